Background: an optimization exercise with open tools, aiming at small area, a short achievable clock period and few clock cycles. Do not read the settings as production practice.
Only simulation tests tie the RTL to the original design; equivalence was not proved.
Runs are listed by start time; runs that overlapped did not see each other's results, and the first one shown may already differ from the original design.
Some runs may be left out. An edit can pass the tests and still lose a function that they never use.
Power figures rest on the tool's default switching activity, not on a simulated workload.

**design/flow/design.v**
```verilog
module pic32bl_hexdec (
    input  wire [351:0] line,       
    input  wire [5:0]   line_len,
    input  wire         line_ovf,
    output reg  [3:0]   fault,      
    output wire [7:0]   rec_len,
    output wire [15:0]  rec_addr,
    output wire [7:0]   rec_type,
    output wire [175:0] rec_bytes   
);
    localparam F_DIGIT = 4'd1, F_CSUM = 4'd2, F_LEN = 4'd3, F_OVF = 4'd4;
    function [4:0] hex_digit;  
        input [7:0] c;
        begin
            if (c >= 8'h30 && c <= 8'h39)      hex_digit = {1'b1, c[3:0]};
            else if (c >= 8'h41 && c <= 8'h46) hex_digit = {1'b1, c[3:0] + 4'd9};
            else if (c >= 8'h61 && c <= 8'h66) hex_digit = {1'b1, c[3:0] + 4'd9};
            else                               hex_digit = 5'b0;
        end
    endfunction
    reg [4:0]  dig [0:43];
    reg        all_digits;
    reg [7:0]  sum;
    reg [175:0] bytes;
    integer i;
    always @* begin
        all_digits = 1'b1;
        for (i = 0; i < 44; i = i + 1) begin
            dig[i] = hex_digit(line[8*i +: 8]);
            if (i < line_len && !dig[i][4])
                all_digits = 1'b0;
        end
        sum = 8'd0;
        for (i = 0; i < 22; i = i + 1) begin
            bytes[8*i +: 8] = {dig[2*i][3:0], dig[2*i+1][3:0]};
            if (2*i < line_len)
                sum = sum + bytes[8*i +: 8];
        end
    end
    assign rec_bytes = bytes;
    assign rec_len   = bytes[7:0];
    assign rec_addr  = {bytes[15:8], bytes[23:16]};
    assign rec_type  = bytes[31:24];
    always @* begin
        if (line_ovf)
            fault = F_OVF;
        else if (line_len < 6'd10 || line_len[0])
            fault = F_LEN;
        else if (!all_digits)
            fault = F_DIGIT;
        else if (rec_len > 8'd16 || {2'b0, line_len} != ({rec_len[6:0], 1'b0} + 8'd10))
            fault = F_LEN;
        else if (sum != 8'd0)
            fault = F_CSUM;
        else
            fault = 4'd0;
    end
endmodule
module pic32bl_frontend (
    input  wire        clk,
    input  wire        rst,             
    input  wire        in_valid,
    input  wire [7:0]  in_byte,
    output wire        in_ready,
    output reg         ev_valid,
    output reg  [3:0]  ev_kind,
    output reg  [31:0] ev_arg,
    output reg  [31:0] ev_data,
    output wire        idle,
    output wire [3:0]  st_state,
    output wire [15:0] st_crc,
    output wire [2:0]  st_cmd_len,
    output wire [39:0] st_cmd_buf,
    output wire        st_cmd_ovf,
    output wire [5:0]  st_line_len,
    output wire        st_line_ovf,
    output wire [31:0] st_hex_base,
    output wire [3:0]  st_resp_len,
    output wire [3:0]  st_resp_cursor,
    output wire [3:0]  st_hex_status,
    output wire [3:0]  st_fault_flags
);
    localparam [3:0] WFC = 4'd0, RC = 4'd1, RCE = 4'd2, WFH = 4'd3, WFHE = 4'd4,
                     RH = 4'd5, RHE = 4'd6, ERASING = 4'd7, SENDING = 4'd8;
    localparam [7:0] OP_CRC_RESET = 8'hA0, OP_CRC_UPDATE = 8'hA1,
                     OP_RX_BYTE = 8'hB0, OP_RX_REARM = 8'hB1, OP_HOLD_ERASE = 8'hB2,
                     OP_TX_ENCODE = 8'hC0, OP_TX_POP = 8'hC1;
    localparam [3:0] EV_CMD_READY = 4'd1, EV_HEX_ENTER = 4'd2, EV_REC_OK = 4'd3,
                     EV_REC_DISCARD = 4'd4, EV_PROG_WORD = 4'd5, EV_BASE_SET = 4'd6,
                     EV_TX_BYTE = 4'd7, EV_RESP_DONE = 4'd8, EV_FAULT = 4'd9;
    localparam [7:0] F_LINE_OVF = 8'd4, F_CMD_OVF = 8'd7, F_RESP_OVF = 8'd8,
                     F_REFUSED = 8'd9, F_UNKNOWN_TYPE = 8'd5, F_ELA_SHORT = 8'd6;
    localparam [2:0] P_OP = 3'd0, P_ARG = 3'd1, P_CNT = 3'd2, P_PAY = 3'd3,
                     P_CLOSE = 3'd4, P_WORDS = 3'd5, P_LAST = 3'd6;
    function [15:0] crc_update;
        input [15:0] acc;
        input [7:0]  b;
        reg   [15:0] a;
        integer k;
        begin
            a = acc ^ {b, 8'h00};
            for (k = 0; k < 8; k = k + 1)
                a = a[15] ? ({a[14:0], 1'b0} ^ 16'h1021) : {a[14:0], 1'b0};
            crc_update = a;
        end
    endfunction
    reg [3:0]   state;
    reg [15:0]  crc;
    reg [7:0]   cmd_buf [0:4];
    reg [2:0]   cmd_len;
    reg         cmd_ovf;
    reg [351:0] line_buf;
    reg [5:0]   line_len;
    reg         line_ovf;
    reg [31:0]  hex_base;
    reg [7:0]   resp_buf [0:9];
    reg [3:0]   resp_len;
    reg [3:0]   resp_cursor;
    reg [3:0]   hex_status;
    reg [3:0]   fault_flags;
    reg [2:0]   pstate;
    reg [7:0]   opcode;
    reg [7:0]   pay_left;       
    reg         enc_legal;      
    reg         enc_ovf;        
    reg [3:0]   enc_len;        
    reg [15:0]  enc_crc;
    reg [2:0]   chunk;          
    reg [3:0]   last_kind;      
    reg [31:0]  last_arg;
    assign in_ready = (pstate == P_OP) || (pstate == P_ARG) ||
                      (pstate == P_CNT) || (pstate == P_PAY);
    assign idle     = (pstate == P_OP);
    wire accept = in_valid && in_ready;
    wire [3:0]   dec_fault;
    wire [7:0]   rec_len;
    wire [15:0]  rec_addr;
    wire [7:0]   rec_type;
    wire [175:0] rec_bytes;
    pic32bl_hexdec u_dec (
        .line(line_buf), .line_len(line_len), .line_ovf(line_ovf),
        .fault(dec_fault), .rec_len(rec_len), .rec_addr(rec_addr),
        .rec_type(rec_type), .rec_bytes(rec_bytes)
    );
    wire [31:0] rec_abs   = hex_base + {16'h0, rec_addr};
    wire [4:0]  chunk_off = {chunk, 2'b00};
    reg  [31:0] chunk_word;
    reg  [7:0]  chunk_idx;
    integer j;
    always @* begin
        for (j = 0; j < 4; j = j + 1) begin
            chunk_idx = {3'b000, chunk_off} + j[7:0];
            chunk_word[8*j +: 8] = (chunk_idx < rec_len) ?
                                   rec_bytes[8*(4 + chunk_idx) +: 8] : 8'hFF;
        end
    end
    wire [4:0] rec_len_up = rec_len[4:0] + 5'd3;
    wire [2:0] n_chunks   = rec_len_up[4:2];
    wire special = (in_byte == 8'h01) || (in_byte == 8'h04) || (in_byte == 8'h10);
    wire [3:0] stuff_n  = special ? 4'd2 : 4'd1;
    wire       pay_fits = !enc_ovf && (enc_len + stuff_n <= 4'd7);
    assign st_state       = state;
    assign st_crc         = crc;
    assign st_cmd_len     = cmd_len;
    assign st_cmd_buf     = {cmd_buf[4], cmd_buf[3], cmd_buf[2], cmd_buf[1], cmd_buf[0]};
    assign st_cmd_ovf     = cmd_ovf;
    assign st_line_len    = line_len;
    assign st_line_ovf    = line_ovf;
    assign st_hex_base    = hex_base;
    assign st_resp_len    = resp_len;
    assign st_resp_cursor = resp_cursor;
    assign st_hex_status  = hex_status;
    assign st_fault_flags = fault_flags;
    task emit;
        input [3:0]  kind;
        input [31:0] arg;
        input [31:0] data;
        begin
            ev_valid <= 1'b1;
            ev_kind  <= kind;
            ev_arg   <= arg;
            ev_data  <= data;
        end
    endtask
    task rearm;
        begin
            state   <= WFC;
            crc     <= 16'h0000;
            cmd_len <= 3'd0;
            cmd_ovf <= 1'b0;
        end
    endtask
    task refuse;
        begin
            fault_flags[3] <= 1'b1;
            emit(EV_FAULT, {24'h0, F_REFUSED}, 32'h0);
        end
    endtask
    task cmd_append;
        input [7:0] b;
        begin
            if (cmd_len == 3'd5) begin
                cmd_ovf        <= 1'b1;
                fault_flags[0] <= 1'b1;
                emit(EV_FAULT, {24'h0, F_CMD_OVF}, 32'h0);
            end else begin
                cmd_buf[cmd_len] <= b;
                cmd_len          <= cmd_len + 3'd1;
            end
        end
    endtask
    task line_append;
        input [7:0] b;
        begin
            if (line_len == 6'd44) begin
                line_ovf       <= 1'b1;
                fault_flags[1] <= 1'b1;
                emit(EV_FAULT, {24'h0, F_LINE_OVF}, 32'h0);
            end else begin
                line_buf[8*line_len +: 8] <= b;
                line_len                  <= line_len + 6'd1;
            end
        end
    endtask
    task rx_byte;
        input [7:0] b;
        begin
            case (state)
                WFC: if (b == 8'h01) begin
                    crc        <= crc_update(16'h0000, 8'h01);
                    cmd_buf[0] <= 8'h01;
                    cmd_len    <= 3'd1;
                    state      <= RC;
                end
                RC: begin
                    crc <= crc_update(crc, b);
                    if (b == 8'h03 && cmd_len == 3'd1) begin
                        hex_base <= 32'h0;
                        line_len <= 6'd0;
                        line_ovf <= 1'b0;
                        state    <= WFH;
                        emit(EV_HEX_ENTER, 32'h0, 32'h0);
                    end else if (b == 8'h04) begin
                        if (cmd_len == 3'd5) begin
                            fault_flags[0] <= 1'b1;
                            emit(EV_FAULT, {24'h0, F_CMD_OVF}, 32'h0);
                            rearm;
                        end else begin
                            cmd_buf[cmd_len] <= 8'h04;
                            cmd_len          <= cmd_len + 3'd1;
                            emit(EV_CMD_READY,
                                 {24'h0, (cmd_len == 3'd1) ? 8'h04 : cmd_buf[1]},
                                 {29'h0, cmd_len + 3'd1});
                        end
                    end else if (b == 8'h10) begin
                        state <= RCE;
                    end else begin
                        cmd_append(b);
                    end
                end
                RCE: begin
                    crc   <= crc_update(crc, b);
                    state <= RC;
                    cmd_append(b);
                end
                WFH: if (b == 8'h3A) begin
                    line_len <= 6'd0;
                    line_ovf <= 1'b0;
                    state    <= RH;
                end else if (b == 8'h10) begin
                    state <= WFHE;
                end
                WFHE: state <= WFH;
                RH: if (b == 8'h0A) begin
                    pstate <= P_CLOSE;
                end else if (b == 8'h10) begin
                    state <= RHE;
                end else begin
                    line_append(b);
                end
                RHE: begin
                    state <= RH;
                    line_append(b);
                end
                default: refuse;
            endcase
        end
    endtask
    always @(posedge clk) begin
        ev_valid <= 1'b0;
        if (rst) begin
            state       <= WFC;
            crc         <= 16'h0000;
            cmd_len     <= 3'd0;
            cmd_ovf     <= 1'b0;
            line_len    <= 6'd0;
            line_ovf    <= 1'b0;
            hex_base    <= 32'h0;
            resp_len    <= 4'd0;
            resp_cursor <= 4'd0;
            hex_status  <= 4'd0;
            fault_flags <= 4'd0;
            pstate      <= P_OP;
        end else begin
            case (pstate)
                P_OP: if (accept) begin
                    opcode <= in_byte;
                    case (in_byte)
                        OP_CRC_RESET:  crc <= 16'h0000;
                        OP_CRC_UPDATE, OP_RX_BYTE: pstate <= P_ARG;
                        OP_RX_REARM:   if (state == RC || state == RCE) rearm; else refuse;
                        OP_HOLD_ERASE: if (state == RC) state <= ERASING; else refuse;
                        OP_TX_ENCODE:  pstate <= P_CNT;
                        OP_TX_POP: if (state == SENDING) begin
                            emit(EV_TX_BYTE, {24'h0, resp_buf[resp_cursor]}, 32'h0);
                            resp_cursor <= resp_cursor + 4'd1;
                            if (resp_cursor + 4'd1 == resp_len) begin
                                rearm;
                                last_kind <= EV_RESP_DONE;
                                last_arg  <= 32'h0;
                                pstate    <= P_LAST;
                            end
                        end else begin
                            refuse;
                        end
                        default: refuse;
                    endcase
                end
                P_ARG: if (accept) begin
                    pstate <= P_OP;
                    if (opcode == OP_CRC_UPDATE)
                        crc <= crc_update(crc, in_byte);
                    else
                        rx_byte(in_byte);
                end
                P_CNT: if (accept) begin
                    enc_legal   <= (state == RC) || (state == ERASING);
                    enc_ovf     <= 1'b0;
                    enc_len     <= 4'd1;
                    enc_crc     <= 16'h0000;
                    pay_left    <= in_byte;
                    if (state == RC || state == ERASING)
                        resp_buf[0] <= 8'h01;
                    if (in_byte == 8'h00) begin
                        pstate <= P_OP;
                        if (state == RC || state == ERASING) begin
                            resp_buf[1] <= 8'h00;
                            resp_buf[2] <= 8'h00;
                            resp_buf[3] <= 8'h04;
                            resp_len    <= 4'd4;
                            resp_cursor <= 4'd0;
                            crc         <= 16'h0000;
                            state       <= SENDING;
                        end else begin
                            refuse;
                        end
                    end else begin
                        pstate <= P_PAY;
                    end
                end
                P_PAY: if (accept) begin
                    enc_crc  <= crc_update(enc_crc, in_byte);
                    pay_left <= pay_left - 8'd1;
                    if (enc_legal && pay_fits) begin
                        if (special) begin
                            resp_buf[enc_len]        <= 8'h10;
                            resp_buf[enc_len + 4'd1] <= in_byte;
                        end else begin
                            resp_buf[enc_len] <= in_byte;
                        end
                        enc_len <= enc_len + stuff_n;
                    end else begin
                        enc_ovf <= 1'b1;
                    end
                    if (pay_left == 8'd1) begin
                        if (!enc_legal) begin
                            refuse;
                            pstate <= P_OP;
                        end else if (!pay_fits) begin
                            fault_flags[2] <= 1'b1;
                            emit(EV_FAULT, {24'h0, F_RESP_OVF}, 32'h0);
                            pstate <= P_OP;
                        end else begin
                            last_kind <= 4'd0;   
                            pstate    <= P_LAST;
                        end
                    end
                end
                P_LAST: begin
                    if (last_kind == 4'd0) begin
                        resp_buf[enc_len]        <= enc_crc[15:8];
                        resp_buf[enc_len + 4'd1] <= enc_crc[7:0];
                        resp_buf[enc_len + 4'd2] <= 8'h04;
                        resp_len                 <= enc_len + 4'd3;
                        resp_cursor              <= 4'd0;
                        crc                      <= enc_crc;
                        state                    <= SENDING;
                    end else begin
                        emit(last_kind, last_arg, 32'h0);
                    end
                    pstate <= P_OP;
                end
                P_CLOSE: begin
                    if (dec_fault != 4'd0) begin
                        hex_status <= dec_fault;
                        state      <= WFH;
                        emit(EV_REC_DISCARD, {28'h0, dec_fault}, 32'h0);
                        pstate     <= P_OP;
                    end else begin
                        case (rec_type)
                            8'h00: begin
                                chunk  <= 3'd0;
                                pstate <= P_WORDS;
                            end
                            8'h04: if (rec_len < 8'd2) begin
                                hex_status <= F_ELA_SHORT[3:0];
                                state      <= WFH;
                                emit(EV_REC_DISCARD, {24'h0, F_ELA_SHORT}, 32'h0);
                                pstate     <= P_OP;
                            end else begin
                                hex_base   <= {rec_bytes[39:32], rec_bytes[47:40], 16'h0000};
                                hex_status <= 4'd0;
                                state      <= WFH;
                                emit(EV_BASE_SET, {rec_bytes[39:32], rec_bytes[47:40], 16'h0000}, 32'h0);
                                last_kind  <= EV_REC_OK;
                                last_arg   <= 32'h04;
                                pstate     <= P_LAST;
                            end
                            8'h01: begin
                                hex_status <= 4'd0;
                                emit(EV_REC_OK, 32'h01, 32'h0);
                                rearm;
                                pstate     <= P_OP;
                            end
                            default: begin
                                hex_status <= F_UNKNOWN_TYPE[3:0];
                                state      <= WFH;
                                emit(EV_REC_DISCARD, {24'h0, F_UNKNOWN_TYPE}, 32'h0);
                                pstate     <= P_OP;
                            end
                        endcase
                    end
                end
                P_WORDS: begin
                    if (chunk == n_chunks) begin
                        hex_status <= 4'd0;
                        state      <= WFH;
                        emit(EV_REC_OK, 32'h00, 32'h0);
                        pstate     <= P_OP;
                    end else begin
                        emit(EV_PROG_WORD, rec_abs + {27'h0, chunk_off}, chunk_word);
                        chunk <= chunk + 3'd1;
                    end
                end
                default: pstate <= P_OP;
            endcase
        end
    end
endmodule
```
**design/flow/run.sh**
```bash
#!/bin/bash
# synth_recipe.tcl (not shown) runs the flow's synth.tcl, then flattens the netlist and writes it again
# the make line also repeats each setting of config.mk as NAME=value (left out here)
make -C /OpenROAD-flow-scripts/flow DESIGN_CONFIG=/design/flow/config.mk WORK_HOME=/design/flow/orfs CLKGATE_MAP_FILE= SYNTH_SCRIPT=/design/flow/synth_recipe.tcl finish
```
**design/flow/constraint.sdc**
```tcl
create_clock -name core_clock -period 24.0 [get_ports {clk}]
set_input_delay 4.8000 -clock core_clock [delete_from_list [all_inputs] [get_ports {clk}]]
set_output_delay 4.8000 -clock core_clock [all_outputs]
set_load 0.01 [all_outputs]
```
**design/flow/config.mk**
```make
export PLATFORM = sky130hd
export DESIGN_NAME = pic32bl_frontend
export DESIGN_NICKNAME = pic32bl_frontend
export VERILOG_FILES = /design/flow/design.v
export SDC_FILE = /design/flow/constraint.sdc
export NUM_CORES = 4
export LEC_CHECK = 0
export CAP_MARGIN = 20
export CORE_MARGIN = 2
export CORE_UTILIZATION = 40
export SLEW_MARGIN = 20
```
==> impl_metrics.csv, run 1 <==
group,metric,value,unit
outcome,outcome,"finished clean",
timing,finalHoldViolations,0,
final_layout,final_cell_mix,"674 x nand2_1, 513 x nor2_1, 504 x edfxtp_1",
timing,fin_crit,23.02,ns
place,gp_congestion,1.03,
worst_setup_path,critPathKind,"flip-flop to flip-flop",
place,dp_cells,7142,
synthesis,synthArstFlopShare,0,
drt,drtAntennaViolNets,0,
global_route,grt_max_degree,78,
synthesis,synth-seq-cells,670,
floorplanning,core_area,124000,um^2
global_route,track_usage,0.282,
cts,cts_buffer_depth,3,
drt,routedWlPerCell,25.4,um
final_layout,finalNetCount,5951,
floorplanning,die_area,127000,um^2
floorplanning,core.rowCount,129,
run,cap_violations,0,
cts,path_clk_slew,0.06,ns
worst_setup_path,start_kind,"flip-flop",
place,portBuffers,183,
cts,cts_tree,"done",
timing,slew_headroom,0.150,
worst_hold_path,hold_path_class,"flip-flop to flip-flop",
synthesis,synth_ff_type,"edfxtp_1",
worst_setup_path,slowest_delay,0.50,ns
floorplanning,io_pins,201,
place,hpwlAfterDp,140000,um
final_layout,final_common_cell,"nand2_1",
drt,drt-total-wl,186000,um
timing,clock.fmax,43.4,MHz
synthesis,syn_inst,5381,
cts,cts_buffers,81,
timing,period_share,0.959,
worst_setup_path,worst_path_most_repeated_cell,"ha_1",
global_route,antenna_found_initial,12,
global_route,grt_first_pass_wirelength,271000,um
worst_setup_path,worstPathMaxFanout,12,
worst_setup_path,cp_top_family,"adder cells",
global_route,overflow,0,
drt,via_count,44500,
cts,cts_sinks,670,
floorplanning,die_h,357,um
cts,worstSkewPairLatency,0.71,ns
worst_setup_path,crit_buf_inv,11,
drt,first_pass_iters,9,
drt,via_per_inst,6.07,
synthesis,ys_seq_area_frac,0.370,
timing,tightest_slew,1.26,ns
worst_setup_path,endpoint_kind,"flip-flop",
drt,drc,0,
power,p_leak,0.0220,uW
cts,clockRootBuffer,"clkbuf_16",
synthesis,yosysWarnings,3,
cts,htreeDepth,3,
worst_setup_path,critical_path.slowest_cell,"or4_4",
floorplanning,fp.dieW,357,um
synthesis,syn_avg_cell_area,9.26,um^2
synthesis,syn_area,49800,um^2
synthesis,synth_top_cell_by_area,"edfxtp_1",
synthesis,synth.distinct_cells,109,
synthesis,synth_edf_count,504,
power,p_per_area,44.7,nW/um^2
final_layout,drive_gt1_frac,0.157,
floorplanning,start_util,0.403,
timing,drv_slew,0,
worst_setup_path,cp_data_arrival_time,23.63,ns
synthesis,synth_top_area_frac,0.304,
drt,drtIter0Drc,4939,
final_layout,synthToLayoutAreaGrowth,16.0,%
timing,setup_violations,0,
synthesis,yosys-top-cells-area,"edfxtp_1 30%, ha_1 7.4%, mux2_2 7.1%",
place,dp_slack,-0.283,ns
worst_setup_path,required,24.61,ns
power,peakVddDrop,0.0510,mV
global_route,grt_pass1_vias,40900,
timing,finClkSkew,0.0582,ns
final_layout,fin_cells,7332,
timing,setup_slack,0.982,ns
## layer usage
| layer | vias to the layer above | wire (um) | track usage |
|---|---|---|---|
| met5 | - | 67 | 0 |
| met4 | 10 | 8990 | 0.124 |
| met3 | 392 | 16800 | 0.0477 |
| met2 | 2059 | 81400 | 0.436 |
| met1 | 21800 | 78800 | 0.388 |
| li1 | 20200 | - | - |
## logic make-up after synthesis
logic type | count (synthesis) | share of synthesized area
muxes | 405 | 0.103
and+or+nand+nor | 1818 | 0.169
xor gates and xnor gates | 269 | 0.0517
DFF | 670 | 0.370
other | 1 | 0.0000752
adders and majority gates | 335 | 0.0865
buffers and inverters | 506 | 0.0397
AOI/OAI and AO/OA | 1377 | 0.180
## synth_stat cells (43+ instances only)
master,n
mux4_2,53
nand2_1,675
nor2b_1,60
dfxtp_1,166
inv_1,245
edfxtp_1,504
xor2_1,83
and3_1,67
nand2b_1,43
clkbuf_1,209
nor3_1,72
a21oi_1,294
ha_1,295
a21o_1,74
mux2_2,314
o21ai_0,412
and2_1,52
o21bai_1,72
a22oi_1,51
xnor2_1,170
nor2_1,517
a31oi_1,46
o211ai_1,49
a211oi_1,46
nand3_1,130
## metrics by stage
stage	utilization	cell area (um^2)	setup TNS (ns)	total power (uW)	hold WS, ns
finish	0.468	57800	0	2580	0.452
global route	0.468	57800	-5.13	2650	0.470
CTS	0.461	56900	0	2600	0.451
detailed placement	0.439	54200	-4.54	1350	0.442
global placement	0.438	54200	0	1350	0.438
floorplan	-	49900	0	1310	0.429
## tightest hold or removal path, stage by stage (launching register included)
cell and delay [ns]:
dfxtp_1 0.31, nand2_1 0.05, a21oi_1 0.05
## repair_timing
item / in CTS / in global routing
setup buffers: 0 / 33
gates resized for setup: 10 / 111
cloned: 0 / 2
pin swaps: 0 / 47
endpoints found under the setup margin: 80 / 143
hold buffers: 0 / 0
## final cells by class
class	count	area, um^2
Antenna cell	5	12.5
Clock buffer	93	2100
Clock inverter	57	588
Fill cell	11900	65800
Inverter	250	938
Multi-Input combinational cell	4222	30200
Sequential cell	670	18500
Tap cell	1637	2050
Timing Repair Buffer	398	3470
## sequential cells by signal, indices dropped and copies added, names as in the netlist, 4 cells and up, named ones only
| register | flops |
|---|---|
| ev_kind | 4 |
| crc | 16 |
| resp_len | 4 |
| pay_left | 8 |
| ev_arg | 32 |
| state | 4 |
| enc_len | 4 |
| resp_cursor | 4 |
| line_buf | 352 |
| fault_flags | 4 |
| ev_data | 32 |
| enc_crc | 16 |
| resp_buf | 96 |
| cmd_buf | 40 |
| opcode | 8 |
| hex_base | 16 |
| line_len | 6 |
## power breakdown
group | internal (uW) | total [uW] | switching (uW)
Clock | 714 | 1250 | 537
Combinational | 25.1 | 85.9 | 60.8
Sequential | 1240 | 1240 | 5.85
## path summary, 6_finish.rpt
kind / cells past startpoint / from / endpoint / slack (ns)
setup / recovery: 113 / line_buf[8] / cmd_len[2] / 0.98
hold / removal: 2 / resp_buf[7][3] / resp_buf[7][3] / 0.45
setup reg to reg: 113 / line_buf[8] / cmd_len[2] / 0.98
hold reg to reg: 2 / resp_buf[7][3] / resp_buf[7][3] / 0.45
Testbench counts, summed over its fixed seeds: cycles 32,597.
==> inputs of run 2 (changes only) <==
==> design/flow/design.v (replaced) <==
module pic32bl_hexdec (
    input  wire [7:0] c,
    output wire       valid,
    output wire [3:0] value
);
    wire is_num = (c[7:4] == 4'h3) && (c[3:0] <= 4'd9);
    wire is_alp = (c[7:6] == 2'b01) && (c[4:3] == 2'b00) && (c[2:0] != 3'd0) &&
                  (c[2:0] != 3'd7);
    assign valid = is_num || is_alp;
    assign value = is_alp ? (c[3:0] + 4'd9) : c[3:0];
endmodule
module pic32bl_frontend (
    input  wire        clk,
    input  wire        rst,             
    input  wire        in_valid,
    input  wire [7:0]  in_byte,
    output wire        in_ready,
    output reg         ev_valid,
    output reg  [3:0]  ev_kind,
    output reg  [31:0] ev_arg,
    output reg  [31:0] ev_data,
    output wire        idle,
    output wire [3:0]  st_state,
    output wire [15:0] st_crc,
    output wire [2:0]  st_cmd_len,
    output wire [39:0] st_cmd_buf,
    output wire        st_cmd_ovf,
    output wire [5:0]  st_line_len,
    output wire        st_line_ovf,
    output wire [31:0] st_hex_base,
    output wire [3:0]  st_resp_len,
    output wire [3:0]  st_resp_cursor,
    output wire [3:0]  st_hex_status,
    output wire [3:0]  st_fault_flags
);
    localparam [3:0] WFC = 4'd0, RC = 4'd1, RCE = 4'd2, WFH = 4'd3, WFHE = 4'd4,
                     RH = 4'd5, RHE = 4'd6, ERASING = 4'd7, SENDING = 4'd8;
    localparam [7:0] OP_CRC_RESET = 8'hA0, OP_CRC_UPDATE = 8'hA1,
                     OP_RX_BYTE = 8'hB0, OP_RX_REARM = 8'hB1, OP_HOLD_ERASE = 8'hB2,
                     OP_TX_ENCODE = 8'hC0, OP_TX_POP = 8'hC1;
    localparam [3:0] EV_CMD_READY = 4'd1, EV_HEX_ENTER = 4'd2, EV_REC_OK = 4'd3,
                     EV_REC_DISCARD = 4'd4, EV_PROG_WORD = 4'd5, EV_BASE_SET = 4'd6,
                     EV_TX_BYTE = 4'd7, EV_RESP_DONE = 4'd8, EV_FAULT = 4'd9;
    localparam [1:0] P_OP = 2'd0, P_ARG = 2'd1, P_CNT = 2'd2, P_PAY = 2'd3;
    localparam [1:0] E_NONE = 2'd0, E_WORDS = 2'd1, E_RECOK4 = 2'd2, E_DONE = 2'd3;
    function [15:0] crc_update;
        input [15:0] acc;
        input [7:0]  b;
        reg   [15:0] a;
        integer k;
        begin
            a = acc ^ {b, 8'h00};
            for (k = 0; k < 8; k = k + 1)
                a = a[15] ? ({a[14:0], 1'b0} ^ 16'h1021) : {a[14:0], 1'b0};
            crc_update = a;
        end
    endfunction
    reg        sv, kv;             
    reg  [7:0] sb, kb;             
    assign in_ready = !kv;
    wire accept = in_valid && !kv;
    reg [3:0]   state;
    reg [15:0]  crc;
    reg [2:0]   cmd_len;
    reg         cmd_ovf;
    reg [5:0]   line_len;
    reg         line_ovf;
    reg [15:0]  hb;                
    reg [3:0]   resp_len;
    reg [3:0]   resp_cursor;
    reg [2:0]   hex_status;
    reg [3:0]   fault_flags;
    reg [127:0] bbuf;
    reg [3:0]   nib;               
    reg         dig_ok;            
    reg [7:0]   sum;               
    reg [4:0]   len5;              
    reg         len_big;           
    reg [1:0]   typ;               
    reg [15:0]  r16;               
    reg [1:0]   pst;
    reg         is_rx;
    reg [7:0]   pay_left;
    reg [3:0]   enc_len;
    reg         enc_ovf;
    reg [1:0]   em;
    reg [2:0]   chunk;
    assign st_state       = state;
    assign st_crc         = crc;
    assign st_cmd_len     = cmd_len;
    assign st_cmd_buf     = {bbuf[31:0], 8'h01};
    assign st_cmd_ovf     = cmd_ovf;
    assign st_line_len    = line_len;
    assign st_line_ovf    = line_ovf;
    assign st_hex_base    = {hb, 16'h0000};
    assign st_resp_len    = resp_len;
    assign st_resp_cursor = resp_cursor;
    assign st_hex_status  = {1'b0, hex_status};
    assign st_fault_flags = fault_flags;
    assign idle = !sv && !kv && (pst == P_OP) && (em == E_NONE);
    wire       hx_ok;
    wire [3:0] hx_val;
    pic32bl_hexdec u_hex (.c(sb), .valid(hx_ok), .value(hx_val));
    wire [7:0] line_byte = {nib, hx_val};
    wire [4:0] line_k    = line_len[5:1];         
    wire legal_enc = (state == RC) || (state == ERASING);
    wire special   = (sb == 8'h01) || (sb == 8'h04) || (sb == 8'h10);
    wire [3:0] stuff_n  = special ? 4'd2 : 4'd1;
    wire [3:0] enc_next = enc_len + stuff_n;
    wire       pay_fits = !enc_ovf && (enc_next <= 4'd7);
    wire [15:0] crc_in  = crc_update((pst == P_PAY) ? r16 : crc, sb);
    wire [2:0]  n_chunks = (len5 + 5'd3) >> 2;
    reg  [31:0] pw_data;
    integer j;
    always @* begin
        for (j = 0; j < 4; j = j + 1)
            pw_data[8*j +: 8] = ({chunk[1:0], 2'b00} + j < len5) ?
                                bbuf[32*chunk[1:0] + 8*j +: 8] : 8'hFF;
    end
    reg [7:0] tx_b;
    always @* begin
        if (resp_cursor == resp_len - 4'd1)      tx_b = 8'h04;
        else if (resp_cursor == resp_len - 4'd2) tx_b = r16[7:0];
        else if (resp_cursor == resp_len - 4'd3) tx_b = r16[15:8];
        else if (resp_cursor == 4'd0)            tx_b = 8'h01;
        else                                     tx_b = bbuf[8*(resp_cursor + 4'd3) +: 8];
    end
    reg [2:0] close_code;
    always @* begin
        if (line_ovf)                                     close_code = 3'd4;
        else if (line_len < 6'd10 || line_len[0])         close_code = 3'd3;
        else if (!dig_ok)                                 close_code = 3'd1;
        else if (len_big || line_len != {len5, 1'b0} + 6'd10) close_code = 3'd3;
        else if (sum != 8'd0)                             close_code = 3'd2;
        else                                              close_code = 3'd0;
    end
    wire rx_quiet = (state == WFH) || (state == WFHE) ||
                    (((state == RH) && (sb != 8'h0A) && (sb != 8'h10)) || (state == RHE)) &&
                    !line_len[0] && (line_len != 6'd44);
    wire quiet = (pst == P_OP)  ? (sb == OP_CRC_RESET || sb == OP_CRC_UPDATE || sb == OP_RX_BYTE) :
                 (pst == P_ARG) ? (!is_rx || rx_quiet) : 1'b0;
    wire stall = (em != E_NONE) && !quiet;
    wire go    = sv && !stall;
    task emit;
        input [3:0]  kind;
        input [31:0] arg;
        input [31:0] data;
        begin
            ev_valid <= 1'b1;
            ev_kind  <= kind;
            ev_arg   <= arg;
            ev_data  <= data;
        end
    endtask
    task rearm;
        begin
            state   <= WFC;
            crc     <= 16'h0000;
            cmd_len <= 3'd0;
            cmd_ovf <= 1'b0;
        end
    endtask
    task refuse;
        begin
            fault_flags[3] <= 1'b1;
            emit(EV_FAULT, 32'd9, 32'h0);
        end
    endtask
    task cmd_append;
        input [7:0] b;
        begin
            if (cmd_len == 3'd5) begin
                cmd_ovf        <= 1'b1;
                fault_flags[0] <= 1'b1;
                emit(EV_FAULT, 32'd7, 32'h0);
            end else begin
                bbuf[8*(cmd_len - 3'd1) +: 8] <= b;
                cmd_len <= cmd_len + 3'd1;
            end
        end
    endtask
    task line_append;
        begin
            if (line_len == 6'd44) begin
                line_ovf       <= 1'b1;
                fault_flags[1] <= 1'b1;
                emit(EV_FAULT, 32'd4, 32'h0);
            end else begin
                line_len <= line_len + 6'd1;
                if (!hx_ok) dig_ok <= 1'b0;
                if (!line_len[0]) begin
                    nib <= hx_val;
                end else begin
                    sum <= sum + line_byte;
                    case (line_k)
                        5'd0: begin
                            len5    <= line_byte[4:0];
                            len_big <= (line_byte > 8'd16);
                        end
                        5'd1: r16[15:8] <= line_byte;
                        5'd2: r16[7:0]  <= line_byte;
                        5'd3: typ <= (line_byte == 8'h00) ? 2'd0 :
                                     (line_byte == 8'h01) ? 2'd1 :
                                     (line_byte == 8'h04) ? 2'd2 : 2'd3;
                        default: if (line_k <= 5'd19)
                            bbuf[8*(line_k - 5'd4) +: 8] <= line_byte;
                    endcase
                end
            end
        end
    endtask
    task line_close;
        begin
            if (close_code != 3'd0) begin
                hex_status <= close_code;
                state      <= WFH;
                emit(EV_REC_DISCARD, {29'h0, close_code}, 32'h0);
            end else begin
                case (typ)
                    2'd0: begin
                        hex_status <= 3'd0;
                        state      <= WFH;
                        if (len5 == 5'd0) begin
                            emit(EV_REC_OK, 32'h00, 32'h0);
                        end else begin
                            emit(EV_PROG_WORD, {hb, r16}, pw_data);
                            em    <= E_WORDS;
                            chunk <= 3'd1;
                        end
                    end
                    2'd2: if (len5 < 5'd2) begin
                        hex_status <= 3'd6;
                        state      <= WFH;
                        emit(EV_REC_DISCARD, 32'd6, 32'h0);
                    end else begin
                        hb         <= {bbuf[7:0], bbuf[15:8]};
                        hex_status <= 3'd0;
                        state      <= WFH;
                        emit(EV_BASE_SET, {bbuf[7:0], bbuf[15:8], 16'h0000}, 32'h0);
                        em         <= E_RECOK4;
                    end
                    2'd1: begin
                        hex_status <= 3'd0;
                        emit(EV_REC_OK, 32'h01, 32'h0);
                        rearm;
                    end
                    default: begin
                        hex_status <= 3'd5;
                        state      <= WFH;
                        emit(EV_REC_DISCARD, 32'd5, 32'h0);
                    end
                endcase
            end
        end
    endtask
    task rx_byte;
        begin
            case (state)
                WFC: if (sb == 8'h01) begin
                    crc     <= 16'h1021;           
                    cmd_len <= 3'd1;
                    state   <= RC;
                end
                RC: begin
                    crc <= crc_in;
                    if (sb == 8'h03 && cmd_len == 3'd1) begin
                        hb       <= 16'h0000;
                        line_len <= 6'd0;
                        line_ovf <= 1'b0;
                        state    <= WFH;
                        emit(EV_HEX_ENTER, 32'h0, 32'h0);
                    end else if (sb == 8'h04) begin
                        if (cmd_len == 3'd5) begin
                            fault_flags[0] <= 1'b1;
                            emit(EV_FAULT, 32'd7, 32'h0);
                            rearm;
                        end else begin
                            bbuf[8*(cmd_len - 3'd1) +: 8] <= 8'h04;
                            cmd_len <= cmd_len + 3'd1;
                            emit(EV_CMD_READY,
                                 {24'h0, (cmd_len == 3'd1) ? 8'h04 : bbuf[7:0]},
                                 {29'h0, cmd_len + 3'd1});
                        end
                    end else if (sb == 8'h10) begin
                        state <= RCE;
                    end else begin
                        cmd_append(sb);
                    end
                end
                RCE: begin
                    crc   <= crc_in;
                    state <= RC;
                    cmd_append(sb);
                end
                WFH: if (sb == 8'h3A) begin
                    line_len <= 6'd0;
                    line_ovf <= 1'b0;
                    dig_ok   <= 1'b1;
                    sum      <= 8'h00;
                    state    <= RH;
                end else if (sb == 8'h10) begin
                    state <= WFHE;
                end
                WFHE: state <= WFH;
                RH: if (sb == 8'h0A) begin
                    line_close;
                end else if (sb == 8'h10) begin
                    state <= RHE;
                end else begin
                    line_append;
                end
                RHE: begin
                    state <= RH;
                    line_append;
                end
                default: refuse;
            endcase
        end
    endtask
    always @(posedge clk) begin
        ev_valid <= 1'b0;
        if (rst) begin
            sv          <= 1'b0;
            kv          <= 1'b0;
            state       <= WFC;
            crc         <= 16'h0000;
            cmd_len     <= 3'd0;
            cmd_ovf     <= 1'b0;
            line_len    <= 6'd0;
            line_ovf    <= 1'b0;
            hb          <= 16'h0000;
            resp_len    <= 4'd0;
            resp_cursor <= 4'd0;
            hex_status  <= 3'd0;
            fault_flags <= 4'd0;
            pst         <= P_OP;
            em          <= E_NONE;
            chunk       <= 3'd0;
        end else begin
            if (!sv || go) begin
                if (kv) begin
                    sv <= 1'b1;
                    sb <= kb;
                    kv <= 1'b0;
                end else begin
                    sv <= accept;
                    sb <= in_byte;
                end
            end else if (accept) begin
                kv <= 1'b1;
                kb <= in_byte;
            end
            case (em)
                E_WORDS: if (chunk == n_chunks) begin
                    emit(EV_REC_OK, 32'h00, 32'h0);
                    em    <= E_NONE;
                    chunk <= 3'd0;
                end else begin
                    emit(EV_PROG_WORD, ev_arg + 32'd4, pw_data);
                    chunk <= chunk + 3'd1;
                end
                E_RECOK4: begin
                    emit(EV_REC_OK, 32'h04, 32'h0);
                    em <= E_NONE;
                end
                E_DONE: begin
                    emit(EV_RESP_DONE, 32'h0, 32'h0);
                    em <= E_NONE;
                end
                default: ;
            endcase
            if (go) begin
                case (pst)
                    P_OP: case (sb)
                        OP_CRC_RESET:  crc <= 16'h0000;
                        OP_CRC_UPDATE: begin pst <= P_ARG; is_rx <= 1'b0; end
                        OP_RX_BYTE:    begin pst <= P_ARG; is_rx <= 1'b1; end
                        OP_RX_REARM:   if (state == RC || state == RCE) rearm; else refuse;
                        OP_HOLD_ERASE: if (state == RC) state <= ERASING; else refuse;
                        OP_TX_ENCODE:  pst <= P_CNT;
                        OP_TX_POP: if (state == SENDING) begin
                            emit(EV_TX_BYTE, {24'h0, tx_b}, 32'h0);
                            resp_cursor <= resp_cursor + 4'd1;
                            if (resp_cursor + 4'd1 == resp_len) begin
                                rearm;
                                em <= E_DONE;
                            end
                        end else begin
                            refuse;
                        end
                        default: refuse;
                    endcase
                    P_ARG: begin
                        pst <= P_OP;
                        if (!is_rx) crc <= crc_in;
                        else        rx_byte;
                    end
                    P_CNT: begin
                        pay_left <= sb;
                        enc_ovf  <= 1'b0;
                        if (legal_enc) begin
                            enc_len <= 4'd1;
                            r16     <= 16'h0000;
                        end
                        if (sb == 8'h00) begin
                            pst <= P_OP;
                            if (legal_enc) begin
                                resp_len    <= 4'd4;
                                resp_cursor <= 4'd0;
                                crc         <= 16'h0000;
                                state       <= SENDING;
                            end else begin
                                refuse;
                            end
                        end else begin
                            pst <= P_PAY;
                        end
                    end
                    P_PAY: begin
                        pay_left <= pay_left - 8'd1;
                        if (legal_enc) begin
                            r16 <= crc_in;
                            if (pay_fits) begin
                                if (special) begin
                                    bbuf[8*(enc_len + 4'd3) +: 8] <= 8'h10;
                                    bbuf[8*(enc_len + 4'd4) +: 8] <= sb;
                                end else begin
                                    bbuf[8*(enc_len + 4'd3) +: 8] <= sb;
                                end
                                enc_len <= enc_next;
                            end else begin
                                enc_ovf <= 1'b1;
                            end
                        end
                        if (pay_left == 8'd1) begin
                            pst <= P_OP;
                            if (!legal_enc) begin
                                refuse;
                            end else if (!pay_fits) begin
                                fault_flags[2] <= 1'b1;
                                emit(EV_FAULT, 32'd8, 32'h0);
                            end else begin
                                resp_len    <= enc_next + 4'd3;
                                resp_cursor <= 4'd0;
                                crc         <= crc_in;
                                state       <= SENDING;
                            end
                        end
                    end
                endcase
            end
        end
    end
endmodule
==> run 2 against run 1 <==
Against the previous run: still clean on timing, DRC and antenna; first-iteration DRC count grew 8.7%; final cell count shrank 41%; sequential share of layout area shrank 2.8 points; non-clock buffer count shrank 120; setup slack gained 15 ns; synthesized cell count shrank 38%.
==> impl_metrics.csv, run 2 <==
group,metric,value,unit
final_layout,fin_area,32100,um^2
cts,cts_setup_buffers,0,
drt,drc,0,
floorplanning,die_h,270,um
timing,finalHoldViolations,0,
cts,worstSkewPairLatency,0.62,ns
cts,cts_buffers,41,
timing,period_share,0.339,
drt,drtIter0Drc,5371,
outcome,outcome,"finished clean",
worst_setup_path,crit-reg2reg-launch,"sb[1]",
global_route,grt_max_degree,179,
final_layout,synthToLayoutAreaGrowth,13.6,%
synthesis,synth_top_area_frac,0.279,
cts,cts_buffer_depth,3,
floorplanning,core_area,70000,um^2
timing,drv_slew,0,
synthesis,yosys.cell_count.top_type,"nand2_1",
power,switching_share,0.252,
worst_setup_path,cp_data_arrival_time,3.34,ns
timing,slew_headroom,0.148,
floorplanning,io_pins,201,
worst_setup_path,worstPathMaxFanout,17,
global_route,overflow,0,
drt,via_per_inst,6.92,
worst_hold_path,whs_endpoint,"fault_flags[1]",
power,pwr-share-clk,0.472,
worst_setup_path,endpoint_kind,"output pin",
place,place_area,30700,um^2
worst_setup_path,rrSetupSlack,16.75,ns
synthesis,synth_common_cells,"323 x nand2_1, 316 x nor2_1, 312 x a21oi_1",
timing,tns,0,ns
worst_setup_path,timing.rr.end,"bbuf[78]",
cts,path_clk_slew,0.06,ns
final_layout,drive_gt1_frac,0.0989,
worst_hold_path,hold_depth,2,
final_layout,largest_reg_flops,128,
synthesis,synth_edf_count,263,
worst_setup_path,required,19.20,ns
worst_setup_path,critPathKind,"flip-flop to output pin",
cts,cts_resized,0,
floorplanning,start_util,0.404,
final_layout,top_regs,"bbuf x128, ev_arg x32, ev_data x32",
timing,fin_crit,8.14,ns
global_route,track_usage,0.361,
final_layout,final_cell_mix,"323 x nand2_1, 311 x nor2_1, 309 x a21oi_1",
power,internal_power,1050,uW
worst_setup_path,start_kind,"flip-flop",
run,cap_violations,0,
cts,cts_tree,"done",
drt,drt-total-wl,137000,um
synthesis,synth_top_cell_by_area,"edfxtp_1",
cts,cts_sinks,335,
timing,tightest_slew,1.26,ns
global_route,antenna_found_initial,5,
synthesis,yosysWarnings,1,
power,peakVddDrop,0.0414,mV
global_route,grt_first_pass_wirelength,196000,um
cts,clockRootBuffer,"clkbuf_16",
drt,routedWlPerCell,31.7,um
cts,htreeDepth,2,
synthesis,synth.distinct_cells,112,
timing,finClkSkew,0.0452,ns
place,portBuffers,175,
place,hpwlAfterDp,100000,um
power,p_per_area,43.7,nW/um^2
drt,first_pass_iters,10,
worst_hold_path,worstHoldStart,"fault_flags[1]",
cts,postCtsHoldBufs,0,
place,gp_congestion,1.08,
synthesis,syn_avg_cell_area,8.54,um^2
final_layout,top_register,"bbuf",
floorplanning,die_area,72800,um^2
worst_hold_path,hold_path_class,"flip-flop to flip-flop",
drt,via_count,29900,
power,switching_power,354,uW
timing,rsz0062_at_grt,"false",
synthesis,synthArstFlopShare,0,
synthesis,yosys-top-cells-area,"edfxtp_1 28%, a21oi_1 5.5%, dfxtp_1 5.1%",
power,p_comb_frac,0.070,
timing,clock.fmax,123,MHz
final_layout,finalNetCount,3441,
synthesis,syn_inst,3311,
global_route,grt_pass1_vias,27600,
drt,drtAntennaViolNets,0,
synthesis,synth_ff_type,"edfxtp_1",
floorplanning,fp.dieW,270,um
final_layout,final_common_cell,"nand2_1",
synthesis,synth-seq-cells,335,
synthesis,syn_area,28300,um^2
power,seqPwrFrac,0.458,
synthesis,ys_seq_area_frac,0.330,
floorplanning,core.rowCount,97,
timing,setup_violations,0,
power,p_leak,0.0106,uW
worst_setup_path,rr_worst_depth,17,
## run 2: critical path: stages, from the launching register on
cell	delay [ns]
dfxtp_1	0.39
inv_1	0.12
ha_1	0.54
clkinv_1	0.47
nor4_1	0.56
clkdlybuf4s50_1	0.64
## run 2: power by group through the flow
| stage | Clock [uW] | Sequential [uW] | Combinational, uW |
|---|---|---|---|
| 2_1_floorplan | 0 | 657 | 50.7 |
| 3_3_place_gp | 0 | 655 | 95.1 |
| 3_5_place_dp | 0 | 655 | 95.4 |
| 4_1_cts | 665 | 642 | 95.6 |
| 5_1_grt | 688 | 644 | 102 |
| 6_report | 663 | 643 | 98.4 |
## run 2: final cells by class
type / instances / area, um^2
clock buffers: 51 / 1080
clock inverters: 24 / 315
fillers: 6859 / 37900
inverters: 75 / 283
well taps: 940 / 1180
diodes: 2 / 5.00
repair buffers: 278 / 2530
multi-input cells: 2615 / 17400
flip-flops and latches: 335 / 9340
## run 2: logic make-up (layout without fill, tap and decap cells)
group,count (synthesis),count (layout),synth area share
flops,335,335,0.330
buf+inv,384,428,0.0610
other cells,2,27,0.000266
mux,138,138,0.0744
fa+ha+maj,84,84,0.0377
simple gates,1156,1156,0.200
xor+xnor,110,110,0.0358
compound gates,1102,1102,0.261
## run 2: stage by stage
step | setup WS [ns] | total power [uW] | hold slack, ns | instances | utilization
floorplan | 5.95 | 707 | 0.452 | 3334 | -
global placement | 16.43 | 750 | 0.457 | 4241 | 0.438
detailed placement | 16.42 | 750 | 0.466 | 4242 | 0.438
CTS | 15.89 | 1400 | 0.472 | 4317 | 0.458
global route | 15.72 | 1430 | 0.497 | 4318 | 0.459
finish | 15.86 | 1400 | 0.471 | 4320 | 0.459
## run 2: worst max-delay path by stage
stage	start	to	slack (ns)	cells past startpoint
floorplan	rst	bbuf[0]	5.95	2
global placement	rst	bbuf[127]	16.43	4
detailed placement	rst	bbuf[121]	16.42	4
CTS	pst[0]	idle	15.89	5
global route	pst[0]	idle	15.72	5
finish	pst[0]	idle	15.86	5
## run 2: per-layer routing
layer / vias up / routed length, um / part of all wire / track usage
li1: 12700 / - / - / -
met1: 14200 / 51600 / 0.38 / 0.472
met2: 2456 / 56000 / 0.41 / 0.520
met3: 585 / 18900 / 0.14 / 0.105
met4: 0 / 10700 / 0.078 / 0.229
met5: - / 0 / 0 / 0
Testbench counts for the RTL of run 2, summed over its fixed seeds: cycles 30,612.
==> inputs of run 3 (changes only) <==
==> design/flow/design.v (replaced) <==
module pic32bl_hexdec (
    input  wire [7:0] c,
    output wire       valid,
    output wire [3:0] value
);
    wire is_num = (c[7:4] == 4'h3) && (c[3:0] <= 4'd9);
    wire is_alp = (c[7:6] == 2'b01) && (c[4:3] == 2'b00) && (c[2:0] != 3'd0) &&
                  (c[2:0] != 3'd7);
    assign valid = is_num || is_alp;
    assign value = is_alp ? (c[3:0] + 4'd9) : c[3:0];
endmodule
module pic32bl_frontend (
    input  wire        clk,
    input  wire        rst,             
    input  wire        in_valid,
    input  wire [7:0]  in_byte,
    output wire        in_ready,
    output reg         ev_valid,
    output reg  [3:0]  ev_kind,
    output reg  [31:0] ev_arg,
    output reg  [31:0] ev_data,
    output wire        idle,
    output wire [3:0]  st_state,
    output wire [15:0] st_crc,
    output wire [2:0]  st_cmd_len,
    output wire [39:0] st_cmd_buf,
    output wire        st_cmd_ovf,
    output wire [5:0]  st_line_len,
    output wire        st_line_ovf,
    output wire [31:0] st_hex_base,
    output wire [3:0]  st_resp_len,
    output wire [3:0]  st_resp_cursor,
    output wire [3:0]  st_hex_status,
    output wire [3:0]  st_fault_flags
);
    localparam [3:0] WFC = 4'd0, RC = 4'd1, RCE = 4'd2, WFH = 4'd3, WFHE = 4'd4,
                     RH = 4'd5, RHE = 4'd6, ERASING = 4'd7, SENDING = 4'd8;
    localparam [7:0] OP_CRC_RESET = 8'hA0, OP_CRC_UPDATE = 8'hA1,
                     OP_RX_BYTE = 8'hB0, OP_RX_REARM = 8'hB1, OP_HOLD_ERASE = 8'hB2,
                     OP_TX_ENCODE = 8'hC0, OP_TX_POP = 8'hC1;
    localparam [3:0] EV_CMD_READY = 4'd1, EV_HEX_ENTER = 4'd2, EV_REC_OK = 4'd3,
                     EV_REC_DISCARD = 4'd4, EV_PROG_WORD = 4'd5, EV_BASE_SET = 4'd6,
                     EV_TX_BYTE = 4'd7, EV_RESP_DONE = 4'd8, EV_FAULT = 4'd9;
    localparam [1:0] P_OP = 2'd0, P_ARG = 2'd1, P_CNT = 2'd2, P_PAY = 2'd3;
    localparam [1:0] E_NONE = 2'd0, E_WORDS = 2'd1, E_RECOK4 = 2'd2, E_DONE = 2'd3;
    localparam [2:0] A_CODE = 3'd0, A_PW0 = 3'd1, A_PWN = 3'd2, A_BASE = 3'd3;
    function [15:0] crc_update;
        input [15:0] acc;
        input [7:0]  b;
        reg   [15:0] a;
        integer k;
        begin
            a = acc ^ {b, 8'h00};
            for (k = 0; k < 8; k = k + 1)
                a = a[15] ? ({a[14:0], 1'b0} ^ 16'h1021) : {a[14:0], 1'b0};
            crc_update = a;
        end
    endfunction
    reg        sv, kv;             
    reg  [7:0] sb, kb;             
    assign in_ready = !kv;
    wire accept = in_valid && !kv;
    reg [3:0]   state;
    reg [15:0]  crc;
    reg [2:0]   cmd_len;
    reg         cmd_ovf;
    reg [5:0]   line_len;
    reg         line_ovf;
    reg [15:0]  hb;                
    reg [3:0]   resp_len;
    reg [3:0]   resp_cursor;
    reg [2:0]   hex_status;
    reg [3:0]   fault_flags;
    reg [7:0]   bbuf [0:15];
    reg [3:0]   nib;               
    reg         dig_ok;            
    reg [7:0]   sum;               
    reg [4:0]   len5;              
    reg         len_big;           
    reg [1:0]   typ;               
    reg [15:0]  r16;               
    reg [1:0]   pst;
    reg         is_rx;
    reg [7:0]   pay_left;
    reg [3:0]   enc_len;
    reg         enc_ovf;
    reg [1:0]   em;
    reg [2:0]   chunk;
    assign st_state       = state;
    assign st_crc         = crc;
    assign st_cmd_len     = cmd_len;
    assign st_cmd_buf     = {bbuf[3], bbuf[2], bbuf[1], bbuf[0], 8'h01};
    assign st_cmd_ovf     = cmd_ovf;
    assign st_line_len    = line_len;
    assign st_line_ovf    = line_ovf;
    assign st_hex_base    = {hb, 16'h0000};
    assign st_resp_len    = resp_len;
    assign st_resp_cursor = resp_cursor;
    assign st_hex_status  = {1'b0, hex_status};
    assign st_fault_flags = fault_flags;
    assign idle = !sv && !kv && (pst == P_OP) && (em == E_NONE);
    wire       hx_ok;
    wire [3:0] hx_val;
    pic32bl_hexdec u_hex (.c(sb), .valid(hx_ok), .value(hx_val));
    wire [7:0] line_byte = {nib, hx_val};
    wire [4:0] line_k    = line_len[5:1];         
    wire st_rc   = (state == RC);
    wire st_rce  = (state == RCE);
    wire st_wfh  = (state == WFH);
    wire st_wfhe = (state == WFHE);
    wire st_rh   = (state == RH);
    wire st_rhe  = (state == RHE);
    wire st_snd  = (state == SENDING);
    wire legal_enc = st_rc || (state == ERASING);
    wire b_01 = (sb == 8'h01);
    wire b_03 = (sb == 8'h03);
    wire b_04 = (sb == 8'h04);
    wire b_0a = (sb == 8'h0A);
    wire b_10 = (sb == 8'h10);
    wire b_3a = (sb == 8'h3A);
    wire special = b_01 || b_04 || b_10;
    wire [3:0] enc_next = enc_len + (special ? 4'd2 : 4'd1);
    wire       pay_fits = !enc_ovf && (enc_next <= 4'd7);
    wire [15:0] crc_in  = crc_update((pst == P_PAY) ? r16 : crc, sb);
    wire line_full = (line_len == 6'd44);
    wire cmd_full  = (cmd_len == 3'd5);
    wire [2:0]  n_chunks = (len5 + 5'd3) >> 2;
    reg  [31:0] pw_data;
    reg  [4:0]  pw_idx;
    integer j;
    always @* begin
        for (j = 0; j < 4; j = j + 1) begin
            pw_idx = {chunk[1:0], 2'b00} + j;
            pw_data[8*j +: 8] = (pw_idx < len5) ? bbuf[pw_idx[3:0]] : 8'hFF;
        end
    end
    reg [7:0] tx_b;
    always @* begin
        if (resp_cursor == resp_len - 4'd1)      tx_b = 8'h04;
        else if (resp_cursor == resp_len - 4'd2) tx_b = r16[7:0];
        else if (resp_cursor == resp_len - 4'd3) tx_b = r16[15:8];
        else if (resp_cursor == 4'd0)            tx_b = 8'h01;
        else case (resp_cursor[2:0])
            3'd1:    tx_b = bbuf[4];
            3'd2:    tx_b = bbuf[5];
            3'd3:    tx_b = bbuf[6];
            3'd4:    tx_b = bbuf[7];
            3'd5:    tx_b = bbuf[8];
            default: tx_b = bbuf[9];
        endcase
    end
    reg [2:0] close_code;
    always @* begin
        if (line_ovf)                                         close_code = 3'd4;
        else if (line_len < 6'd10 || line_len[0])             close_code = 3'd3;
        else if (!dig_ok)                                     close_code = 3'd1;
        else if (len_big || line_len != {len5, 1'b0} + 6'd10) close_code = 3'd3;
        else if (sum != 8'd0)                                 close_code = 3'd2;
        else                                                  close_code = 3'd0;
    end
    wire rx_quiet = st_wfh || st_wfhe ||
                    ((st_rh && !b_0a && !b_10) || st_rhe) && !line_len[0] && !line_full;
    wire quiet = (pst == P_OP)  ? (sb == OP_CRC_RESET || sb == OP_CRC_UPDATE || sb == OP_RX_BYTE) :
                 (pst == P_ARG) ? (!is_rx || rx_quiet) : 1'b0;
    wire go    = sv && !((em != E_NONE) && !quiet);
    wire do_op  = go && (pst == P_OP);
    wire do_crc = go && (pst == P_ARG) && !is_rx;
    wire do_rx  = go && (pst == P_ARG) && is_rx;
    wire do_cnt = go && (pst == P_CNT);
    wire do_pay = go && (pst == P_PAY);
    wire pay_last = (pay_left == 8'd1);
    wire line_add = do_rx && ((st_rh && !b_0a && !b_10) || st_rhe);
    wire wr_line  = line_add && !line_full && line_len[0];
    wire cmd_add  = do_rx && ((st_rc && !(b_03 && cmd_len == 3'd1) && !b_10 && !(b_04 && cmd_full)) ||
                             st_rce);
    wire wr_cmd   = cmd_add && !cmd_full;
    wire wr_resp  = do_pay && legal_enc && pay_fits;
    integer i;
    always @(posedge clk) begin
        for (i = 0; i < 16; i = i + 1) begin
            if (wr_line && line_k == i + 4)
                bbuf[i] <= line_byte;
            if (i < 4 && wr_cmd && cmd_len == i + 1)
                bbuf[i] <= sb;
            if (i >= 4 && i < 10 && wr_resp) begin
                if (enc_len + 4'd3 == i)
                    bbuf[i] <= special ? 8'h10 : sb;
                if (special && enc_len + 4'd4 == i)
                    bbuf[i] <= sb;
            end
        end
    end
    reg        e_v;
    reg [3:0]  e_kind;
    reg [7:0]  e_code;
    reg [2:0]  e_asel;
    reg        e_len;              
    reg [3:0]  n_state;
    reg [15:0] n_crc;
    reg [2:0]  n_cmd_len;
    reg        n_cmd_ovf;
    reg [5:0]  n_line_len;
    reg        n_line_ovf;
    reg [15:0] n_hb;
    reg [3:0]  n_resp_len, n_resp_cursor;
    reg [2:0]  n_hex_status;
    reg [3:0]  n_ff;
    reg [1:0]  n_pst, n_em;
    reg [2:0]  n_chunk;
    always @* begin
        e_v = 1'b0; e_kind = 4'd0; e_code = 8'd0; e_asel = A_CODE; e_len = 1'b0;
        n_state = state; n_crc = crc; n_cmd_len = cmd_len; n_cmd_ovf = cmd_ovf;
        n_line_len = line_len; n_line_ovf = line_ovf; n_hb = hb;
        n_resp_len = resp_len; n_resp_cursor = resp_cursor; n_hex_status = hex_status;
        n_ff = fault_flags; n_pst = pst; n_em = em; n_chunk = chunk;
        case (em)
            E_WORDS: if (chunk == n_chunks) begin
                e_v = 1'b1; e_kind = EV_REC_OK; e_code = 8'h00;
                n_em = E_NONE; n_chunk = 3'd0;
            end else begin
                e_v = 1'b1; e_kind = EV_PROG_WORD; e_asel = A_PWN;
                n_chunk = chunk + 3'd1;
            end
            E_RECOK4: begin
                e_v = 1'b1; e_kind = EV_REC_OK; e_code = 8'h04; n_em = E_NONE;
            end
            E_DONE: begin
                e_v = 1'b1; e_kind = EV_RESP_DONE; n_em = E_NONE;
            end
            default: ;
        endcase
        if (do_op) begin
            case (sb)
                OP_CRC_RESET:  n_crc = 16'h0000;
                OP_CRC_UPDATE, OP_RX_BYTE: n_pst = P_ARG;
                OP_TX_ENCODE:  n_pst = P_CNT;
                OP_RX_REARM: if (st_rc || st_rce) begin
                    n_state = WFC; n_crc = 16'h0000; n_cmd_len = 3'd0; n_cmd_ovf = 1'b0;
                end else begin
                    n_ff[3] = 1'b1; e_v = 1'b1; e_kind = EV_FAULT; e_code = 8'd9;
                end
                OP_HOLD_ERASE: if (st_rc) begin
                    n_state = ERASING;
                end else begin
                    n_ff[3] = 1'b1; e_v = 1'b1; e_kind = EV_FAULT; e_code = 8'd9;
                end
                OP_TX_POP: if (st_snd) begin
                    e_v = 1'b1; e_kind = EV_TX_BYTE; e_code = tx_b;
                    n_resp_cursor = resp_cursor + 4'd1;
                    if (resp_cursor + 4'd1 == resp_len) begin
                        n_state = WFC; n_crc = 16'h0000; n_cmd_len = 3'd0; n_cmd_ovf = 1'b0;
                        n_em = E_DONE;
                    end
                end else begin
                    n_ff[3] = 1'b1; e_v = 1'b1; e_kind = EV_FAULT; e_code = 8'd9;
                end
                default: begin
                    n_ff[3] = 1'b1; e_v = 1'b1; e_kind = EV_FAULT; e_code = 8'd9;
                end
            endcase
        end
        if (do_crc) begin
            n_pst = P_OP;
            n_crc = crc_in;
        end
        if (do_rx) begin
            n_pst = P_OP;
            case (state)
                WFC: if (b_01) begin
                    n_crc = 16'h1021;           
                    n_cmd_len = 3'd1;
                    n_state = RC;
                end
                RC, RCE: begin
                    n_crc = crc_in;
                    if (st_rce) begin
                        n_state = RC;
                    end else if (b_03 && cmd_len == 3'd1) begin
                        n_hb = 16'h0000; n_line_len = 6'd0; n_line_ovf = 1'b0;
                        n_state = WFH;
                        e_v = 1'b1; e_kind = EV_HEX_ENTER;
                    end else if (b_04 && !cmd_full) begin
                        e_v = 1'b1; e_kind = EV_CMD_READY; e_len = 1'b1;
                        e_code = (cmd_len == 3'd1) ? 8'h04 : bbuf[0];
                    end else if (b_04) begin
                        n_ff[0] = 1'b1; e_v = 1'b1; e_kind = EV_FAULT; e_code = 8'd7;
                        n_state = WFC; n_crc = 16'h0000; n_cmd_len = 3'd0; n_cmd_ovf = 1'b0;
                    end else if (b_10) begin
                        n_state = RCE;
                    end
                    if (cmd_add) begin
                        if (cmd_full) begin
                            n_cmd_ovf = 1'b1; n_ff[0] = 1'b1;
                            e_v = 1'b1; e_kind = EV_FAULT; e_code = 8'd7;
                        end else begin
                            n_cmd_len = cmd_len + 3'd1;
                        end
                    end
                end
                WFH: if (b_3a) begin
                    n_line_len = 6'd0; n_line_ovf = 1'b0; n_state = RH;
                end else if (b_10) begin
                    n_state = WFHE;
                end
                WFHE: n_state = WFH;
                RH, RHE: begin
                    if (st_rhe) n_state = RH;
                    else if (b_10) n_state = RHE;
                    if (st_rh && b_0a) begin
                        n_state = WFH;
                        if (close_code != 3'd0) begin
                            n_hex_status = close_code;
                            e_v = 1'b1; e_kind = EV_REC_DISCARD; e_code = {5'd0, close_code};
                        end else begin
                            case (typ)
                                2'd0: begin
                                    n_hex_status = 3'd0;
                                    e_v = 1'b1;
                                    if (len5 == 5'd0) begin
                                        e_kind = EV_REC_OK; e_code = 8'h00;
                                    end else begin
                                        e_kind = EV_PROG_WORD; e_asel = A_PW0;
                                        n_em = E_WORDS; n_chunk = 3'd1;
                                    end
                                end
                                2'd2: if (len5 < 5'd2) begin
                                    n_hex_status = 3'd6;
                                    e_v = 1'b1; e_kind = EV_REC_DISCARD; e_code = 8'd6;
                                end else begin
                                    n_hb = {bbuf[0], bbuf[1]};
                                    n_hex_status = 3'd0;
                                    e_v = 1'b1; e_kind = EV_BASE_SET; e_asel = A_BASE;
                                    n_em = E_RECOK4;
                                end
                                2'd1: begin
                                    n_hex_status = 3'd0;
                                    e_v = 1'b1; e_kind = EV_REC_OK; e_code = 8'h01;
                                    n_state = WFC; n_crc = 16'h0000; n_cmd_len = 3'd0;
                                    n_cmd_ovf = 1'b0;
                                end
                                default: begin
                                    n_hex_status = 3'd5;
                                    e_v = 1'b1; e_kind = EV_REC_DISCARD; e_code = 8'd5;
                                end
                            endcase
                        end
                    end
                    if (line_add) begin
                        if (line_full) begin
                            n_line_ovf = 1'b1; n_ff[1] = 1'b1;
                            e_v = 1'b1; e_kind = EV_FAULT; e_code = 8'd4;
                        end else begin
                            n_line_len = line_len + 6'd1;
                        end
                    end
                end
                default: begin
                    n_ff[3] = 1'b1; e_v = 1'b1; e_kind = EV_FAULT; e_code = 8'd9;
                end
            endcase
        end
        if (do_cnt) begin
            if (sb == 8'h00) begin
                n_pst = P_OP;
                if (legal_enc) begin
                    n_resp_len = 4'd4; n_resp_cursor = 4'd0; n_crc = 16'h0000;
                    n_state = SENDING;
                end else begin
                    n_ff[3] = 1'b1; e_v = 1'b1; e_kind = EV_FAULT; e_code = 8'd9;
                end
            end else begin
                n_pst = P_PAY;
            end
        end
        if (do_pay && pay_last) begin
            n_pst = P_OP;
            if (!legal_enc) begin
                n_ff[3] = 1'b1; e_v = 1'b1; e_kind = EV_FAULT; e_code = 8'd9;
            end else if (!pay_fits) begin
                n_ff[2] = 1'b1; e_v = 1'b1; e_kind = EV_FAULT; e_code = 8'd8;
            end else begin
                n_resp_len = enc_next + 4'd3; n_resp_cursor = 4'd0; n_crc = crc_in;
                n_state = SENDING;
            end
        end
    end
    always @(posedge clk) begin
        if (rst) begin
            sv          <= 1'b0;
            kv          <= 1'b0;
            state       <= WFC;
            crc         <= 16'h0000;
            cmd_len     <= 3'd0;
            cmd_ovf     <= 1'b0;
            line_len    <= 6'd0;
            line_ovf    <= 1'b0;
            hb          <= 16'h0000;
            resp_len    <= 4'd0;
            resp_cursor <= 4'd0;
            hex_status  <= 3'd0;
            fault_flags <= 4'd0;
            pst         <= P_OP;
            em          <= E_NONE;
            chunk       <= 3'd0;
            ev_valid    <= 1'b0;
        end else begin
            if (!sv || go) begin
                sv <= kv || accept;
                kv <= 1'b0;
            end else if (accept) begin
                kv <= 1'b1;
            end
            state       <= n_state;
            crc         <= n_crc;
            cmd_len     <= n_cmd_len;
            cmd_ovf     <= n_cmd_ovf;
            line_len    <= n_line_len;
            line_ovf    <= n_line_ovf;
            hb          <= n_hb;
            resp_len    <= n_resp_len;
            resp_cursor <= n_resp_cursor;
            hex_status  <= n_hex_status;
            fault_flags <= n_ff;
            pst         <= n_pst;
            em          <= n_em;
            chunk       <= n_chunk;
            ev_valid    <= e_v;
        end
    end
    always @(posedge clk) begin
        if (!sv || go)
            sb <= kv ? kb : in_byte;
        if (accept)
            kb <= in_byte;
        if (do_op)
            is_rx <= (sb == OP_RX_BYTE);
        if (do_rx && st_wfh && b_3a) begin
            dig_ok <= 1'b1;
            sum    <= 8'h00;
        end
        if (line_add && !line_full) begin
            if (!hx_ok) dig_ok <= 1'b0;
            if (!line_len[0]) begin
                nib <= hx_val;
            end else begin
                sum <= sum + line_byte;
                if (line_k == 5'd0) begin
                    len5    <= line_byte[4:0];
                    len_big <= (line_byte > 8'd16);
                end
                if (line_k == 5'd3)
                    typ <= (line_byte == 8'h00) ? 2'd0 :
                           (line_byte == 8'h01) ? 2'd1 :
                           (line_byte == 8'h04) ? 2'd2 : 2'd3;
            end
        end
        if (line_add && !line_full && line_len[0] && line_k == 5'd1)
            r16[15:8] <= line_byte;
        else if (line_add && !line_full && line_len[0] && line_k == 5'd2)
            r16[7:0] <= line_byte;
        else if (do_cnt && legal_enc)
            r16 <= 16'h0000;
        else if (do_pay && legal_enc)
            r16 <= crc_in;
        if (do_cnt) begin
            pay_left <= sb;
            enc_ovf  <= 1'b0;
            enc_len  <= 4'd1;
        end
        if (do_pay) begin
            pay_left <= pay_left - 8'd1;
            if (pay_fits) enc_len <= enc_next;
            else          enc_ovf <= 1'b1;
        end
        ev_kind <= e_kind;
        case (e_asel)
            A_PW0:   ev_arg <= {hb, r16};
            A_PWN:   ev_arg <= ev_arg + 32'd4;
            A_BASE:  ev_arg <= {bbuf[0], bbuf[1], 16'h0000};
            default: ev_arg <= {24'h0, e_code};
        endcase
        ev_data <= e_len ? {29'h0, cmd_len + 3'd1} : pw_data;
    end
endmodule
==> run 3 against run 2 <==
Against the previous run: still clean on timing, DRC and antenna; synthesized area fell by 34%; sequential share of layout area rose by 7.1 points; sequential power fell by 7.3%; via count fell by 42%.
==> impl_metrics.csv, run 3 <==
group,metric,value,unit
place,gp_congestion,0.975,
timing,fin_hold_ws,0.477,ns
cts,clockRootBuffer,"clkbuf_16",
cts,cts_sinks,335,
floorplanning,start_util,0.404,
global_route,overflow,0,
worst_setup_path,rr_worst_depth,16,
synthesis,syn_inst,2032,
final_layout,top_regs,"bbuf x128, ev_arg x32, ev_data x32",
timing,fin_crit,7.20,ns
final_layout,drive_gt1_frac,0.0827,
place,dp_cells,2724,
final_layout,final_cell_mix,"251 x nand2_1, 200 x dfxtp_1, 175 x clkdlybuf4s50_1",
synthesis,synth-seq-cells,335,
drt,drt-total-wl,70400,um
worst_setup_path,crit_start,"em[0]",
worst_setup_path,timing.rr.end,"ev_arg[1]",
synthesis,yosysWarnings,2,
power,p_leak,0.00807,uW
power,switching_share,0.229,
synthesis,synth_top_cell_by_area,"edfxtp_1",
worst_setup_path,critPathKind,"flip-flop to output pin",
timing,rsz0062_at_grt,"false",
worst_setup_path,required,19.20,ns
worst_setup_path,endpoint_kind,"output pin",
cts,postCtsHoldBufs,0,
floorplanning,die_area,48500,um^2
worst_hold_path,hold_depth,2,
cts,path_clk_slew,0.06,ns
timing,period_share,0.300,
global_route,track_usage,0.286,
global_route,grt_first_pass_wirelength,104000,um
drt,via_count,17300,
global_route,grt_use_met3,0.0518,
power,peakVddDrop,0.0841,mV
global_route,grt-busiest-layer,"met2",
power,switching_power,289,uW
synthesis,synth_common_cells,"251 x nand2_1, 200 x dfxtp_1, 140 x nor2_1",
drt,drc,0,
timing,drv_slew,0,
cts,cts_resized,0,
synthesis,ys_seq_area_frac,0.430,
worst_setup_path,slowest_delay,0.61,ns
synthesis,synth_ff_type,"dfxtp_1",
worst_hold_path,hold_path_class,"flip-flop to flip-flop",
synthesis,syn_area,18700,um^2
worst_setup_path,start_kind,"flip-flop",
timing,tightest_slew,1.26,ns
worst_setup_path,path_cells,"inv_1, ha_1, nand2b_1, nor4_1, clkdlybuf4s50_1",
drt,drtAntennaViolNets,0,
worst_setup_path,worstPathMaxFanout,9,
timing,finClkSkew,0.0151,ns
power,internal_power,973,uW
cts,htreeDepth,2,
cts,worstSkewPairLatency,0.57,ns
timing,slew_headroom,0.155,
power,p_comb_frac,0.042,
synthesis,synth.distinct_cells,101,
floorplanning,io_pins,201,
global_route,antenna_found_initial,0,
drt,drtIter0Drc,2092,
place,hpwlAfterDp,51400,um
synthesis,yosys-top-cells-area,"edfxtp_1 22%, dfxtp_1 21%, nand2_1 5.0%",
synthesis,syn_avg_cell_area,9.21,um^2
cts,cts_buffer_depth,3,
global_route,met1_usage,0.390,
global_route,grt_max_degree,40,
place,portBuffers,175,
timing,setup_violations,0,
worst_setup_path,crit-reg2reg-launch,"sb[1]",
cts,cts_buffers,39,
global_route,gr-usage-met2,0.443,
final_layout,top_register,"bbuf",
final_layout,n_antenna_cell,0,
power,p_per_area,56.8,nW/um^2
final_layout,largest_reg_flops,128,
global_route,grt_pass1_vias,16200,
cts,cts_tree,"done",
worst_hold_path,worstHoldStart,"hb[12]",
timing,finalHoldViolations,0,
floorplanning,core.rowCount,79,
worst_setup_path,rrSetupSlack,17.97,ns
final_layout,fin_cells,2796,
synthesis,yosys.cell_count.top_type,"nand2_1",
final_layout,n_fill_cell,4386,
worst_setup_path,cp_data_arrival_time,2.40,ns
final_layout,finalNetCount,2220,
final_layout,final_common_cell,"nand2_1",
worst_setup_path,critical_path.slowest_cell,"clkdlybuf4s50_1",
floorplanning,fp.dieW,220,um
floorplanning,die_h,220,um
synthesis,synth_edf_count,135,
synthesis,synthArstFlopShare,0,
drt,via_per_inst,6.17,
power,seqPwrFrac,0.472,
timing,clock.fmax,139,MHz
final_layout,synthToLayoutAreaGrowth,18.8,%
worst_hold_path,whs_endpoint,"ev_arg[28]",
outcome,outcome,"finished clean",
cts,cts_setup_buffers,0,
timing,tns,0,ns
synthesis,synth_top_area_frac,0.217,
drt,routedWlPerCell,25.2,um
power,pwr-share-clk,0.487,
floorplanning,core_area,46400,um^2
run,cap_violations,0,
drt,first_pass_iters,6,
## run 3: cell types whose count changed after synthesis, moves of 43 or more
cell,previous run,this run
a21oi_1,312,120
clkbuf_1,176,84
dfxtp_1,72,200
edfxtp_1,263,135
mux4_2,56,0
nand2_1,323,251
nand3_1,111,59
nor2_1,316,140
nor3_1,88,45
o21ai_0,187,112
o22ai_1,78,12
## run 3: per-stage QoR
stage               worst slack (ns)  total power, uW  utilization  cell area (um^2)
floorplan                      17.99              641            -             18800
global placement               16.63              658        0.451             20900
detailed placement             16.62              659        0.451             20900
CTS                            16.77             1270        0.480             22200
global route                   16.65             1300        0.480             22200
finish                         16.80             1260        0.480             22200
## run 3: worst max-delay path by stage
stage	endpoint	slack, ns	cells past startpoint
finish	idle	16.80	5
floorplan	idle	17.99	5
global placement	crc[2]	16.63	7
global route	idle	16.65	5
CTS	idle	16.77	5
detailed placement	crc[2]	16.62	7
## run 3: logic make-up (layout without fill, tap and decap cells)
family,after synthesis,in the layout,synth area share
adder cells (fa/ha/maj),51,51,0.0349
other,2,25,0.000401
XOR/XNOR,108,108,0.0517
multiplexers,69,69,0.0386
buffers and inverters,209,343,0.0515
AO/OA/AOI/OAI,548,548,0.200
flip-flops,335,335,0.430
AND/OR/NAND/NOR,710,710,0.193
## run 3: cell type report
cell class	count	area (um^2)	share of cell area
Clock buffer	58	1140	0.0511
Clock inverter	14	193	0.00866
Inverter	56	210	0.00945
Multi-Input combinational cell	1511	9830	0.442
Sequential cell	335	8060	0.362
Tap cell	607	759	0.0341
Timing Repair Buffer	215	2050	0.0922
## run 3: critical path, delay by kind of cell, from the launching register on
| family | cells | cell delay (ns) |
|---|---|---|
| flops | 1 | 0.35 |
| fa+ha+maj | 1 | 0.38 |
| buf+inv | 2 | 0.71 |
| simple gates | 2 | 0.38 |
## run 3: power groups by stage
stage	clock network (uW)	registers, uW	logic, uW
global route	645	596	55.8
CTS	625	596	51.3
detailed placement	0	608	50.9
floorplan	0	608	33.2
finish	615	596	52.5
global placement	0	608	50.5
## run 3: per-layer routing
layer	vias to the layer above	wire, um
met3	165	6850
met1	8391	29300
met2	981	31400
met5	-	0
met4	0	2860
li1	7717	-
Testbench counts for the RTL of run 3, summed over its fixed seeds: cycles 30,612.
==> inputs of run 4 (changes only) <==
--- a/design/flow/design.v
+++ b/design/flow/design.v
@@ -60,4 +60,5 @@
     reg  [7:0] sb, kb;             
-    assign in_ready = !kv;
-    wire accept = in_valid && !kv;
+    reg        rdy_q, idle_q;      
+    assign in_ready = rdy_q;
+    wire accept = in_valid && rdy_q;
     reg [3:0]   state;
@@ -100,3 +101,3 @@
     assign st_fault_flags = fault_flags;
-    assign idle = !sv && !kv && (pst == P_OP) && (em == E_NONE);
+    assign idle = idle_q;
     wire       hx_ok;
@@ -386,2 +387,6 @@
     end
+    wire take  = !sv || go;            
+    wire n_sv  = take ? (kv || accept) : 1'b1;
+    wire n_kv  = take ? 1'b0 : (kv || accept);
+    wire n_idle = !n_sv && !n_kv && (n_pst == P_OP) && (n_em == E_NONE);
     always @(posedge clk) begin
@@ -405,9 +410,9 @@
             ev_valid    <= 1'b0;
+            rdy_q       <= 1'b1;
+            idle_q      <= 1'b1;
         end else begin
-            if (!sv || go) begin
-                sv <= kv || accept;
-                kv <= 1'b0;
-            end else if (accept) begin
-                kv <= 1'b1;
-            end
+            sv          <= n_sv;
+            kv          <= n_kv;
+            rdy_q       <= !n_kv;
+            idle_q      <= n_idle;
             state       <= n_state;
@@ -430,5 +435,5 @@
     always @(posedge clk) begin
-        if (!sv || go)
+        if (take)
             sb <= kv ? kb : in_byte;
-        if (accept)
+        if (!kv)
             kb <= in_byte;
==> design/flow/flow/run.sh (new file) <==
#!/bin/bash
set -euo pipefail
export BUFFER_PORTS_ARGS="-buffer_cell sky130_fd_sc_hd__buf_1"
export SETUP_SLACK_MARGIN="${SETUP_SLACK_MARGIN_OVERRIDE:-18.5}"
bash standard.sh > standard_flow.log 2>&1
==> design/flow/standard.sh (new file) <==
#!/bin/bash
# synth_recipe.tcl (not shown) runs the flow's synth.tcl, then flattens the netlist and writes it again
# the make line also repeats each setting of config.mk as NAME=value (left out here)
make -C /OpenROAD-flow-scripts/flow DESIGN_CONFIG=/design/flow/config.mk WORK_HOME=/design/flow/orfs CLKGATE_MAP_FILE= SYNTH_SCRIPT=/design/flow/synth_recipe.tcl "${@:-finish}"
removed: design/flow/run.sh
==> run 4 against run 3 <==
Against the previous run: die area is essentially flat; combinational power grew 17%; core utilization grew 3.1 points; final cell count grew 5.3%; synthesized area is essentially flat; highest routed layer unchanged; largest cell class unchanged; fmax grew 19%; first-iteration DRC count grew 12%; clock power grew 5.7%; largest power group unchanged; still clean on timing, DRC and antenna; global-route usage grew 2.2 points; critical path depth shrank 4; synthesized cell count shrank 0.34%; power grew 3.3%.
==> impl_metrics.csv, run 4 <==
group,metric,value,unit
outcome,outcome,"finished clean",
worst_setup_path,critical_path.slowest_cell,"edfxtp_1",
drt,via_per_inst,6.12,
floorplanning,io_pins,201,
worst_setup_path,slowest_delay,0.50,ns
floorplanning,core.rowCount,79,
final_layout,top_regs,"bbuf x128, ev_arg x32, ev_data x32",
final_layout,synthToLayoutAreaGrowth,26.7,%
cts,path_clk_slew,0.06,ns
cts,postCtsHoldBufs,0,
synthesis,yosysWarnings,2,
synthesis,synth_comb_area_leader,"compound AO/OA/AOI/OAI gates",
cts,cts_sinks,337,
timing,rsz0062_at_grt,"true",
global_route,track_usage,0.308,
timing,finClkSkew,0.0260,ns
place,portBuffers,175,
cts,clockRootBuffer,"clkbuf_16",
final_layout,final_common_cell,"nand2_1",
synthesis,synth-compound-area-share,0.193,
worst_setup_path,cp_top_family,"flip-flops",
timing,tightest_slew,1.13,ns
synthesis,post_synth_mux_area_share,0.0492,
synthesis,synth_top_area_frac,0.225,
drt,drtAntennaViolNets,0,
global_route,grt_pass1_vias,17000,
cts,cts_tree,"done",
cts,worstSkewPairLatency,0.59,ns
floorplanning,fp.dieW,220,um
final_layout,drive_gt1_frac,0.272,
final_layout,final_cell_mix,"218 x nand2_1, 178 x buf_4, 169 x nor2_1",
synthesis,synthSimpleGateAreaFrac,0.187,
drt,via_count,18000,
timing,slew_headroom,0.243,
worst_setup_path,start_kind,"flip-flop",
synthesis,syn_avg_cell_area,9.24,um^2
cts,cts_buffer_depth,3,
synthesis,yosys.cell_count.top_type,"nand2_1",
final_layout,finalNetCount,2368,
final_layout,top_register,"bbuf",
timing,fin_crit,6.07,ns
synthesis,yosys-top-cells-area,"dfxtp_1 22%, edfxtp_1 20%, nand2_1 4.4%",
power,p_per_area,55.0,nW/um^2
drt,drtIter0Drc,2349,
global_route,overflow,0,
timing,drv_slew,0,
worst_setup_path,required,19.20,ns
floorplanning,start_util,0.404,
worst_hold_path,hold_path_class,"flip-flop to flip-flop",
power,p_leak,0.00954,uW
drt,highest_layer,"met4",
global_route,grt_first_pass_wirelength,110000,um
run,cap_violations,0,
cts,htreeDepth,2,
drt,drc,0,
timing,period_share,0.253,
drt,routedWlPerCell,26.0,um
synthesis,synth_fa_ha_area_frac,0.0362,
worst_setup_path,endpoint_kind,"output pin",
timing,setup_violations,0,
timing,finalHoldViolations,0,
synthesis,syn_area,18700,um^2
drt,wl_met1,30600,um
power,peakVddDrop,0.0480,mV
worst_setup_path,worstPathMaxFanout,2,
global_route,grt_max_degree,38,
final_layout,final_util,0.511,
drt,drt-total-wl,76700,um
worst_setup_path,cp_data_arrival_time,1.27,ns
synthesis,synth_top_cell_by_area,"dfxtp_1",
worst_setup_path,crit_start,"bbuf[0][0]",
floorplanning,core_area,46400,um^2
worst_setup_path,crit_buf_inv,1,
synthesis,synth-seq-cells,337,
power,total_power,1300,uW
floorplanning,die_area,48500,um^2
synthesis,syn_inst,2025,
floorplanning,die_h,220,um
worst_setup_path,crit-reg2reg-launch,"sb[0]",
synthesis,synth_common_cells,"218 x nand2_1, 210 x dfxtp_1, 170 x nor2_1",
synthesis,synth_edf_count,127,
worst_setup_path,critPathKind,"flip-flop to output pin",
synthesis,synthArstFlopShare,0,
drt,first_pass_iters,6,
final_layout,largest_reg_flops,128,
synthesis,synth_xor_area_frac,0.0512,
synthesis,synth.distinct_cells,102,
drt,dr_wl_met3,8290,um
place,gp_congestion,0.956,
place,hpwlAfterDp,52300,um
global_route,antenna_found_initial,2,
timing,clock.fmax,165,MHz
drt,route.met2.wl,33600,um
worst_hold_path,worstHoldStart,"kb[0]",
synthesis,ys_seq_area_frac,0.429,
timing,tns,0,ns
cts,cts_buffers,39,
synthesis,synth_ff_type,"dfxtp_1",
worst_setup_path,path_cells,"buf_1",
[run 4: cell types whose count changed after synthesis, moves of 14 or more]
| cell | delta |
|---|---|
| nand2_1 | -33 |
| o211ai_1 | -32 |
| nor2_1 | +30 |
| clkbuf_1 | -17 |
| a21oi_1 | +15 |
| a221o_1 | +15 |
| nor2b_1 | -15 |
| mux2_2 | +14 |
| nand3_1 | +14 |
[run 4: layout make-up]
| cell class | count | area, um^2 |
|---|---|---|
| Inverter | 69 | 260 |
| Timing Repair Buffer | 362 | 3190 |
| Tap cell | 607 | 759 |
| Antenna cell | 1 | 2.50 |
| Sequential cell | 337 | 8270 |
| Multi-Input combinational cell | 1495 | 9830 |
| Fill cell | 4204 | 22700 |
| Clock inverter | 21 | 300 |
| Clock buffer | 51 | 1080 |
[run 4: worst paths after layout]
kind	to	slack (ns)	cells past startpoint
worst max-delay path	st_cmd_buf[8]	17.93	1
worst min-delay path	kb[0]	0.47	1
worst max register to register	crc[10]	18.62	17
worst min register to register	kb[0]	0.47	1
[run 4: cell families (layout without fill, tap and decap cells)]
| kind of cell | after synthesis | count (layout) |
|---|---|---|
| other | 2 | 26 |
| buffers and inverters | 216 | 503 |
| DFF | 337 | 337 |
| AOI/OAI and AO/OA | 533 | 533 |
| adders and majority gates | 53 | 53 |
| muxes | 86 | 86 |
| and+or+nand+nor | 692 | 692 |
| xor gates and xnor gates | 106 | 106 |
[run 4: layer usage]
| metal | vias to the layer above | track usage |
|---|---|---|
| li1 | 7966 | - |
| met1 | 8685 | 0.411 |
| met2 | 1133 | 0.474 |
| met3 | 227 | 0.0616 |
| met4 | 0 | 0.155 |
| met5 | - | 0 |
[run 4: per-stage QoR]
step	setup WS, ns	cells	cell area [um^2]	hold WS, ns
5_1_grt	17.94	2942	23700	0.493
2_1_floorplan	18.23	2048	18800	0.434
3_5_place_dp	17.25	2720	19800	0.459
6_report	17.93	2943	23700	0.467
3_3_place_gp	17.30	2720	19800	0.452
4_1_cts	17.94	2904	23300	0.472
[run 4: timing repair]
action | in CTS | in global routing
gates cloned | 4 | 0
setup buffers | 108 | 38
pin swaps | 3 | 2
endpoints found under the setup margin | 198 | 202
resized for setup | 413 | 61
endpoints found under the hold margin | 0 | 0
[run 4: where the power goes]
group	total [uW]	internal [uW]	leakage, uW	switching (uW)
clock	650	386	0.000671	263
combinational	61.4	19.7	0.00594	41.7
sequential	593	591	0.00293	2.10
Testbench counts for the RTL of run 4, summed over its fixed seeds: cycles 30,612.
==> inputs of run 5 (changes only) <==
--- a/design/flow/design.v
+++ b/design/flow/design.v
@@ -11,2 +11,12 @@
 endmodule
+module pic32bl_rstgate (
+    input  wire        rst,
+    input  wire [71:0] d0,
+    output wire [71:0] q0,
+    input  wire [1:0]  d1,
+    output wire [1:0]  q1
+);
+    assign q0 = rst ? 72'd0 : d0;
+    assign q1 = rst ? 2'b11 : d1;
+endmodule
 module pic32bl_frontend (
@@ -87,2 +97,3 @@
     reg         enc_ovf;
+    reg         esc;               
     reg [1:0]   em;
@@ -122,3 +133,3 @@
     wire special = b_01 || b_04 || b_10;
-    wire [3:0] enc_next = enc_len + (special ? 4'd2 : 4'd1);
+    wire [3:0] enc_next = enc_len + ((special && !esc) ? 4'd2 : 4'd1);
     wire       pay_fits = !enc_ovf && (enc_next <= 4'd7);
@@ -170,3 +181,5 @@
     wire do_cnt = go && (pst == P_CNT);
-    wire do_pay = go && (pst == P_PAY);
+    wire pay_go = go && (pst == P_PAY);
+    wire esc_step = pay_go && legal_enc && pay_fits && special && !esc;
+    wire do_pay = pay_go && !esc_step;
     wire pay_last = (pay_left == 8'd1);
@@ -177,17 +190,15 @@
     wire wr_cmd   = cmd_add && !cmd_full;
-    wire wr_resp  = do_pay && legal_enc && pay_fits;
+    wire wr_resp  = pay_go && legal_enc && pay_fits;
+    wire [7:0] wdata = wr_line ? line_byte : (esc_step ? 8'h10 : sb);
+    reg  [15:0] we;
     integer i;
+    always @* begin
+        for (i = 0; i < 16; i = i + 1)
+            we[i] = (wr_line && line_k == i + 4) ||
+                    (i < 4 && wr_cmd && cmd_len == i + 1) ||
+                    (i >= 4 && i < 10 && wr_resp && enc_len + 4'd3 == i);
+    end
     always @(posedge clk) begin
-        for (i = 0; i < 16; i = i + 1) begin
-            if (wr_line && line_k == i + 4)
-                bbuf[i] <= line_byte;
-            if (i < 4 && wr_cmd && cmd_len == i + 1)
-                bbuf[i] <= sb;
-            if (i >= 4 && i < 10 && wr_resp) begin
-                if (enc_len + 4'd3 == i)
-                    bbuf[i] <= special ? 8'h10 : sb;
-                if (special && enc_len + 4'd4 == i)
-                    bbuf[i] <= sb;
-            end
-        end
+        for (i = 0; i < 16; i = i + 1)
+            if (we[i]) bbuf[i] <= wdata;
     end
@@ -387,3 +398,3 @@
     end
-    wire take  = !sv || go;            
+    wire take  = !sv || (go && !esc_step);            
     wire n_sv  = take ? (kv || accept) : 1'b1;
@@ -391,44 +402,15 @@
     wire n_idle = !n_sv && !n_kv && (n_pst == P_OP) && (n_em == E_NONE);
+    localparam integer NR0 = 1 + 1 + 4 + 16 + 3 + 1 + 6 + 1 + 16 + 4 + 4 + 3 + 4 + 2 + 2 + 3 + 1;
+    wire [NR0-1:0] r0_d = {n_sv, n_kv, n_state, n_crc, n_cmd_len, n_cmd_ovf, n_line_len,
+                           n_line_ovf, n_hb, n_resp_len, n_resp_cursor, n_hex_status, n_ff,
+                           n_pst, n_em, n_chunk, e_v};
+    wire [NR0-1:0] r0_q;
+    wire [1:0]     r1_q;
+    pic32bl_rstgate u_rst (
+        .rst(rst), .d0(r0_d), .q0(r0_q), .d1({!n_kv, n_idle}), .q1(r1_q)
+    );
     always @(posedge clk) begin
-        if (rst) begin
-            sv          <= 1'b0;
-            kv          <= 1'b0;
-            state       <= WFC;
-            crc         <= 16'h0000;
-            cmd_len     <= 3'd0;
-            cmd_ovf     <= 1'b0;
-            line_len    <= 6'd0;
-            line_ovf    <= 1'b0;
-            hb          <= 16'h0000;
-            resp_len    <= 4'd0;
-            resp_cursor <= 4'd0;
-            hex_status  <= 3'd0;
-            fault_flags <= 4'd0;
-            pst         <= P_OP;
-            em          <= E_NONE;
-            chunk       <= 3'd0;
-            ev_valid    <= 1'b0;
-            rdy_q       <= 1'b1;
-            idle_q      <= 1'b1;
-        end else begin
-            sv          <= n_sv;
-            kv          <= n_kv;
-            rdy_q       <= !n_kv;
-            idle_q      <= n_idle;
-            state       <= n_state;
-            crc         <= n_crc;
-            cmd_len     <= n_cmd_len;
-            cmd_ovf     <= n_cmd_ovf;
-            line_len    <= n_line_len;
-            line_ovf    <= n_line_ovf;
-            hb          <= n_hb;
-            resp_len    <= n_resp_len;
-            resp_cursor <= n_resp_cursor;
-            hex_status  <= n_hex_status;
-            fault_flags <= n_ff;
-            pst         <= n_pst;
-            em          <= n_em;
-            chunk       <= n_chunk;
-            ev_valid    <= e_v;
-        end
+        {sv, kv, state, crc, cmd_len, cmd_ovf, line_len, line_ovf, hb, resp_len, resp_cursor,
+         hex_status, fault_flags, pst, em, chunk, ev_valid} <= r0_q;
+        {rdy_q, idle_q} <= r1_q;
     end
@@ -473,2 +455,7 @@
             enc_len  <= 4'd1;
+            esc      <= 1'b0;
+        end
+        if (esc_step) begin
+            enc_len <= enc_len + 4'd1;
+            esc     <= 1'b1;
         end
@@ -476,3 +463,4 @@
             pay_left <= pay_left - 8'd1;
-            if (pay_fits) enc_len <= enc_next;
+            esc      <= 1'b0;
+            if (pay_fits) enc_len <= enc_len + 4'd1;
             else          enc_ovf <= 1'b1;
==> design/flow/flow/run.sh (replaced) <==
#!/bin/bash
set -euo pipefail
export BUFFER_PORTS_ARGS="-buffer_cell sky130_fd_sc_hd__buf_1"
export SETUP_SLACK_MARGIN=18.3
bash standard.sh > standard_flow.log 2>&1
--- a/design/flow/config.mk
+++ b/design/flow/config.mk
@@ -10,2 +10,7 @@
 export CORE_UTILIZATION = 40
+export CTS_CLUSTER_DIAMETER = 100
+export CTS_CLUSTER_SIZE = 20
 export SLEW_MARGIN = 20
+export SYNTH_HIERARCHICAL = 1
+export SYNTH_MINIMUM_KEEP_SIZE = 0
+export TNS_END_PERCENT = 0
==> run 5 against run 4 <==
Against the previous run: still clean; die area fell by 4.5%; fmax is 1.0% higher; non-clock buffer count down 133; clock-buffer cell count down 19; clock skew is 0.0050 ns lower; critical path depth unchanged; setup slack better by 0.061 ns; clock power is 42% lower; first-iteration DRC count decreased by 16%; combinational power is 13% higher; register-to-register slack better by 0.12 ns; power decreased by 18%; critical path type unchanged; largest cell class unchanged; highest routed layer unchanged.
==> impl_metrics.csv, run 5 <==
group,metric,value,unit
synthesis,synth_edf_count,175,
synthesis,synth_ff_type,"edfxtp_1",
timing,clock.fmax,167,MHz
floorplanning,die_h,215,um
final_layout,n_antenna_cell,0,
worst_setup_path,start_kind,"flip-flop",
timing,setup_violations,0,
cts,cts_buffers,21,
floorplanning,die_area,46300,um^2
timing,tightest_slew,1.10,ns
timing,tns,0,ns
timing,finClkSkew,0.0210,ns
worst_hold_path,hold_depth,1,
drt,drt-total-wl,62200,um
global_route,overflow,0,
global_route,antenna_found_initial,1,
outcome,outcome,"finished clean",
global_route,grt_pass1_vias,14200,
worst_setup_path,cp_top_family,"flip-flops",
worst_setup_path,slowest_delay,0.48,ns
synthesis,ys_seq_area_frac,0.477,
cts,cts_tree,"done",
synthesis,synth_top_area_frac,0.294,
synthesis,syn_avg_cell_area,9.93,um^2
final_layout,top_register,"bbuf",
worst_hold_path,hold_path_class,"flip-flop to flip-flop",
drt,drc,0,
timing,fin_crit,6.00,ns
cts,postCtsHoldBufs,0,
cts,clockRootBuffer,"clkbuf_16",
synthesis,synth-seq-cells,338,
drt,via_count,15300,
synthesis,synth.distinct_cells,93,
global_route,grt_first_pass_wirelength,91900,um
cts,htreeDepth,1,
synthesis,synth_common_cells,"175 x edfxtp_1, 163 x dfxtp_1, 159 x nand2_1",
drt,via_per_inst,5.99,
power,p_leak,0.00718,uW
final_layout,largest_reg_flops,128,
synthesis,synth_top_cell_by_area,"edfxtp_1",
floorplanning,core_area,44100,um^2
timing,finalHoldViolations,0,
worst_setup_path,crit_buf_inv,1,
final_layout,finalNetCount,2014,
worst_setup_path,endpoint_kind,"output pin",
global_route,grt_use_met3,0.0420,
final_layout,drive_gt1_frac,0.0960,
worst_setup_path,worst-path-stages,1,
drt,routedWlPerCell,24.4,um
cts,cts_buffer_depth,3,
run,cap_violations,0,
synthesis,syn_inst,1797,
floorplanning,fp.dieW,215,um
place,portBuffers,175,
synthesis,syn_area,17800,um^2
floorplanning,core.rowCount,77,
final_layout,synthToLayoutAreaGrowth,11.7,%
global_route,met1_usage,0.359,
drt,first_pass_iters,6,
final_layout,top_regs,"bbuf x128, ev_arg x32, ev_data x32",
global_route,grt_max_degree,75,
synthesis,synthArstFlopShare,0,
timing,slew_headroom,0.269,
power,peakVddDrop,0.0418,mV
final_layout,final_cell_mix,"175 x edfxtp_1, 159 x nand2_1, 156 x buf_1",
timing,rsz0062_at_grt,"true",
synthesis,yosysWarnings,8,
global_route,track_usage,0.259,
worst_setup_path,required,19.20,ns
place,hpwlAfterDp,44700,um
timing,drv_slew,0,
drt,drtAntennaViolNets,0,
cts,cts_sinks,338,
worst_setup_path,critical_path.slowest_cell,"edfxtp_1",
timing,period_share,0.250,
place,gp_congestion,0.956,
worst_setup_path,cp_data_arrival_time,1.20,ns
worst_setup_path,path_cells,"clkbuf_2",
worst_setup_path,rr_worst_depth,14,
floorplanning,io_pins,201,
worst_setup_path,critPathKind,"flip-flop to output pin",
global_route,grt-busiest-layer,"met2",
power,p_per_area,53.7,nW/um^2
drt,drtIter0Drc,1966,
cts,path_clk_slew,0.09,ns
global_route,gr-usage-met2,0.413,
synthesis,yosys-top-cells-area,"edfxtp_1 29%, dfxtp_1 18%, ha_1 3.9%",
synthesis,yosys.cell_count.top_type,"edfxtp_1",
final_layout,final_common_cell,"edfxtp_1",
worst_setup_path,worstPathMaxFanout,4,
final_layout,final_util,0.452,
floorplanning,start_util,0.405,
cts,worstSkewPairLatency,0.56,ns
[run 5: changes by cell type in the layout (fill, tap and decap cells not counted), sizes merged, moves of 47 or more]
cell    previous run  this run
nor2b             10        89
a21oi            136        85
buf              330       223
dfxtp            210       163
edfxtp           127       175
nor2             170       104
nand2            219       159
[run 5: logic make-up after synthesis]
kind of cell / count (synthesis) / synth area share
multiplexers: 33 / 0.0196
buffers and inverters: 182 / 0.0464
AND/OR/NAND/NOR: 599 / 0.178
flip-flops: 338 / 0.477
adder cells (fa/ha/maj): 58 / 0.0415
XOR/XNOR: 100 / 0.0511
other: 2 / 0.000421
AO/OA/AOI/OAI: 485 / 0.186
[run 5: final cells by class]
type                       instances  area [um^2]
fill                            4328        24200
multi-input combinational       1300         8670
sequential                       338         8570
timing repair buffer             229         1120
tap                              592          741
clock buffer                      32          567
inverter                          55          206
clock inverter                     5         60.1
[run 5: report_power, final]
part	leakage, uW	total, uW	switching, uW	internal [uW]
clock	0.000304	379	202	177
combinational	0.00394	69.6	47.8	21.8
sequential	0.00294	622	6.87	615
[run 5: final timing paths]
kind,startpoint,to,slack [ns]
max,bbuf[1][1],st_cmd_buf[17],18.00
min,kb[3],kb[3],0.48
min reg2reg,kb[3],kb[3],0.48
max reg2reg,sb[3],crc[3],18.74
[run 5: per-module statistics from Yosys (local to each module, per instance)]
module            flip-flops and latches  area [um^2]  copies in the design  cells inside
pic32bl_frontend                     338        17200                     1          1697
pic32bl_hexdec                         0          166                     1            18
pic32bl_rstgate                        0          513                     1            82
[run 5: routing by layer]
metal,vias to the layer above,wire length [um]
met5,-,0
met4,0,2100
met1,7487,26200
li1,6878,-
met2,809,28200
met3,112,5690
[run 5: per-stage QoR]
stage	power (uW)	cell area, um^2	hold WS (ns)	cells	worst slack, ns
6_report	1070	19900	0.480	2551	18.00
5_1_grt	1100	19900	0.487	2551	17.97
4_1_cts	1080	19900	0.482	2548	17.99
3_5_place_dp	705	19000	0.463	2490	17.99
3_3_place_gp	704	19000	0.454	2490	18.01
2_1_floorplan	682	17900	0.445	1820	18.55
[run 5: timing repair]
action,in CTS,in global routing
endpoints found under the setup margin,165,165
cloned,1,0
gates resized for setup,47,5
setup buffers,20,3
Testbench counts for the RTL of run 5, summed over its fixed seeds: cycles 30,644.
==> inputs of run 6 (changes only) <==
--- a/design/flow/design.v
+++ b/design/flow/design.v
@@ -84,3 +84,3 @@
     reg [3:0]   fault_flags;
-    reg [7:0]   bbuf [0:15];
+    reg [7:0]   bbuf [4:15];
     reg [3:0]   nib;               
@@ -91,3 +91,3 @@
     reg [1:0]   typ;               
-    reg [15:0]  r16;               
+    wire [15:0] r16 = ev_arg[31:16];
     reg [1:0]   pst;
@@ -103,3 +103,3 @@
     assign st_cmd_len     = cmd_len;
-    assign st_cmd_buf     = {bbuf[3], bbuf[2], bbuf[1], bbuf[0], 8'h01};
+    assign st_cmd_buf     = {ev_data[31:8], ev_arg[15:8], 8'h01};
     assign st_cmd_ovf     = cmd_ovf;
@@ -145,3 +145,3 @@
             pw_idx = {chunk[1:0], 2'b00} + j;
-            pw_data[8*j +: 8] = (pw_idx < len5) ? bbuf[pw_idx[3:0]] : 8'hFF;
+            pw_data[8*j +: 8] = (pw_idx < len5 && chunk[1:0] != 2'd0) ? bbuf[pw_idx[3:0]] : 8'hFF;
         end
@@ -196,4 +196,3 @@
         for (i = 0; i < 16; i = i + 1)
-            we[i] = (wr_line && line_k == i + 4) ||
-                    (i < 4 && wr_cmd && cmd_len == i + 1) ||
+            we[i] = (i >= 4 && wr_line && line_k == i + 4) ||
                     (i >= 4 && i < 10 && wr_resp && enc_len + 4'd3 == i);
@@ -201,3 +200,3 @@
     always @(posedge clk) begin
-        for (i = 0; i < 16; i = i + 1)
+        for (i = 4; i < 16; i = i + 1)
             if (we[i]) bbuf[i] <= wdata;
@@ -295,3 +294,3 @@
                         e_v = 1'b1; e_kind = EV_CMD_READY; e_len = 1'b1;
-                        e_code = (cmd_len == 3'd1) ? 8'h04 : bbuf[0];
+                        e_code = (cmd_len == 3'd1) ? 8'h04 : ev_arg[15:8];
                     end else if (b_04) begin
@@ -341,3 +340,3 @@
                                 end else begin
-                                    n_hb = {bbuf[0], bbuf[1]};
+                                    n_hb = {ev_data[7:0], ev_data[15:8]};
                                     n_hex_status = 3'd0;
@@ -443,10 +442,2 @@
         end
-        if (line_add && !line_full && line_len[0] && line_k == 5'd1)
-            r16[15:8] <= line_byte;
-        else if (line_add && !line_full && line_len[0] && line_k == 5'd2)
-            r16[7:0] <= line_byte;
-        else if (do_cnt && legal_enc)
-            r16 <= 16'h0000;
-        else if (do_pay && legal_enc)
-            r16 <= crc_in;
         if (do_cnt) begin
@@ -471,6 +462,29 @@
             A_PWN:   ev_arg <= ev_arg + 32'd4;
-            A_BASE:  ev_arg <= {bbuf[0], bbuf[1], 16'h0000};
-            default: ev_arg <= {24'h0, e_code};
+            A_BASE:  ev_arg <= {ev_data[7:0], ev_data[15:8], 16'h0000};
+            default: begin
+                ev_arg[7:0] <= e_code;
+                if (wr_cmd && cmd_len == 3'd1)
+                    ev_arg[15:8] <= sb;
+                if (wr_line && line_k == 5'd1)
+                    ev_arg[31:24] <= line_byte;
+                else if (wr_line && line_k == 5'd2)
+                    ev_arg[23:16] <= line_byte;
+                else if (do_cnt && legal_enc)
+                    ev_arg[31:16] <= 16'h0000;
+                else if (do_pay && legal_enc)
+                    ev_arg[31:16] <= crc_in;
+            end
         endcase
-        ev_data <= e_len ? {29'h0, cmd_len + 3'd1} : pw_data;
+        for (i = 0; i < 4; i = i + 1) begin
+            if (e_asel == A_PWN)
+                ev_data[8*i +: 8] <= pw_data[8*i +: 8];
+            else if (i == 0 && e_len)
+                ev_data[7:0] <= {5'd0, cmd_len + 3'd1};
+            else if (wr_line && line_k == 5'd0)
+                ev_data[8*i +: 8] <= 8'hFF;
+            else if (wr_line && line_k == i + 4 && i < len5)
+                ev_data[8*i +: 8] <= line_byte;
+            else if (i > 0 && wr_cmd && cmd_len == i + 1)
+                ev_data[8*i +: 8] <= sb;
+        end
     end
==> run 6 against run 5 <==
Against the previous run: still clean; non-clock buffer count grew 12; clock power shrank about 10%; sequential share of layout area shrank 3.3 points; clock-buffer cell count shrank 1; synthesized cell count grew 1.2%; core utilization shrank 0.44 points; critical endpoint is now ev_data[3].
==> impl_metrics.csv, run 6 <==
group,metric,value,unit
outcome,outcome,"finished clean",
timing,tns,0,ns
synthesis,yosys.cell_count.top_type,"edfxtp_1",
final_layout,largest_reg_flops,96,
floorplanning,io_pins,201,
cts,htreeDepth,1,
worst_hold_path,hold_path_class,"flip-flop to flip-flop",
cts,clockRootBuffer,"clkbuf_16",
cts,cts_buffer_depth,3,
final_layout,drive_gt1_frac,0.0890,
cts,path_clk_slew,0.10,ns
global_route,grt_pass1_vias,14300,
cts,cts_tree,"done",
synthesis,yosys-top-cells-area,"edfxtp_1 31%, dfxtp_1 12%, ha_1 4.1%",
cts,postCtsHoldBufs,0,
worst_hold_path,whs_endpoint,"kb[4]",
timing,setup_slack,17.94,ns
synthesis,synth_ff_type,"edfxtp_1",
timing,rsz0062_at_grt,"true",
floorplanning,core.rowCount,76,
place,place_area,18500,um^2
floorplanning,start_util,0.407,
worst_setup_path,rr_worst_depth,14,
cts,cts_sinks,290,
synthesis,synthArstFlopShare,0,
timing,fin_crit,6.06,ns
synthesis,synth_common_cells,"183 x edfxtp_1, 136 x nand2_1, 130 x nor2_1",
final_layout,top_regs,"bbuf x96, ev_arg x32, ev_data x32",
drt,via_count,15700,
cts,worstSkewPairLatency,0.55,ns
drt,drt-total-wl,65200,um
worst_setup_path,cp_top_family,"flip-flops",
global_route,track_usage,0.277,
drt,via_per_inst,6.17,
drt,routedWlPerCell,25.7,um
timing,slew_headroom,0.231,
worst_setup_path,path_cells,"buf_1",
power,internal_power,720,uW
floorplanning,fp.dieW,214,um
worst_setup_path,cp_data_arrival_time,1.26,ns
place,dp_slack,18.03,ns
worst_setup_path,slowest_delay,0.52,ns
synthesis,yosysWarnings,72,
worst_setup_path,endpoint_kind,"output pin",
global_route,antenna_found_initial,2,
timing,finClkSkew,0.0323,ns
final_layout,top_register,"bbuf",
drt,first_pass_iters,8,
synthesis,synth-seq-cells,290,
worst_setup_path,worstPathMaxFanout,3,
drt,drc,0,
synthesis,syn_avg_cell_area,9.68,um^2
final_layout,finalNetCount,2011,
global_route,grt_first_pass_wirelength,94000,um
worst_hold_path,worstHoldStart,"kb[4]",
worst_setup_path,crit_buf_inv,1,
place,gp_congestion,0.970,
final_layout,final_common_cell,"edfxtp_1",
timing,setup_violations,0,
final_layout,fin_area,19400,um^2
cts,cts_buffers,19,
floorplanning,core_area,43300,um^2
floorplanning,die_area,45700,um^2
synthesis,ys_seq_area_frac,0.434,
worst_setup_path,start_kind,"flip-flop",
final_layout,n_fill_cell,4175,
power,peakVddDrop,0.0495,mV
power,seqPwrFrac,0.557,
power,p_leak,0.00694,uW
power,p_per_area,50.1,nW/um^2
global_route,grt_max_degree,75,
global_route,overflow,0,
place,hpwlAfterDp,47800,um
worst_setup_path,critPathKind,"flip-flop to output pin",
drt,drtAntennaViolNets,0,
drt,drtIter0Drc,2232,
worst_setup_path,crit-reg2reg-launch,"sb[4]",
synthesis,synth_top_area_frac,0.312,
timing,drv_slew,0,
worst_setup_path,timing.rr.end,"crc[10]",
power,p_comb_frac,0.092,
synthesis,synth.distinct_cells,97,
worst_setup_path,critical_path.slowest_cell,"edfxtp_1",
timing,finalHoldViolations,0,
synthesis,syn_inst,1818,
power,switching_power,251,uW
worst_hold_path,hold_depth,1,
power,switching_share,0.259,
timing,clock.fmax,165,MHz
final_layout,regArea,7680,um^2
final_layout,final_cell_mix,"183 x edfxtp_1, 169 x buf_1, 136 x nand2_1",
synthesis,synth_top_cell_by_area,"edfxtp_1",
synthesis,synth_edf_count,183,
power,pwr-share-clk,0.351,
timing,tightest_slew,1.14,ns
worst_setup_path,rrSetupSlack,19.13,ns
run,cap_violations,0,
final_layout,synthToLayoutAreaGrowth,10.0,%
synthesis,syn_area,17600,um^2
worst_setup_path,required,19.20,ns
timing,period_share,0.252,
final_layout,multi_input_area,8940,um^2
place,portBuffers,175,
floorplanning,die_h,214,um
[run 6: cell count changes after synthesis, sizes merged, moves of 14 or more]
cell    previous run  this run
nand2            159       139
buf               56        99
dfxtp            163       107
o21ai            112        93
inv               55        69
mux2i             17        48
a222oi             8        27
nor2             104       131
[run 6: routing by layer]
metal,routed length [um],vias up,part of all wire,GRT usage
met3,6670,169,0.10,0.0576
met5,32,-,0.00049,0
met1,26200,7650,0.40,0.371
met4,3200,4,0.049,0.127
met2,29200,896,0.45,0.431
li1,-,6949,-,-
[run 6: worst max-delay path by stage]
stage | from | end | slack, ns | depth (start not counted)
2_1_floorplan | in_valid | idle_q | 18.44 | 5
3_5_place_dp | rst | crc[9] | 18.03 | 3
6_report | ev_data[3] | ev_data[3] | 17.94 | 1
4_1_cts | ev_data[15] | ev_data[15] | 17.93 | 1
3_3_place_gp | rst | crc[9] | 18.06 | 3
5_1_grt | ev_data[12] | st_cmd_buf[20] | 17.93 | 1
[run 6: cell type report]
class	count	share of cell area
antenna	1	0.000129
clock buffer	31	0.0269
clock inverter	3	0.00233
inverter	69	0.0134
multi-input combinational	1320	0.462
sequential	290	0.396
tap	585	0.0378
timing repair buffer	241	0.0614
[run 6: logic make-up (layout without fill, tap and decap cells)]
family                   after synthesis  in the layout  synth area share
AO/OA/AOI/OAI                        475            475             0.192
XOR/XNOR                             103            103            0.0521
adder cells (fa/ha/maj)               59             59            0.0428
buffers and inverters                231            344            0.0642
flip-flops                           290            290             0.434
multiplexers                          63             63            0.0369
other                                  2             26          0.000427
AND/OR/NAND/NOR                      595            595             0.178
[run 6: per-module statistics from Yosys (local to each module, per instance)]
module / cells inside / flip-flops and latches / cell area (um^2) / times used
pic32bl_rstgate: 82 / 0 / 513 / 1
pic32bl_frontend: 1718 / 290 / 16900 / 1
pic32bl_hexdec: 18 / 0 / 166 / 1
[run 6: timing repair]
| action | CTS | global route |
|---|---|---|
| gates resized for setup | 29 | 5 |
| gates cloned | 0 | 1 |
| setup endpoints to repair | 165 | 165 |
| setup buffers | 20 | 6 |
[run 6: through the flow]
| stage | utilization | hold WS [ns] | power (uW) | instances |
|---|---|---|---|---|
| floorplan | - | 0.445 | 610 | 1841 |
| global placement | 0.428 | 0.458 | 638 | 2478 |
| detailed placement | 0.428 | 0.468 | 639 | 2478 |
| CTS | 0.446 | 0.487 | 974 | 2532 |
| global route | 0.448 | 0.498 | 999 | 2539 |
| finish | 0.448 | 0.482 | 971 | 2540 |
[run 6: power by group through the flow]
stage	Sequential, uW	Combinational (uW)	Clock (uW)
after floorplan	554	56.0	0
after global placement	553	84.7	0
after detailed placement	553	86.1	0
after CTS	541	86.4	346
after global routing	542	93.9	364
final	541	89.3	341
Testbench counts for the RTL of run 6, summed over its fixed seeds: cycles 30,644.
==> inputs of run 7 (changes only) <==
--- a/design/flow/design.v
+++ b/design/flow/design.v
@@ -191,3 +191,3 @@
     wire wr_resp  = pay_go && legal_enc && pay_fits;
-    wire [7:0] wdata = wr_line ? line_byte : (esc_step ? 8'h10 : sb);
+    wire [7:0] wdata = wr_line ? (line_k == 5'd0 ? 8'hFF : line_byte) : (esc_step ? 8'h10 : sb);
     reg  [15:0] we;
@@ -482,8 +482,5 @@
                 ev_data[7:0] <= {5'd0, cmd_len + 3'd1};
-            else if (wr_line && line_k == 5'd0)
-                ev_data[8*i +: 8] <= 8'hFF;
-            else if (wr_line && line_k == i + 4 && i < len5)
-                ev_data[8*i +: 8] <= line_byte;
-            else if (i > 0 && wr_cmd && cmd_len == i + 1)
-                ev_data[8*i +: 8] <= sb;
+            else if ((wr_line && (line_k == 5'd0 || (line_k == i + 4 && i < len5))) ||
+                     (i > 0 && wr_cmd && cmd_len == i + 1))
+                ev_data[8*i +: 8] <= wdata;
         end
--- a/design/flow/config.mk
+++ b/design/flow/config.mk
@@ -14,3 +14,3 @@
 export SYNTH_HIERARCHICAL = 1
-export SYNTH_MINIMUM_KEEP_SIZE = 0
+export SYNTH_MINIMUM_KEEP_SIZE = 100
 export TNS_END_PERCENT = 0
==> run 7 against run 6 <==
Against the previous run: final area is 4.8% lower; clock-buffer cell count is 1 lower; critical path depth stayed put; hold slack worse by 0.025 ns; fmax is 0.24% lower; synthesized area is 4.5% lower; register-to-register slack worse by 0.53 ns; still clean on timing, DRC and antenna; highest routed layer is now met4; synthesized cell count is 2.9% lower; sequential share of layout area is 2.1 points higher; power is 4.5% lower; via count is 4.8% lower; clock skew is 0.0040 ns lower; critical path type unchanged.
==> impl_metrics.csv, run 7 <==
group,metric,value,unit
outcome,outcome,"finished clean",
floorplanning,die_area,43700,um^2
cts,cts_buffer_depth,3,
worst_hold_path,hold_path_class,"flip-flop to flip-flop",
timing,fin_crit,6.07,ns
timing,clock.fmax,165,MHz
synthesis,synth-seq-cells,290,
power,switching_power,227,uW
cts,cts_buffers,19,
final_layout,final_common_cell,"edfxtp_1",
drt,drtIter0Drc,2297,
place,hpwlAfterDp,44700,um
drt,drt-total-wl,61600,um
synthesis,post_synth_mux_area_share,0.0163,
worst_setup_path,worstPathMaxFanout,5,
synthesis,synth_common_cells,"183 x edfxtp_1, 164 x nor2_1, 152 x nand2_1",
drt,via_count,14900,
synthesis,yosys.cell_count.top_type,"edfxtp_1",
worst_setup_path,cp_top_family,"flip-flops",
global_route,antenna_found_initial,1,
final_layout,n_antenna_cell,0,
synthesis,syn_inst,1765,
cts,path_clk_slew,0.10,ns
timing,drv_slew,0,
drt,first_pass_iters,7,
power,total_power,927,uW
drt,drtAntennaViolNets,0,
run,cap_violations,0,
global_route,grt_pass1_vias,13900,
cts,cts_tree,"done",
synthesis,syn_area,16800,um^2
final_layout,final_util,0.442,
synthesis,synth_edf_count,183,
synthesis,synth_top_cell_by_area,"edfxtp_1",
timing,tightest_slew,1.15,ns
synthesis,synthArstFlopShare,0,
synthesis,syn_avg_cell_area,9.52,um^2
synthesis,synth_comb_area_leader,"compound AO/OA/AOI/OAI gates",
worst_setup_path,cp_data_arrival_time,1.27,ns
cts,worstSkewPairLatency,0.55,ns
floorplanning,core.rowCount,75,
timing,setup_violations,0,
timing,tns,0,ns
cts,htreeDepth,1,
synthesis,synth-compound-area-share,0.185,
timing,slew_headroom,0.236,
drt,drc,0,
worst_setup_path,critPathKind,"flip-flop to output pin",
synthesis,synth_top_area_frac,0.327,
power,p_leak,0.00634,uW
worst_setup_path,required,19.20,ns
place,portBuffers,175,
synthesis,synth.distinct_cells,88,
final_layout,top_register,"bbuf",
synthesis,synth_ff_type,"edfxtp_1",
synthesis,ys_seq_area_frac,0.455,
final_layout,top_regs,"bbuf x96, ev_arg x32, ev_data x32",
global_route,grt_first_pass_wirelength,90900,um
drt,routedWlPerCell,25.3,um
power,peakVddDrop,0.0427,mV
final_layout,largest_reg_flops,96,
timing,rsz0062_at_grt,"true",
power,switching_share,0.245,
timing,period_share,0.253,
final_layout,fin_area,18400,um^2
worst_setup_path,rrSetupSlack,18.60,ns
global_route,grt_max_degree,48,
worst_setup_path,start_kind,"flip-flop",
power,pwr-share-clk,0.365,
synthesis,synthSimpleGateAreaFrac,0.181,
synthesis,synth_xor_area_frac,0.0556,
global_route,track_usage,0.274,
floorplanning,core_area,41700,um^2
final_layout,synthToLayoutAreaGrowth,9.67,%
final_layout,final_cell_mix,"183 x edfxtp_1, 167 x buf_1, 164 x nor2_1",
power,p_comb_frac,0.059,
global_route,overflow,0,
floorplanning,io_pins,201,
floorplanning,fp.dieW,209,um
place,place_area,17600,um^2
cts,clockRootBuffer,"clkbuf_16",
synthesis,yosysWarnings,72,
floorplanning,start_util,0.403,
place,gp_congestion,0.983,
power,p_per_area,50.3,nW/um^2
final_layout,finalNetCount,1949,
worst_setup_path,slowest_delay,0.53,ns
floorplanning,die_h,209,um
drt,via_per_inst,6.13,
synthesis,yosys-top-cells-area,"edfxtp_1 33%, dfxtp_1 13%, ha_1 4.2%",
cts,cts_sinks,290,
worst_setup_path,path_cells,"buf_1",
synthesis,synth_fa_ha_area_frac,0.0441,
power,internal_power,700,uW
worst_setup_path,crit_buf_inv,1,
power,seqPwrFrac,0.575,
final_layout,drive_gt1_frac,0.0851,
timing,finalHoldViolations,0,
worst_setup_path,endpoint_kind,"output pin",
worst_setup_path,critical_path.slowest_cell,"dfxtp_1",
timing,finClkSkew,0.0283,ns
run 7: logic make-up (layout without fill, tap and decap cells):
| family | count (synthesis) | after routing |
|---|---|---|
| AO/OA/AOI/OAI | 466 | 466 |
| adder cells (fa/ha/maj) | 58 | 58 |
| other | 2 | 25 |
| flip-flops | 290 | 290 |
| XOR/XNOR | 105 | 105 |
| multiplexers | 26 | 26 |
| AND/OR/NAND/NOR | 607 | 607 |
| buffers and inverters | 211 | 316 |
run 7: path summary, 6_finish.rpt:
kind	start	end	cells after the start
setup / recovery	ev_arg[2]	ev_arg[2]	1
hold / removal	fault_flags[2]	fault_flags[2]	2
setup reg to reg	sb[0]	ev_data[26]	14
hold reg to reg	fault_flags[2]	fault_flags[2]	2
run 7: per-layer routing:
metal	up-vias	global-route usage	part of all wire	routed length (um)
li1	6669	-	-	-
met4	0	0.101	0.039	2370
met1	7342	0.375	0.42	25700
met3	119	0.0332	0.081	4970
met5	-	0	0	0
met2	779	0.448	0.46	28600
run 7: repair_timing:
item	4_1_cts	5_1_grt
setup buffers	20	5
gates resized for setup	28	8
hold buffers	0	0
hold endpoints to repair	0	0
setup endpoints to repair	180	181
run 7: modules after synthesis (local to each module, per instance):
module / flip-flops and latches / times used / cells
pic32bl_hexdec: 0 / 1 / 18
pic32bl_frontend: 290 / 1 / 1747
run 7: stage by stage:
| step | cells | worst slack (ns) | hold WS (ns) |
|---|---|---|---|
| finish | 2432 | 17.93 | 0.457 |
| detailed placement | 2373 | 17.29 | 0.447 |
| CTS | 2427 | 17.93 | 0.461 |
| global placement | 2373 | 17.33 | 0.446 |
| floorplan | 1788 | 18.31 | 0.445 |
| global route | 2432 | 17.92 | 0.491 |
run 7: final cells by class:
type / count / area (um^2)
sequential: 290 / 7680
clock inverter: 4 / 43.8
timing repair buffer: 227 / 1060
clock buffer: 30 / 517
inverter: 55 / 206
tap: 539 / 674
fill: 4089 / 23200
multi-input combinational: 1287 / 8240
run 7: power by group through the flow:
| stage | logic [uW] | registers (uW) | clock network (uW) |
|---|---|---|---|
| finish | 55.1 | 533 | 339 |
| global route | 59.3 | 534 | 359 |
| CTS | 54.0 | 533 | 342 |
| detailed placement | 53.5 | 546 | 0 |
| global placement | 52.8 | 546 | 0 |
| floorplan | 35.4 | 546 | 0 |
Testbench counts for the RTL of run 7, summed over its fixed seeds: cycles 30,644.
==> inputs of run 8 (changes only) <==
--- a/design/flow/config.mk
+++ b/design/flow/config.mk
@@ -9,3 +9,3 @@
 export CORE_MARGIN = 2
-export CORE_UTILIZATION = 40
+export CORE_UTILIZATION = 60
 export CTS_CLUSTER_DIAMETER = 100
==> run 8 against run 7 <==
Against the previous run: hold slack improved by 0.0092 ns; fmax fell by 1.7%; synthesized area did not move; non-clock buffer count increased by 3; combinational power decreased by 0.9%; power down 2.5%; largest power group unchanged.
==> impl_metrics.csv, run 8 <==
group,metric,value,unit
place,gp_congestion,0.981,
cts,cts_tree,"done",
floorplanning,core.rowCount,61,
worst_setup_path,cp_top_family,"flip-flops",
global_route,overflow,0,
floorplanning,core_area,27700,um^2
final_layout,synthToLayoutAreaGrowth,8.30,%
final_layout,final_cell_mix,"183 x edfxtp_1, 172 x buf_1, 164 x nor2_1",
final_layout,final_common_cell,"edfxtp_1",
worst_setup_path,cp_data_arrival_time,1.37,ns
floorplanning,die_area,29400,um^2
timing,tns,0,ns
cts,cts_sinks,290,
timing,finalHoldViolations,0,
synthesis,yosys-top-cells-area,"edfxtp_1 33%, dfxtp_1 13%, ha_1 4.2%",
power,total_power,904,uW
global_route,track_usage,0.388,
synthesis,synth_top_cell_by_area,"edfxtp_1",
drt,drtAntennaViolNets,0,
worst_setup_path,worstPathMaxFanout,2,
synthesis,synth_top_area_frac,0.327,
power,peakVddDrop,0.0573,mV
cts,cts_buffers,18,
synthesis,yosysWarnings,72,
synthesis,ys_seq_area_frac,0.455,
run,cap_violations,0,
timing,finClkSkew,0.0195,ns
timing,fin_crit,6.17,ns
synthesis,syn_inst,1765,
worst_hold_path,worstHoldStart,"fault_flags[2]",
drt,via_count,15200,
floorplanning,start_util,0.606,
final_layout,n_fill_cell,2270,
worst_setup_path,endpoint_kind,"output pin",
cts,cts_buffer_depth,3,
timing,slew_headroom,0.206,
final_layout,final_util,0.657,
worst_setup_path,start_kind,"flip-flop",
global_route,grt_pass1_vias,13700,
synthesis,synth.distinct_cells,88,
worst_setup_path,required,19.20,ns
cts,postCtsHoldBufs,0,
worst_setup_path,rrSetupSlack,18.75,ns
final_layout,finalNetCount,1951,
worst_setup_path,rr_worst_depth,13,
worst_hold_path,whs_endpoint,"fault_flags[2]",
drt,first_pass_iters,8,
drt,via_per_inst,6.67,
timing,tightest_slew,1.18,ns
timing,rsz0062_at_grt,"true",
worst_hold_path,hold_path_class,"flip-flop to flip-flop",
synthesis,synth_ff_type,"edfxtp_1",
drt,routedWlPerCell,25.6,um
synthesis,synth_edf_count,183,
final_layout,drive_gt1_frac,0.0819,
drt,drt-total-wl,58100,um
synthesis,syn_area,16800,um^2
place,portBuffers,175,
cts,worstSkewPairLatency,0.53,ns
final_layout,top_register,"bbuf",
synthesis,synth-seq-cells,290,
worst_setup_path,crit-reg2reg-launch,"sb[6]",
worst_setup_path,path_cells,"buf_1",
global_route,grt_max_degree,48,
cts,clockRootBuffer,"clkbuf_16",
worst_hold_path,hold_depth,2,
drt,drc,0,
place,hpwlAfterDp,41600,um
synthesis,synthArstFlopShare,0,
global_route,antenna_found_initial,3,
timing,clock.fmax,162,MHz
cts,htreeDepth,1,
final_layout,fin_area,18200,um^2
timing,fin_hold_ws,0.466,ns
outcome,outcome,"finished clean",
floorplanning,io_pins,201,
cts,path_clk_slew,0.09,ns
floorplanning,die_h,171,um
worst_setup_path,critPathKind,"flip-flop to output pin",
worst_setup_path,slowest_delay,0.65,ns
synthesis,synth_common_cells,"183 x edfxtp_1, 164 x nor2_1, 152 x nand2_1",
drt,drtIter0Drc,2370,
floorplanning,fp.dieW,171,um
place,place_area,17400,um^2
power,p_leak,0.00632,uW
timing,drv_slew,0,
global_route,grt_first_pass_wirelength,84800,um
worst_setup_path,critical_path.slowest_cell,"edfxtp_1",
worst_setup_path,crit_buf_inv,1,
synthesis,yosys.cell_count.top_type,"edfxtp_1",
final_layout,largest_reg_flops,96,
worst_setup_path,timing.rr.end,"ev_data[10]",
synthesis,syn_avg_cell_area,9.52,um^2
timing,setup_violations,0,
final_layout,top_regs,"bbuf x96, ev_arg x32, ev_data x32",
power,p_per_area,49.7,nW/um^2
timing,period_share,0.257,
==> run 8: cell counts after synthesis <==
Identical to the previous run, type by type.
==> run 8: cell families after synthesis <==
family | after synthesis | synth area share
AND/OR/NAND/NOR | 607 | 0.181
other | 2 | 0.000447
XOR/XNOR | 105 | 0.0556
flip-flops | 290 | 0.455
multiplexers | 26 | 0.0163
AO/OA/AOI/OAI | 466 | 0.185
adder cells (fa/ha/maj) | 58 | 0.0441
buffers and inverters | 211 | 0.0626
==> run 8: where the power goes <==
| group | switching (uW) | total (uW) | leakage [uW] | internal [uW] |
|---|---|---|---|---|
| clock | 171 | 315 | 0.000248 | 144 |
| sequential | 3.04 | 534 | 0.00255 | 531 |
| combinational | 38.3 | 54.6 | 0.00352 | 16.3 |
==> run 8: worst max-delay path by stage <==
stage / cells after the start / startpoint / slack [ns] / to
after global placement: 6 / rst / 17.35 / crc[2]
after floorplan: 5 / rst / 18.31 / crc[4]
final: 1 / ev_arg[28] / 17.83 / ev_arg[28]
after CTS: 1 / ev_data[8] / 17.98 / ev_data[8]
after detailed placement: 6 / rst / 17.30 / crc[2]
after global routing: 1 / ev_arg[28] / 17.80 / ev_arg[28]
==> run 8: layout make-up <==
cell class | count | area, um^2 | share of cell area
Timing Repair Buffer | 230 | 1070 | 0.0590
Multi-Input combinational cell | 1287 | 8250 | 0.453
Antenna cell | 1 | 2.50 | 0.000138
Sequential cell | 290 | 7680 | 0.422
Tap cell | 378 | 473 | 0.0260
Clock inverter | 2 | 27.5 | 0.00151
Inverter | 55 | 206 | 0.0113
Clock buffer | 29 | 492 | 0.0270
==> run 8: metal layers <==
metal / vias to the layer above / global-route usage / part of all wire
met5: - / 0 / 0
met2: 1034 / 0.597 / 0.44
met4: 0 / 0.174 / 0.050
li1: 6685 / - / -
met1: 7268 / 0.533 / 0.40
met3: 169 / 0.0748 / 0.11
==> run 8: modules after synthesis (local to each module, per instance) <==
module | flip-flops and latches | cells | cell area (um^2) | copies in the design
pic32bl_frontend | 290 | 1747 | 16600 | 1
pic32bl_hexdec | 0 | 18 | 166 | 1
==> run 8: per-stage QoR <==
step,instances,worst slack [ns]
3_5_place_dp,2215,17.30
4_1_cts,2271,17.98
5_1_grt,2271,17.80
6_report,2272,17.83
3_3_place_gp,2215,17.35
2_1_floorplan,1788,18.31
==> run 8: what timing repair did <==
action,CTS,global route
setup endpoints to repair,178,181
resized for setup,28,0
setup buffers,25,0

-- port drivers added, routing unchanged --
How much do the figures lean on ideal ports? The routed layouts below were timed once more, with nothing changed but the port constraints.
Step 1 (the two cells are an assumption about what drives the block):
set clk [get_ports {clk}]
set_driving_cell -lib_cell sky130_fd_sc_hd__clkbuf_16 $clk
set_driving_cell -lib_cell sky130_fd_sc_hd__buf_2 [delete_from_list [all_inputs] $clk]
Step 2 adds t to the input delays and takes it off the output delays; t is the mean of the earliest and latest rising clock arrival at the registers after step 1. Input paths then give back, and output paths get back, about the clock's delay inside the block.
a / b / c = no drivers / after step 1 / after step 2; a / b = the first two.
run	t, ns	slack for setup (ns)	worst setup path at the end	slew at the worst register clock pin (ns)
run 1	0.758	0.982 / 0.982 / 0.982	register to register	0.08 / 0.08
run 2	0.670	15.862 / 15.793 / 16.382	input to register	0.07 / 0.07
run 3	0.623	16.804 / 16.746 / 16.485	input to register	0.06 / 0.06
run 4	0.634	17.934 / 17.878 / 17.941	input to register	0.07 / 0.07
run 5	0.603	17.996 / 17.941 / 17.961	input to register	0.09 / 0.09
run 6	0.595	17.943 / 17.887 / 17.994	input to register	0.10 / 0.10
run 7	0.588	17.928 / 17.875 / 17.469	input to register	0.10 / 0.10
run 8	0.574	17.826 / 17.773 / 17.469	input to register	0.09 / 0.09
After both steps every run listed still meets setup and hold. The setup slack of run 7, which loses most, moves by -0.053 ns with the drivers and by -0.459 ns with both steps.
